Source: an optimization exercise on an open RTL-to-GDS flow (aim: small area, a short achievable clock period and few clock cycles per item). Production flows keep margins and buffers that such runs may drop.
Where RTL was checked, it was by simulation tests only, not by an equivalence proof against the original.
Order is by start time. A run may have started before the one above it ended, and the first run may already hold edits.
The series may have gaps, and a smaller design here may also do less where the tests do not look.
No functional check of the RTL was part of runs 2 to 4.
Power figures rest on the tool's default switching activity, not on a simulated workload.

### design/flow/run.sh
#!/bin/bash
# synth_recipe.tcl (not shown) runs the flow's synth.tcl, then flattens the netlist and writes it again
# the make line also repeats each setting of config.mk as NAME=value (left out here)
make -C /OpenROAD-flow-scripts/flow DESIGN_CONFIG=/design/flow/config.mk WORK_HOME=/design/flow/orfs CLKGATE_MAP_FILE= SYNTH_SCRIPT=/design/flow/synth_recipe.tcl finish
### design/flow/design.v
module udptl_encoder (
    input  wire        clk,
    input  wire        rst,
    input  wire        cmd_valid,
    output wire        cmd_ready,
    input  wire [5:0]  cmd_len,
    input  wire [1:0]  cfg_mode,
    input  wire [3:0]  cfg_span,
    input  wire [3:0]  cfg_entries,
    input  wire [15:0] cfg_far_max,
    input  wire        in_valid,
    output wire        in_ready,
    input  wire [7:0]  in_data,
    output wire        out_valid,
    input  wire        out_ready,
    output wire [7:0]  out_data,
    output wire        out_last,
    output wire        resp_valid,
    output wire [7:0]  resp_status,
    output wire [15:0] resp_seq,
    output wire [3:0]  resp_kept,
    output wire [9:0]  resp_len
);
    localparam MODE_RED = 2'd1;
    localparam MODE_FEC = 2'd2;
    localparam S_IDLE  = 4'd0;
    localparam S_H0    = 4'd1;
    localparam S_H1    = 4'd2;
    localparam S_H2    = 4'd3;
    localparam S_PAY   = 4'd4;
    localparam S_R0    = 4'd5;
    localparam S_R1    = 4'd6;
    localparam S_R2    = 4'd7;
    localparam S_R3    = 4'd8;
    localparam S_EL    = 4'd9;
    localparam S_ED    = 4'd10;
    localparam S_DRAIN = 4'd11;
    localparam S_ERESP = 4'd12;
    localparam PL_IDLE  = 2'd0;
    localparam PL_INIT  = 2'd1;
    localparam PL_INIT2 = 2'd2;
    localparam PL_SCAN  = 2'd3;
    reg        q_valid;
    reg        q_age;           
    reg [5:0]  q_len;
    reg [1:0]  q_mode;
    reg [3:0]  q_span;
    reg [3:0]  q_ent;
    reg [15:0] q_far;
    reg [7:0]  q_st;
    wire accept = cmd_valid & ~q_valid;
    assign cmd_ready = ~q_valid;
    wire [7:0] q_prod = q_span * q_ent;
    wire [7:0] q_st_c =
        (q_len == 6'd0)                                        ? 8'd6 :
        (q_len > 6'd32)                                        ? 8'd3 :
        (q_mode == MODE_FEC && (q_ent > 4'd4 || q_prod > 8'd15)) ? 8'd7 :
                                                                 8'd0;
    reg [7:0] in_q;
    reg       in_q_v;
    reg       in_rdy;
    reg [7:0] fifo [0:3];
    reg [1:0] f_wr, f_rd;
    reg [2:0] f_cnt;
    assign in_ready = in_rdy;
    wire [7:0] f_head = fifo[f_rd];
    wire       f_ne   = (f_cnt != 3'd0);
    reg [3:0]  state;
    reg [5:0]  a_len;
    reg [1:0]  a_mode;
    reg [3:0]  a_span;
    reg [3:0]  a_ent;
    reg [15:0] a_far;
    reg [7:0]  a_st;
    reg [15:0] seq;
    reg [15:0] sent;
    reg [5:0]  rem;         
    reg [3:0]  em;          
    reg [15:0] use_;        
    reg        o_v;
    reg [7:0]  o_d;
    reg        o_l;
    reg        k_v;
    reg [7:0]  k_d;
    reg        k_l;
    reg        pr_v;        
    reg        r_v;
    reg [7:0]  r_st;
    reg [15:0] r_seq;
    reg [3:0]  r_kept;
    reg [9:0]  r_len;
    assign out_valid   = o_v;
    assign out_data    = o_d;
    assign out_last    = o_l;
    assign resp_valid  = r_v;
    assign resp_status = r_st;
    assign resp_seq    = r_seq;
    assign resp_kept   = r_kept;
    assign resp_len    = r_len;
    reg [1:0]  pl;
    reg        pl_done;
    reg [3:0]  pc;          
    reg [3:0]  ps;          
    reg [3:0]  pm;          
    reg [3:0]  pj;          
    reg [3:0]  ptr;         
    reg [3:0]  pbase;       
    reg [5:0]  pmax;
    reg        pscan_end;
    reg        bv_v;        
    reg [5:0]  bv;
    reg        bok;
    reg [3:0]  bcnt;
    reg [3:0]  kept;
    reg [9:0]  olen;
    reg [15:0] mask0;
    reg [23:0] elen_arr;
    wire [3:0] cur = seq[3:0];
    wire       a_red = (a_mode == MODE_RED);
    wire       a_fec = (a_mode == MODE_FEC);
    wire [127:0] heads;
    wire [15:0]  rest;
    wire [95:0]  lens;
    wire [15:0]  lens_we;
    wire dphase   = (state == S_PAY) || (state == S_ED);
    wire step     = ~k_v & (((state == S_PAY) & f_ne) | (state == S_ED));
    wire wphase   = (state == S_PAY);
    genvar g;
    generate
        for (g = 0; g < 16; g = g + 1) begin : SL
            reg [255:0] d;
            reg [4:0]   ph;
            reg         zf;
            reg [5:0]   ln;
            wire        busy = use_[g] & dphase;
            wire        rot  = busy ? step : (ph != 5'd0);
            wire        wr   = use_[g] & wphase;
            wire [7:0]  tail = wr ? f_head : (zf ? 8'h00 : d[7:0]);
            always @(posedge clk) begin
                if (rot) d <= {tail, d[255:8]};
            end
            always @(posedge clk) begin
                if (rst) begin
                    ph <= 5'd0;
                    zf <= 1'b0;
                end else begin
                    if (rot) ph <= ph + 5'd1;
                    if (wr & step) zf <= 1'b1;
                    else if (ph == 5'd0) zf <= 1'b0;
                end
            end
            always @(posedge clk) begin
                if (lens_we[g]) ln <= a_len;
            end
            assign heads[g*8 +: 8] = d[7:0];
            assign rest[g]         = (ph == 5'd0);
            assign lens[g*6 +: 6]  = ln;
        end
    endgenerate
    assign lens_we = (state == S_H0) ? (16'd1 << cur) : 16'd0;
    reg [7:0] xbyte;
    reg [5:0] use_len;      
    integer k;
    always @(*) begin
        xbyte   = 8'd0;
        use_len = 6'd0;
        for (k = 0; k < 16; k = k + 1) begin
            if (use_[k]) begin
                xbyte   = xbyte ^ heads[k*8 +: 8];
                use_len = use_len | lens[k*6 +: 6];
            end
        end
    end
    wire allrest = &(~use_ | rest);
    wire [5:0] cur_elen = a_red ? use_len : elen_arr[em[1:0]*6 +: 6];
    wire       last_el  = (em + 4'd1 == kept);
    reg [7:0] pbyte;
    reg       pvalid;
    reg       plast;
    always @(*) begin
        pbyte  = 8'd0;
        pvalid = 1'b0;
        plast  = 1'b0;
        case (state)
            S_H0: begin pbyte = seq[15:8]; pvalid = 1'b1; end
            S_H1: begin pbyte = seq[7:0];  pvalid = 1'b1; end
            S_H2: begin pbyte = {2'b00, a_len}; pvalid = allrest; end
            S_PAY: begin pbyte = f_head; pvalid = f_ne; end
            S_R0: begin
                pbyte  = a_fec ? 8'h80 : 8'h00;
                pvalid = 1'b1;
            end
            S_R1: begin
                if (a_fec) begin
                    pbyte  = 8'h01;
                    pvalid = 1'b1;
                end else begin
                    pbyte  = {4'd0, kept};
                    pvalid = pl_done;
                    plast  = (kept == 4'd0);
                end
            end
            S_R2: begin pbyte = {4'd0, ps}; pvalid = pl_done; end
            S_R3: begin
                pbyte  = {4'd0, kept};
                pvalid = pl_done;
                plast  = (kept == 4'd0);
            end
            S_EL: begin
                pbyte  = {2'b00, cur_elen};
                pvalid = allrest;
                plast  = (cur_elen == 6'd0) & last_el;
            end
            S_ED: begin
                pbyte  = xbyte;
                pvalid = 1'b1;
                plast  = (rem == 6'd1) & last_el;
            end
            default: ;
        endcase
    end
    wire pfire  = pvalid & ~k_v;
    wire fpop   = ((state == S_PAY) & step) | ((state == S_DRAIN) & f_ne);
    wire can_act = q_valid & q_age;
    wire act_err = (q_st != 8'd0);
    wire [3:0] start_state = act_err ? ((q_len == 6'd0) ? S_ERESP : S_DRAIN) : S_H0;
    wire finish_ok  = pfire & plast;
    wire finish_err = (state == S_ERESP) & ~pr_v;
    wire act = can_act & ((state == S_IDLE) | finish_ok | finish_err);
    wire o_free = ~o_v | out_ready;
    wire o_fire = o_v & out_ready;
    always @(posedge clk) begin
        if (rst) begin
            q_valid <= 1'b0;
            q_age   <= 1'b0;
            in_q_v  <= 1'b0;
            in_rdy  <= 1'b0;
            f_wr    <= 2'd0;
            f_rd    <= 2'd0;
            f_cnt   <= 3'd0;
            state   <= S_IDLE;
            seq     <= 16'd0;
            sent    <= 16'd0;
            o_v     <= 1'b0;
            k_v     <= 1'b0;
            pr_v    <= 1'b0;
            r_v     <= 1'b0;
            pl      <= PL_IDLE;
            pl_done <= 1'b0;
            bv_v    <= 1'b0;
        end else begin
            if (accept) begin
                q_valid <= 1'b1;
                q_age   <= 1'b0;
                q_len   <= cmd_len;
                q_mode  <= cfg_mode;
                q_span  <= cfg_span;
                q_ent   <= cfg_entries;
                q_far   <= cfg_far_max;
            end else begin
                if (q_valid) q_age <= 1'b1;
                if (act) q_valid <= 1'b0;
            end
            q_st <= q_st_c;
            in_q_v <= in_valid & in_rdy;
            in_q   <= in_data;
            if (in_q_v) begin
                fifo[f_wr] <= in_q;
                f_wr <= f_wr + 2'd1;
            end
            if (fpop) f_rd <= f_rd + 2'd1;
            f_cnt  <= f_cnt + {2'd0, in_q_v} - {2'd0, fpop};
            in_rdy <= ({1'b0, f_cnt} + {3'd0, in_q_v} - {3'd0, fpop} + {3'd0, in_rdy}) <= 4'd3;
            if (o_free) begin
                if (k_v) begin
                    o_v <= 1'b1; o_d <= k_d; o_l <= k_l;
                    k_v <= 1'b0;
                end else if (pfire) begin
                    o_v <= 1'b1; o_d <= pbyte; o_l <= plast;
                end else begin
                    o_v <= 1'b0;
                end
            end else if (pfire) begin
                k_v <= 1'b1; k_d <= pbyte; k_l <= plast;
            end
            r_v <= 1'b0;
            if (pr_v & o_fire & o_l) begin
                r_v  <= 1'b1;
                pr_v <= 1'b0;
            end
            if (finish_ok) begin
                pr_v   <= 1'b1;
                r_st   <= 8'd0;
                r_seq  <= seq;
                r_kept <= kept;
                r_len  <= olen;
                seq    <= seq + 16'd1;
                if (sent != 16'hFFFF) sent <= sent + 16'd1;
            end
            if (finish_err) begin
                r_v    <= 1'b1;
                r_st   <= a_st;
                r_seq  <= 16'd0;
                r_kept <= 4'd0;
                r_len  <= 10'd0;
            end
            if (pfire) begin
                case (state)
                    S_H0: state <= S_H1;
                    S_H1: state <= S_H2;
                    S_H2: state <= S_PAY;
                    S_PAY: begin
                        rem <= rem - 6'd1;
                        if (rem == 6'd1) state <= S_R0;
                    end
                    S_R0: state <= S_R1;
                    S_R1: if (a_fec) state <= S_R2;
                          else if (kept != 4'd0) begin
                              state <= S_EL;
                              em    <= 4'd0;
                              use_  <= {use_[0], use_[15:1]};
                          end
                    S_R2: state <= S_R3;
                    S_R3: if (kept != 4'd0) begin
                              state <= S_EL;
                              em    <= 4'd0;
                              use_  <= mask0;
                          end
                    S_EL: begin
                        rem <= cur_elen;
                        if (cur_elen != 6'd0) state <= S_ED;
                        else begin
                            em   <= em + 4'd1;
                            use_ <= {use_[14:0], use_[15]};
                        end
                    end
                    S_ED: begin
                        rem <= rem - 6'd1;
                        if (rem == 6'd1) begin
                            state <= S_EL;
                            em    <= em + 4'd1;
                            use_  <= a_red ? {use_[0], use_[15:1]} : {use_[14:0], use_[15]};
                        end
                    end
                    default: ;
                endcase
            end
            if (state == S_DRAIN && f_ne) begin
                rem <= rem - 6'd1;
                if (rem == 6'd1) state <= S_ERESP;
            end
            if (state == S_H0 || state == S_H1) use_ <= 16'd1 << cur;
            if (finish_ok | finish_err) state <= S_IDLE;
            if (act) begin
                state  <= start_state;
                a_len  <= q_len;
                a_mode <= q_mode;
                a_span <= q_span;
                a_ent  <= q_ent;
                a_far  <= q_far;
                a_st   <= q_st;
                rem    <= q_len;
            end
            if (act) begin
                pl      <= act_err ? PL_IDLE : PL_INIT;
                pl_done <= 1'b0;
                kept    <= 4'd0;
                bok     <= 1'b1;
                bcnt    <= 4'd0;
                bv_v    <= 1'b0;
                mask0   <= 16'd0;
                olen    <= {4'd0, q_len} + ((q_mode == MODE_FEC) ? 10'd7 : 10'd5);
            end else begin
                bv_v <= 1'b0;
                case (pl)
                    PL_INIT: begin
                        pm <= 4'd0;
                        pj <= 4'd1;
                        pscan_end <= 1'b0;
                        if (a_red) begin
                            pc <= (sent < {12'd0, a_ent}) ? sent[3:0] : a_ent;
                            ps <= 4'd0;
                            pl <= PL_INIT2;
                        end else if (a_fec) begin
                            if (sent < {8'd0, a_span * a_ent}) begin
                                pc <= {3'd0, sent[3:0] >= {1'b0, a_span}}
                                    + {3'd0, {1'b0, sent[3:0]} >= {a_span, 1'b0}}
                                    + {3'd0, {2'b0, sent[3:0]} >= ({2'b0, a_span} + {1'b0, a_span, 1'b0})};
                                ps <= (sent[3:0] < a_span) ? 4'd0 : a_span;
                            end else begin
                                pc <= a_ent;
                                ps <= a_span;
                            end
                            pl <= PL_INIT2;
                        end else begin
                            pc <= 4'd0;
                            ps <= 4'd0;
                            pl <= PL_IDLE;
                            pl_done <= 1'b1;
                        end
                    end
                    PL_INIT2: begin
                        if (pc == 4'd0) begin
                            pl <= PL_IDLE;
                            pl_done <= 1'b1;
                        end else begin
                            pl <= PL_SCAN;
                            if (a_red) ptr <= cur - 4'd1;
                            else begin
                                ptr   <= cur - pc;
                                pbase <= cur - pc + 4'd1;
                            end
                        end
                    end
                    PL_SCAN: begin
                        if (!pscan_end) begin
                            if (a_red) begin
                                bv_v <= 1'b1;
                                bv   <= lens[ptr*6 +: 6];
                                ptr  <= ptr - 4'd1;
                                pm   <= pm + 4'd1;
                                if (pm + 4'd1 == pc) pscan_end <= 1'b1;
                            end else if (ps == 4'd0) begin
                                bv_v <= 1'b1;
                                bv   <= 6'd0;
                                pm   <= pm + 4'd1;
                                if (pm + 4'd1 == pc) pscan_end <= 1'b1;
                            end else begin
                                if (pm == 4'd0) mask0 <= mask0 | (16'd1 << ptr);
                                if (pj == ps) begin
                                    bv_v  <= 1'b1;
                                    bv    <= (pj == 4'd1 || lens[ptr*6 +: 6] > pmax) ? lens[ptr*6 +: 6] : pmax;
                                    pj    <= 4'd1;
                                    ptr   <= pbase;
                                    pbase <= pbase + 4'd1;
                                    pm    <= pm + 4'd1;
                                    if (pm + 4'd1 == pc) pscan_end <= 1'b1;
                                end else begin
                                    pmax <= (pj == 4'd1 || lens[ptr*6 +: 6] > pmax) ? lens[ptr*6 +: 6] : pmax;
                                    pj   <= pj + 4'd1;
                                    ptr  <= ptr - pc;
                                end
                            end
                        end
                        if (bv_v) begin
                            bcnt <= bcnt + 4'd1;
                            if (bok) begin
                                if ({6'd0, olen} + {10'd0, bv} + 16'd1 > a_far) begin
                                    bok <= 1'b0;
                                end else begin
                                    olen <= olen + {4'd0, bv} + 10'd1;
                                    kept <= kept + 4'd1;
                                    elen_arr[kept[1:0]*6 +: 6] <= bv;
                                end
                            end
                            if (bcnt + 4'd1 == pc) begin
                                pl <= PL_IDLE;
                                pl_done <= 1'b1;
                            end
                        end
                    end
                    default: ;
                endcase
            end
        end
    end
endmodule
### design/flow/constraint.sdc
create_clock -name core_clock -period 12.0 [get_ports {clk}]
set_input_delay 2.4000 -clock core_clock [delete_from_list [all_inputs] [get_ports {clk}]]
set_output_delay 2.4000 -clock core_clock [all_outputs]
set_load 0.01 [all_outputs]
### design/flow/config.mk
export PLATFORM = sky130hd
export DESIGN_NAME = udptl_encoder
export DESIGN_NICKNAME = udptl_encoder
export VERILOG_FILES = /design/flow/design.v
export SDC_FILE = /design/flow/constraint.sdc
export NUM_CORES = 4
export LEC_CHECK = 0
export CAP_MARGIN = 20
export CORE_MARGIN = 2
export CORE_UTILIZATION = 30
export SLEW_MARGIN = 20
==> results of run 1 <==
==> flip-flops by register name, indices dropped and copies added, names as in the netlist, 16 cells and up, named ones only <==
name	flops
mask0	16
seq	16
SL.d	4096
q_far	16
a_far	16
SL.zf	16
SL.ln	96
elen_arr	24
r_seq	16
SL.ph	80
use_	16
sent	16
fifo	32
==> cells by family after synthesis <==
logic type	after synthesis	synth area share
buf+inv	318	0.00814
simple gates	1086	0.0340
compound gates	570	0.0232
mux	93	0.0101
fa+ha+maj	155	0.0132
flops	4628	0.896
xor+xnor	262	0.0150
other cells	1	0.0000245
==> metal layers <==
metal | wire length [um] | vias to the layer above
li1 | - | 28400
met1 | 127000 | 32100
met2 | 118000 | 1672
met3 | 14700 | 624
met4 | 11100 | 4
met5 | 21 | -
==> power by group <==
part / switching, mW / leakage, nW / internal (mW)
Combinational: 4.03 / 7.03 / 0.868
Clock: 5.85 / 6.83 / 7.66
Sequential: 1.51 / 41.9 / 25.2
==> final cells by class <==
class,instances,share of cell area
tap,6732,0.0475
clock inverter,284,0.0169
timing repair buffer,183,0.0103
sequential,4628,0.775
multi-input combinational,2171,0.0843
clock buffer,508,0.0627
antenna,9,0.000127
inverter,146,0.00309
==> cell usage in the layout (no fill, tap or decap), drive strengths merged, types with 20 or more instances in the layout <==
cell	instances
nor3	25
edfxtp	4475
o21ai	203
nand4	50
and3	36
clkdlybuf4s50	89
clkinv	186
a221oi	34
and2	59
a21oi	122
bufinv	46
clkbuf	508
mux2	20
o22ai	21
ha	143
nor2	254
a22o	29
a31oi	32
xnor2	142
a22oi	42
mux2i	26
mux4	47
dfxtp	153
nand2	402
nand3	33
clkinvlp	29
xor2	120
buf	94
inv	169
nand2b	145
==> final timing paths <==
kind         cells past startpoint  slack [ns]           end
max                              8        6.13  SL[3].d[111]
min                              0        0.36  SL[0].d[136]
max reg2reg                      8        6.13  SL[3].d[111]
min reg2reg                      0        0.36  SL[0].d[136]
==> through the flow <==
step	instances	utilization	worst slack [ns]	instance area, um2
2_1_floorplan	7117	-	-5.30	153000
3_3_place_gp	13900	0.320	6.51	163000
3_5_place_dp	13900	0.320	6.22	163000
4_1_cts	14600	0.348	6.17	177000
5_1_grt	14700	0.348	5.78	177000
6_report	14700	0.348	6.13	177000
==> worst max-delay path, delay by kind of cell, from the launching register on <==
| kind | cells | cell delay [ns] |
|---|---|---|
| compound gates | 2 | 0.95 |
| buf+inv | 3 | 2.21 |
| flops | 1 | 0.92 |
| simple gates | 3 | 1.19 |
==> flow_summary.json, run 1 <==
{
  "status": "finished clean",
  "top_usage_layer": "met2",
  "syn_inst": 7113,
  "start_util": 0.301,
  "syn_avg_cell_area_um2": 21.6,
  "period_needed_ns": 5.87,
  "syn_area_um2": 153000,
  "die_w_um": 719,
  "routed_wirelength_um": 271000,
  "ctsResizeCount": 0,
  "grt.total_usage": 0.101,
  "drive_above_1_share": 0.107,
  "worstSetupStartpointType": "register",
  "cts.hold.buffers_added": 0,
  "use_met2": 0.148,
  "fp.coreArea_um2": 509000,
  "grt_pass1_wl_um": 399000,
  "synthTopCellsByArea": "edfxtp_1 (88%), dfxtp_1 (2.0%), ha_1 (1.2%)",
  "synth.most_common_cell": "edfxtp_1",
  "p_leak_nw": 55.8,
  "drv_slew": 0,
  "synth.lib_cells_used.distinct": 76,
  "ctsHtreeMaxLevel": 5,
  "fin_skew_ns": 0.0685,
  "path_cells": "nor2b_1 > nand2_1 > nand2_2 > buf_4 > a21oi_1 > a31oi_4 > buf_4 > buf_4",
  "drt_iter0_markers": 6921,
  "crit_top_cell": "buf_4",
  "ir_worst_vdd_mv": 0.236,
  "seq_area_frac_synth": 0.896,
  "crit_type": "reg2reg",
  "via_per_inst": 4.29,
  "slowest_stage": "dfxtp_1",
  "register_area_um2": 137000,
  "cp_slowest_stage_delay_ns": 0.92,
  "postCtsSetupBuffers": 0,
  "place_congestion": 0.860,
  "grt_max_degree": 222,
  "cts_tree": "done",
  "grt_use_met1": 0.146,
  "multi_input_area_um2": 15000,
  "fillers": 46400,
  "grt-ovfl-total": 0,
  "drcViolationCount": 0,
  "nets": 7757,
  "num_io_pins": 96,
  "cap_violations": 0,
  "setup_violations": 0,
  "fin_tns_setup_ns": 0,
  "antenna_left": 0,
  "fin_total_pwr_mw": 45.1,
  "synth-seq-cells": 4628,
  "powerDensity_nw_per_um2": 255,
  "crit_path_start": "state[1]",
  "synth_common_cells": "edfxtp_1 (4475), nand2_1 (402), nor2_1 (254), o21ai_0 (200), dfxtp_1 (153)",
  "antenna_found_initial": 36,
  "cp.arrival_ns": 6.39,
  "min_from": "SL[0].d[144]",
  "hp-class": "reg2reg",
  "r2r-start": "state[1]",
  "fmax_mhz": 170,
  "yosysWarnings": 1,
  "clk_pin_slew_worst_paths_ns": 0.07,
  "synth_edf_count": 4475,
  "insertion_delay_ns": 0.95,
  "routedWlPerCell_um": 18.5,
  "die_h_um": 719,
  "use_met3": 0.0195,
  "rows": 262,
  "first_pass_iters": 7,
  "numCtsBuffers": 428,
  "synth_top_area_share": 0.876,
  "synth_flop_cell": "edfxtp_1",
  "cts_buffer_depth": 4,
  "grt_pass1_vias": 61500,
  "die-area_um2": 517000,
  "io_buffers": 90,
  "endpoint_kind": "register",
  "clockRootBuffer": "clkbuf_16",
  "hold_viol": 0,
  "vias": 62800,
  "whs_ns": 0.359,
  "min_period_over_period": 0.489,
  "cts.sinks": 4628,
  "hpwlAfterDp_um": 164000,
  "async_flop_share": 0,
  "slew-limit-headroom": 0.184,
  "path_max_fanout": 76,
  "synth_top_cell_by_area": "edfxtp_1",
  "tightest_slew_ns": 1.21,
  "crit_required_ns": 12.52,
  "area_growth_syn_to_layout_pct": 15.7,
  "rsz0062_at_grt": "no"
}
Testbench counts, summed over its fixed seeds: cycles 96,506, items 1,280.
==> run 2, diff against run 1 <==
==> design/flow/design.v (replaced) <==
module udptl_encoder (
    input  wire        clk,
    input  wire        rst,
    input  wire        cmd_valid,
    output wire        cmd_ready,
    input  wire [5:0]  cmd_len,
    input  wire [1:0]  cfg_mode,
    input  wire [3:0]  cfg_span,
    input  wire [3:0]  cfg_entries,
    input  wire [15:0] cfg_far_max,
    input  wire        in_valid,
    output wire        in_ready,
    input  wire [7:0]  in_data,
    output wire        out_valid,
    input  wire        out_ready,
    output wire [7:0]  out_data,
    output wire        out_last,
    output wire        resp_valid,
    output wire [7:0]  resp_status,
    output wire [15:0] resp_seq,
    output wire [3:0]  resp_kept,
    output wire [9:0]  resp_len
);
    localparam MODE_RED = 2'd1;
    localparam MODE_FEC = 2'd2;
    localparam S_IDLE  = 4'd0;
    localparam S_H0    = 4'd1;
    localparam S_H1    = 4'd2;
    localparam S_H2    = 4'd3;
    localparam S_PAY   = 4'd4;
    localparam S_R0    = 4'd5;
    localparam S_R1    = 4'd6;
    localparam S_R2    = 4'd7;
    localparam S_R3    = 4'd8;
    localparam S_EL    = 4'd9;
    localparam S_ED    = 4'd10;
    localparam S_ERESP = 4'd11;
    localparam RD_IDLE = 2'd0;
    localparam RD_PAY  = 2'd1;
    localparam RD_WAIT = 2'd2;
    localparam RD_EL   = 2'd3;
    localparam PL_IDLE  = 2'd0;
    localparam PL_INIT  = 2'd1;
    localparam PL_INIT2 = 2'd2;
    localparam PL_SCAN  = 2'd3;
    localparam FL = 3;
    localparam FD = 1 << FL;
    reg [4:0]  G;               
    reg        q_valid;
    reg        q_age;           
    reg        q_wtaken;        
    reg        q_rtaken;        
    reg        q_actd;          
    reg        q_tag;
    reg [3:0]  q_slot;          
    reg [5:0]  q_len;
    reg [1:0]  q_mode;
    reg [3:0]  q_span;
    reg [3:0]  q_ent;
    reg [15:0] q_far;
    reg [2:0]  q_st;            
    reg [7:0]  q_prod;
    reg        tag_ctr;
    reg        w_busy;
    reg        w_ok;
    reg        w_tag;
    reg [3:0]  w_slot;
    reg [5:0]  w_rem;           
    reg [5:0]  w_cnt;           
    reg        w_started;       
    reg        w_started_q;     
    reg [4:0]  w_nxt;           
    reg [3:0]  wseq;
    reg        in_rdy;
    reg        in_q_v;
    reg [7:0]  in_q;
    reg [1:0]  rd;
    reg [5:0]  r_idx;           
    reg [4:0]  r_D;             
    reg [3:0]  r_job;           
    reg [15:0] r_use;           
    reg        r_tag;           
    reg [5:0]  r_plen;          
    reg [7:0]  rf [0:FD-1];
    reg [FL-1:0] rf_wr, rf_rd;
    reg [FL:0] rf_cnt;
    reg [3:0]  state;
    reg        a_tag;
    reg [5:0]  a_len;
    reg [1:0]  a_mode;
    reg [3:0]  a_span;
    reg [3:0]  a_ent;
    reg [3:0]  a_prod;
    reg [2:0]  a_st;
    reg        a_r15;           
    reg [15:0] seq;
    reg [4:0]  sent;            
    reg [5:0]  a_rem;           
    reg [9:0]  a_far;           
    reg [3:0]  em;
    reg [3:0]  eslot;           
    reg        o_v;
    reg [7:0]  o_d;
    reg        o_l;
    reg        k_v;
    reg [7:0]  k_d;
    reg        k_l;
    reg        pr_v;            
    reg        r_v;
    reg [2:0]  r_st;
    reg [15:0] r_seq;
    reg [3:0]  r_kept;
    reg [9:0]  r_len;
    reg [1:0]  pl;
    reg        pl_done;
    reg [3:0]  pc;              
    reg [3:0]  ps;              
    reg [3:0]  pm;
    reg [3:0]  pj;
    reg [3:0]  ptr;
    reg [3:0]  pbase;
    reg        pscan_end;
    reg        lv_v, lv_first, lv_last;
    reg [5:0]  lv;
    reg [5:0]  pmax;
    reg        bv_v;
    reg [5:0]  bv;
    reg        bok;
    reg [3:0]  bcnt;
    reg [3:0]  kept;
    reg [9:0]  olen;
    reg [10:0] room;            
    reg [15:0] mask0;
    reg [23:0] elen_arr;
    assign cmd_ready   = ~q_valid;
    assign in_ready    = in_rdy;
    assign out_valid   = o_v;
    assign out_data    = o_d;
    assign out_last    = o_l;
    assign resp_valid  = r_v;
    assign resp_status = {5'd0, r_st};
    assign resp_seq    = r_seq;
    assign resp_kept   = r_kept;
    assign resp_len    = r_len;
    wire [3:0] cur   = seq[3:0];
    wire       a_red = (a_mode == MODE_RED);
    wire       a_fec = (a_mode == MODE_FEC);
    wire [127:0] rbytes;
    wire [95:0]  lens;
    wire         align = (r_D[1:0] == 2'b00);
    wire         wr_go = in_q_v & w_ok;
    wire         w_take;
    genvar g;
    generate
        for (g = 0; g < 16; g = g + 1) begin : SL
            reg [255:0] d;
            reg [2:0]   wb;
            reg [5:0]   ln;
            wire        wr   = wr_go & (w_slot == g);
            wire [7:0]  tail = wr ? in_q : d[7:0];
            always @(posedge clk) begin
                d <= {tail, d[255:8]};
                if (wr & ~w_started_q) wb <= G[4:2];
                if (w_take && q_st == 3'd0 && wseq == g) ln <= q_len;
            end
            wire [2:0] tap = wb + r_D[4:2];
            reg  [7:0] tapb;
            always @(*) begin
                case (tap)
                    3'd0: tapb = d[  7:  0];
                    3'd1: tapb = d[ 39: 32];
                    3'd2: tapb = d[ 71: 64];
                    3'd3: tapb = d[103: 96];
                    3'd4: tapb = d[135:128];
                    3'd5: tapb = d[167:160];
                    3'd6: tapb = d[199:192];
                    default: tapb = d[231:224];
                endcase
            end
            wire live = r_use[g] & (r_idx < ln);
            assign rbytes[g*8 +: 8] = live ? tapb : 8'h00;
            assign lens[g*6 +: 6]   = ln;
        end
    endgenerate
    reg [7:0] xbyte;
    reg [5:0] r_ulen;
    integer k;
    always @(*) begin
        xbyte  = 8'd0;
        r_ulen = 6'd0;
        for (k = 0; k < 16; k = k + 1) begin
            xbyte = xbyte ^ rbytes[k*8 +: 8];
            if (r_use[k]) r_ulen = r_ulen | lens[k*6 +: 6];
        end
    end
    wire accept = cmd_valid & ~q_valid;
    wire [7:0] q_prod_c = q_span * q_ent;
    wire [2:0] q_st_c =
        (q_len == 6'd0)                                           ? 3'd6 :
        (q_len > 6'd32)                                           ? 3'd3 :
        (q_mode == MODE_FEC && (q_ent > 4'd4 || q_prod_c > 8'd15)) ? 3'd7 :
                                                                    3'd0;
    assign w_take = q_valid & q_age & ~q_wtaken & ~w_busy & ~in_q_v &
                    ~((state != S_IDLE) & a_r15);
    wire in_fire  = in_valid & in_rdy;
    wire [4:0] G2 = G + 5'd2;
    wire [FL-1:0] rf_rd_n = rf_rd + 1'b1;
    wire [7:0] rf_head = rf[rf_rd];
    wire       rf_ne   = (rf_cnt != 0);
    wire       rf_nf   = ~rf_cnt[FL];
    wire       w_on_a  = w_busy & (w_tag == a_tag);
    wire       p_avail = ~(w_busy & (w_tag == r_tag)) | (w_cnt > r_idx);
    wire       r_take  = (rd == RD_IDLE) & q_valid & q_age & q_wtaken & ~q_rtaken;
    wire [5:0] rd_len  = a_red ? r_ulen : elen_arr[r_job[1:0]*6 +: 6];
    wire       r_push  = rf_nf & align & (((rd == RD_PAY) & p_avail) |
                                          ((rd == RD_EL) & (rd_len != 6'd0)));
    wire       r_jend  = (rd == RD_EL) & ((rd_len == 6'd0) | (r_push & (r_idx + 6'd1 == rd_len)));
    wire [5:0] cur_elen = a_red ? lens[eslot*6 +: 6] : elen_arr[em[1:0]*6 +: 6];
    wire       last_el  = (em + 4'd1 == kept);
    reg [7:0] pbyte;
    reg       pvalid;
    reg       plast;
    always @(*) begin
        pbyte  = rf_head;
        pvalid = 1'b0;
        plast  = 1'b0;
        case (state)
            S_H0: begin pbyte = seq[15:8]; pvalid = 1'b1; end
            S_H1: begin pbyte = seq[7:0];  pvalid = 1'b1; end
            S_H2: begin pbyte = {2'b00, a_len}; pvalid = 1'b1; end
            S_PAY: pvalid = rf_ne;
            S_R0: begin
                pbyte  = a_fec ? 8'h80 : 8'h00;
                pvalid = 1'b1;
            end
            S_R1: begin
                if (a_fec) begin
                    pbyte  = 8'h01;
                    pvalid = 1'b1;
                end else begin
                    pbyte  = {4'd0, kept};
                    pvalid = pl_done;
                    plast  = (kept == 4'd0);
                end
            end
            S_R2: begin pbyte = {4'd0, ps}; pvalid = 1'b1; end
            S_R3: begin
                pbyte  = {4'd0, kept};
                pvalid = pl_done;
                plast  = (kept == 4'd0);
            end
            S_EL: begin
                pbyte  = {2'b00, cur_elen};
                pvalid = 1'b1;
                plast  = (cur_elen == 6'd0) & last_el;
            end
            S_ED: begin
                pvalid = rf_ne;
                plast  = (a_rem == 6'd1) & last_el;
            end
            default: ;
        endcase
    end
    wire pfire   = pvalid & ~k_v;
    wire rf_pop  = pfire & ((state == S_PAY) | (state == S_ED));
    wire can_act = q_valid & q_age & q_wtaken & q_rtaken & ~q_actd;
    wire act_err = (q_st != 3'd0);
    wire finish_ok  = pfire & plast;
    wire finish_err = (state == S_ERESP) & ~pr_v & ~w_on_a;
    wire act = can_act & ((state == S_IDLE) | finish_ok | finish_err);
    wire o_free = ~o_v | out_ready;
    wire o_fire = o_v & out_ready;
    always @(posedge clk) begin
        if (rst) begin
            G       <= 5'd0;
            q_valid <= 1'b0;
            w_busy  <= 1'b0;
            w_rem   <= 6'd0;
            wseq    <= 4'd0;
            in_rdy  <= 1'b0;
            in_q_v  <= 1'b0;
            rd      <= RD_IDLE;
            rf_cnt  <= 0;
            rf_wr   <= 0;
            rf_rd   <= 0;
            state   <= S_IDLE;
            seq     <= 16'd0;
            sent    <= 5'd0;
            o_v     <= 1'b0;
            k_v     <= 1'b0;
            pr_v    <= 1'b0;
            r_v     <= 1'b0;
        end else begin
            G <= G + 5'd1;
            if (accept) q_valid <= 1'b1;
            else if (q_wtaken & q_rtaken & (q_actd | act)) q_valid <= 1'b0;
            in_q_v <= in_fire;
            if (w_take) begin
                w_busy <= 1'b1;
                w_rem  <= q_len;
                if (q_st == 3'd0) wseq <= wseq + 4'd1;
                in_rdy <= (q_len != 6'd0) & ((q_st != 3'd0) | (G2[1:0] == 2'b00));
            end else begin
                if (in_fire) w_rem <= w_rem - 6'd1;
                if (w_busy && w_rem == 6'd0 && !in_q_v) w_busy <= 1'b0;
                if (in_fire)
                    in_rdy <= (w_rem != 6'd1) & (~w_ok | ~w_started | (G2 == w_nxt + 5'd1));
                else
                    in_rdy <= (w_rem != 6'd0) & (~w_ok | (w_started ? (G2 == w_nxt) : (G2[1:0] == 2'b00)));
            end
            rf_cnt <= rf_cnt + {{FL{1'b0}}, r_push} - {{FL{1'b0}}, rf_pop};
            if (r_push) rf_wr <= rf_wr + 1'b1;
            if (rf_pop) rf_rd <= rf_rd_n;
            case (rd)
                RD_IDLE: if (r_take && q_st == 3'd0) rd <= RD_PAY;
                RD_PAY:  if (r_push && r_idx + 6'd1 == r_plen) rd <= RD_WAIT;
                RD_WAIT: if (pl_done && a_tag == r_tag && state != S_IDLE)
                             rd <= (kept == 4'd0) ? RD_IDLE : RD_EL;
                default: if (r_jend && r_job + 4'd1 == kept) rd <= RD_IDLE;
            endcase
            if (pfire) begin
                case (state)
                    S_H0:  state <= S_H1;
                    S_H1:  state <= S_H2;
                    S_H2:  state <= S_PAY;
                    S_PAY: if (a_rem == 6'd1) state <= S_R0;
                    S_R0:  state <= S_R1;
                    S_R1:  if (a_fec) state <= S_R2;
                           else if (kept != 4'd0) state <= S_EL;
                    S_R2:  state <= S_R3;
                    S_R3:  if (kept != 4'd0) state <= S_EL;
                    S_EL:  if (cur_elen != 6'd0) state <= S_ED;
                    S_ED:  if (a_rem == 6'd1) state <= S_EL;
                    default: ;
                endcase
            end
            if (finish_ok | finish_err) state <= S_IDLE;
            if (act) state <= act_err ? S_ERESP : S_H0;
            if (finish_ok) begin
                seq <= seq + 16'd1;
                if (!sent[4]) sent <= sent + 5'd1;
            end
            if (o_free) begin
                if (k_v) begin
                    o_v <= 1'b1;
                    k_v <= 1'b0;
                end else begin
                    o_v <= pfire;
                end
            end else if (pfire) begin
                k_v <= 1'b1;
            end
            r_v <= (pr_v & o_fire & o_l) | finish_err;
            if (finish_ok) pr_v <= 1'b1;
            else if (o_fire & o_l) pr_v <= 1'b0;
        end
    end
    always @(posedge clk) begin
        if (accept) begin
            q_age    <= 1'b0;
            q_wtaken <= 1'b0;
            q_rtaken <= 1'b0;
            q_actd   <= 1'b0;
            q_tag    <= tag_ctr;
            tag_ctr  <= ~tag_ctr;
            q_len    <= cmd_len;
            q_mode   <= cfg_mode;
            q_span   <= cfg_span;
            q_ent    <= cfg_entries;
            q_far    <= cfg_far_max;
        end else begin
            q_age <= 1'b1;
            if (w_take) q_wtaken <= 1'b1;
            if (r_take) q_rtaken <= 1'b1;
            if (act) q_actd <= 1'b1;
        end
        q_st   <= q_st_c;
        q_prod <= q_prod_c;
        in_q <= in_data;
        if (in_q_v) begin
            w_cnt       <= w_cnt + 6'd1;
            w_started_q <= 1'b1;
        end
        if (w_take) begin
            w_ok        <= (q_st == 3'd0);
            w_tag       <= q_tag;
            w_slot      <= wseq;
            q_slot      <= wseq;
            w_cnt       <= 6'd0;
            w_started   <= 1'b0;
            w_started_q <= 1'b0;
        end else if (in_fire) begin
            w_started <= 1'b1;
            w_nxt     <= w_started ? w_nxt + 5'd1 : G2;
        end
        if (r_push) rf[rf_wr] <= xbyte;
        r_D <= r_push ? r_D : r_D - 5'd1;
        if (r_push) r_idx <= r_idx + 6'd1;
        case (rd)
            RD_IDLE: if (r_take) begin
                r_idx  <= 6'd0;
                r_D    <= ~G;
                r_use  <= 16'd1 << q_slot;
                r_tag  <= q_tag;
                r_plen <= q_len;
            end
            RD_WAIT: if (pl_done && a_tag == r_tag && state != S_IDLE) begin
                r_job <= 4'd0;
                r_idx <= 6'd0;
                r_D   <= ~G;
                r_use <= a_red ? {r_use[0], r_use[15:1]} : mask0;
            end
            RD_EL: if (r_jend) begin
                r_idx <= 6'd0;
                r_D   <= ~G;
                r_job <= r_job + 4'd1;
                r_use <= a_red ? {r_use[0], r_use[15:1]} : {r_use[14:0], r_use[15]};
            end
            default: ;
        endcase
        if (pfire) begin
            case (state)
                S_H2:  a_rem <= a_len;
                S_PAY: a_rem <= a_rem - 6'd1;
                S_R1:  begin em <= 4'd0; eslot <= cur - 4'd1; end
                S_R3:  em <= 4'd0;
                S_EL:  begin
                    a_rem <= cur_elen;
                    if (cur_elen == 6'd0) em <= em + 4'd1;
                end
                S_ED:  begin
                    a_rem <= a_rem - 6'd1;
                    if (a_rem == 6'd1) begin
                        em    <= em + 4'd1;
                        eslot <= eslot - 4'd1;
                    end
                end
                default: ;
            endcase
        end
        if (act) begin
            a_tag  <= q_tag;
            a_len  <= q_len;
            a_mode <= q_mode;
            a_span <= q_span;
            a_ent  <= q_ent;
            a_prod <= q_prod[3:0];
            a_st   <= q_st;
            a_far  <= (|q_far[15:10]) ? 10'h3FF : q_far[9:0];
            a_r15  <= (q_mode == MODE_RED && q_ent == 4'd15) ||
                      (q_mode == MODE_FEC && q_prod == 8'd15);
        end
        if (o_free) begin
            if (k_v) begin
                o_d <= k_d; o_l <= k_l;
            end else begin
                o_d <= pbyte; o_l <= plast;
            end
        end else if (pfire) begin
            k_d <= pbyte; k_l <= plast;
        end
        if (finish_ok) begin
            r_st   <= 3'd0;
            r_seq  <= seq;
            r_kept <= kept;
            r_len  <= olen;
        end
        if (finish_err) begin
            r_st   <= a_st;
            r_seq  <= 16'd0;
            r_kept <= 4'd0;
            r_len  <= 10'd0;
        end
        lv_v <= 1'b0;
        bv_v <= 1'b0;
        begin
            case (pl)
                PL_INIT: begin
                    kept  <= 4'd0;
                    bok   <= 1'b1;
                    bcnt  <= 4'd0;
                    mask0 <= 16'd0;
                    olen  <= {4'd0, a_len} + (a_fec ? 10'd7 : 10'd5);
                    room  <= {1'b0, a_far} - {5'd0, a_len} - (a_fec ? 11'd7 : 11'd5);
                    pm <= 4'd0;
                    pj <= 4'd1;
                    pscan_end <= 1'b0;
                    pl <= PL_INIT2;
                    if (a_red) begin
                        pc <= (sent < {1'b0, a_ent}) ? sent[3:0] : a_ent;
                        ps <= 4'd0;
                    end else if (a_fec) begin
                        if (sent < {1'b0, a_prod}) begin
                            pc <= {3'd0, sent[3:0] >= {1'b0, a_span}}
                                + {3'd0, {1'b0, sent[3:0]} >= {a_span, 1'b0}}
                                + {3'd0, {2'b0, sent[3:0]} >= ({2'b0, a_span} + {1'b0, a_span, 1'b0})};
                            ps <= (sent[3:0] < a_span) ? 4'd0 : a_span;
                        end else begin
                            pc <= a_ent;
                            ps <= a_span;
                        end
                    end else begin
                        pc <= 4'd0;
                        ps <= 4'd0;
                    end
                end
                PL_INIT2: begin
                    if (pc == 4'd0) begin
                        pl <= PL_IDLE;
                        pl_done <= 1'b1;
                    end else begin
                        pl <= PL_SCAN;
                        if (a_red) ptr <= cur - 4'd1;
                        else begin
                            ptr   <= cur - pc;
                            pbase <= cur - pc + 4'd1;
                        end
                    end
                end
                PL_SCAN: begin
                    if (!pscan_end) begin
                        lv_v     <= 1'b1;
                        lv       <= (a_fec && ps == 4'd0) ? 6'd0 : lens[ptr*6 +: 6];
                        lv_first <= a_red | (ps == 4'd0) | (pj == 4'd1);
                        lv_last  <= a_red | (ps == 4'd0) | (pj == ps);
                        if (a_red) begin
                            ptr <= ptr - 4'd1;
                        end else if (ps != 4'd0) begin
                            if (pm == 4'd0) mask0 <= mask0 | (16'd1 << ptr);
                            if (pj == ps) begin
                                pj    <= 4'd1;
                                ptr   <= pbase;
                                pbase <= pbase + 4'd1;
                            end else begin
                                pj  <= pj + 4'd1;
                                ptr <= ptr - pc;
                            end
                        end
                        if (a_red || ps == 4'd0 || pj == ps) begin
                            pm <= pm + 4'd1;
                            if (pm + 4'd1 == pc) pscan_end <= 1'b1;
                        end
                    end
                    if (lv_v) begin
                        if (lv_last) begin
                            bv_v <= 1'b1;
                            bv   <= (lv_first || lv > pmax) ? lv : pmax;
                        end else begin
                            pmax <= (lv_first || lv > pmax) ? lv : pmax;
                        end
                    end
                    if (bv_v) begin
                        bcnt <= bcnt + 4'd1;
                        if (bok) begin
                            if (!room[10] && room[9:0] > {4'd0, bv}) begin
                                olen <= olen + {4'd0, bv} + 10'd1;
                                room <= room + {5'h1F, ~bv};
                                kept <= kept + 4'd1;
                                elen_arr[kept[1:0]*6 +: 6] <= bv;
                            end else begin
                                bok <= 1'b0;
                            end
                        end
                        if (bcnt + 4'd1 == pc) begin
                            pl <= PL_IDLE;
                            pl_done <= 1'b1;
                        end
                    end
                end
                default: ;
            endcase
        end
        if (act) begin
            pl      <= act_err ? PL_IDLE : PL_INIT;
            pl_done <= 1'b0;
        end
    end
endmodule
--- a/design/flow/config.mk
+++ b/design/flow/config.mk
@@ -8,4 +8,5 @@
 export CAP_MARGIN = 20
 export CORE_MARGIN = 2
-export CORE_UTILIZATION = 30
+export CORE_UTILIZATION = 60
+export PLACE_DENSITY = 0.72
 export SLEW_MARGIN = 20
==> run 2 against run 1 <==
Worst setup slack gained 0.46 ns. Worst hold slack lost 0.076 ns. Synthesized cell count grew 21%. Clock power is essentially flat. Utilization grew 34 points. Die area shrank 58%. Sequential power shrank 36%. Cell count shrank 18%. Critical path type unchanged. Largest cell class unchanged.
==> flow_summary.json, run 2 <==
{
  "r2r_setup_slack_ns": 6.58,
  "io_buffers": 90,
  "top_usage_layer": "met2",
  "cap_violations": 0,
  "antenna_found_initial": 18,
  "whs_ns": 0.282,
  "grt_use_met1": 0.354,
  "synth-seq-cells": 4701,
  "register_area_um2": 98800,
  "worst_slack_ns": 6.58,
  "cts_buffer_depth": 4,
  "synth_edf_count": 467,
  "syn_inst": 8596,
  "path_max_fanout": 21,
  "clk_pin_slew_worst_paths_ns": 0.07,
  "hpwlAfterDp_um": 166000,
  "synth_comb_area_leader": "multiplexers",
  "final_util": 0.689,
  "cp.arrival_ns": 6.07,
  "synth_common_cells": "dfxtp_1 (4234), edfxtp_1 (467), nor2_1 (379), nand2_1 (341), inv_1 (236)",
  "yosysWarnings": 1,
  "synth.most_common_cell": "dfxtp_1",
  "area_growth_syn_to_layout_pct": 14.3,
  "ir_worst_vdd_mv": 0.238,
  "multi_input_area_um2": 27000,
  "synth_top_cell_by_area": "dfxtp_1",
  "antenna_left": 0,
  "grt_pass1_vias": 66300,
  "setup_violations": 0,
  "swShare": 0.269,
  "intPower_mw": 26.9,
  "rows": 169,
  "postCtsSetupBuffers": 0,
  "syn_area_um2": 128000,
  "nets": 9215,
  "drcViolationCount": 0,
  "ctsHtreeMaxLevel": 5,
  "seq_power_share": 0.464,
  "grt.total_usage": 0.248,
  "grt-ovfl-total": 0,
  "num_io_pins": 96,
  "crit_path_start": "r_D[2]",
  "switchingPower_mw": 9.89,
  "die_w_um": 465,
  "routed_wirelength_um": 269000,
  "synth_compound_area_frac": 0.0497,
  "slew-limit-headroom": 0.205,
  "regMostFlops": "SL.d",
  "min_period_over_period": 0.451,
  "routedWlPerCell_um": 22.3,
  "min_from": "SL[3].d[75]",
  "cts.sinks": 4701,
  "fin_tns_setup_ns": 0,
  "insertion_delay_ns": 0.97,
  "synth_flop_cell": "dfxtp_1",
  "r2r-end": "rf[4][4]",
  "drive_above_1_share": 0.128,
  "vias": 64900,
  "crit_type": "reg2reg",
  "dp_slack_ns": 6.61,
  "yosys.area_share.adder": 0.0262,
  "p_leak_nw": 57.9,
  "synth_top_area_share": 0.664,
  "p_comb_frac": 0.165,
  "start_util": 0.603,
  "fmax_mhz": 185,
  "use_met3": 0.0485,
  "drv_slew": 0,
  "die_h_um": 465,
  "first_pass_iters": 6,
  "fp.coreArea_um2": 212000,
  "async_flop_share": 0,
  "place_congestion": 0.968,
  "synthTopCellsByArea": "dfxtp_1 (66%), edfxtp_1 (11%), mux4_2 (2.8%)",
  "rsz0062_at_grt": "no",
  "crit_required_ns": 12.66,
  "tightest_slew_ns": 1.18,
  "fin_skew_ns": 0.0589,
  "grt_max_degree": 92,
  "period_needed_ns": 5.42,
  "hp-class": "reg2reg",
  "reg_top3": "SL.d x4096, SL.ln x96, rf x64",
  "most-common-layout-cells": "dfxtp_1 (4222), edfxtp_1 (467), clkbuf_16 (437), nor2_1 (378), nand2_1 (341)",
  "synthMuxAreaShare": 0.0605,
  "clockRootBuffer": "clkbuf_16",
  "fin_total_pwr_mw": 36.8,
  "worstSetupStartpointType": "register",
  "whs_path_depth": 0,
  "grt_pass1_wl_um": 408000,
  "min_to": "SL[3].d[67]",
  "placed_area_um2": 132000,
  "fin_area_um2": 146000,
  "fillers": 13700,
  "pwr-share-clk": 0.371,
  "drt_iter0_markers": 5605,
  "endpoint_kind": "register",
  "r2r-start": "r_D[2]",
  "seq_area_frac_synth": 0.773,
  "synthSimpleGateAreaFrac": 0.0489,
  "hold_viol": 0,
  "cts.hold.buffers_added": 0,
  "syn_avg_cell_area_um2": 14.9,
  "ctsResizeCount": 0,
  "rr_worst_depth": 10,
  "largest_register_ffs": 4096,
  "via_per_inst": 5.37,
  "synth.lib_cells_used.distinct": 90,
  "status": "finished clean",
  "numCtsBuffers": 423,
  "final_common_cell": "dfxtp_1",
  "stdcell_count": 12100,
  "use_met2": 0.376,
  "synth-xor-area-share": 0.0248,
  "dp.cells": 11300,
  "die-area_um2": 217000,
  "cts_tree": "done",
  "powerDensity_nw_per_um2": 252
}
[run 2: layer usage]
metal	vias to the layer above	share of wire
met5	-	0.000085
met4	4	0.036
met3	552	0.070
met2	2149	0.45
met1	32100	0.45
li1	30100	-
[run 2: worst max path at each step]
| stage | to | slack [ns] | cells past startpoint |
|---|---|---|---|
| 6_report | rf[4][4] | 6.58 | 10 |
| 5_1_grt | rf[4][4] | 6.33 | 10 |
| 4_1_cts | rf[4][4] | 6.58 | 10 |
| 3_5_place_dp | rf[3][7] | 6.61 | 11 |
| 3_3_place_gp | rf[4][4] | 6.51 | 12 |
| 2_1_floorplan | rf[0][3] | 7.76 | 11 |
[run 2: power groups by stage]
stage | registers [mW] | clock network [mW] | logic, mW
global placement | 17.4 | 0 | 5.78
detailed placement | 17.4 | 0 | 5.96
floorplan | 17.2 | 0 | 4.28
finish | 17.1 | 13.6 | 6.09
global route | 17.1 | 14.4 | 6.52
CTS | 17.1 | 13.8 | 6.02
[run 2: critical path, stage by stage, from the launching register on]
cell,delay [ns]
dfxtp_1,0.31
buf_4,0.52
ha_1,0.81
clkinv_1,0.58
nor2_1,0.31
nand2_1,0.22
o211ai_1,0.96
xor2_1,0.21
xnor2_1,0.42
xnor2_1,0.24
xnor3_1,0.49
[run 2: logic make-up after synthesis]
family,Yosys count
flops,4701
simple gates,1319
compound gates,962
mux,551
buf+inv,527
xor+xnor,285
fa+ha+maj,250
other cells,1
[run 2: cell type report]
class | count | area share
sequential | 4701 | 0.676
multi-input combinational | 3372 | 0.185
clock buffer | 610 | 0.0854
tap | 2821 | 0.0242
clock inverter | 149 | 0.0122
timing repair buffer | 178 | 0.0107
inverter | 245 | 0.00630
antenna | 5 | 0.0000857
==> run 3, diff against run 2 <==
==> design/flow/flow/run.sh (new file) <==
#!/bin/bash
set -euo pipefail
bash standard.sh SETUP_SLACK_MARGIN=8.5 finish > orfs_flow.log 2>&1
==> design/flow/standard.sh (new file) <==
#!/bin/bash
# synth_recipe.tcl (not shown) runs the flow's synth.tcl, then flattens the netlist and writes it again
# the make line also repeats each setting of config.mk as NAME=value (left out here)
make -C /OpenROAD-flow-scripts/flow DESIGN_CONFIG=/design/flow/config.mk WORK_HOME=/design/flow/orfs CLKGATE_MAP_FILE= SYNTH_SCRIPT=/design/flow/synth_recipe.tcl "${@:-finish}"
removed: design/flow/run.sh
==> run 3 against run 2 <==
Still clean on timing, DRC and antenna. Non-clock buffer count rose by 291. Clock power is 3% higher. Maximum frequency up 30%. Synthesized area stayed put. First-iteration DRC count grew 12%. Total power rose by 6.1%.
==> flow_summary.json, run 3 <==
{
  "via_per_inst": 5.46,
  "cts.sinks": 4701,
  "synth-xor-area-share": 0.0248,
  "tightest_slew_ns": 1.17,
  "endpoint_kind": "register",
  "rsz0062_at_grt": "yes",
  "grt_pass1_vias": 68200,
  "grt-ovfl-total": 0,
  "io_buffers": 90,
  "fp.coreArea_um2": 212000,
  "die_w_um": 465,
  "cap_violations": 0,
  "slew-limit-headroom": 0.220,
  "routed_wirelength_um": 290000,
  "min_from": "SL[15].d[19]",
  "synth.lib_cells_used.distinct": 90,
  "regMostFlops": "SL.d",
  "first_pass_iters": 6,
  "cts_tree": "done",
  "cts.hold.buffers_added": 0,
  "hp-class": "reg2reg",
  "final_util": 0.717,
  "r2r_setup_slack_ns": 7.84,
  "critPathBufInv": 1,
  "syn_area_um2": 128000,
  "fin_tns_setup_ns": 0,
  "synth_comb_area_leader": "multiplexers",
  "syn_inst": 8596,
  "num_io_pins": 96,
  "vias": 67700,
  "synthTopCellsByArea": "dfxtp_1 (66%), edfxtp_1 (11%), mux4_2 (2.8%)",
  "drt_iter0_markers": 6291,
  "antenna_found_initial": 20,
  "async_flop_share": 0,
  "final_common_cell": "dfxtp_1",
  "clockRootBuffer": "clkbuf_16",
  "syn_avg_cell_area_um2": 14.9,
  "fmax_mhz": 241,
  "fillers": 12800,
  "synth_flop_cell": "dfxtp_1",
  "drive_above_1_share": 0.200,
  "area_growth_syn_to_layout_pct": 19.0,
  "start_util": 0.603,
  "reg_top3": "SL.d x4096, SL.ln x96, rf x64",
  "crit_path_start": "r_D[2]",
  "rr_worst_depth": 12,
  "cts_buffer_depth": 4,
  "place_congestion": 0.924,
  "routedWlPerCell_um": 23.4,
  "path_max_fanout": 8,
  "powerDensity_nw_per_um2": 257,
  "min_period_over_period": 0.346,
  "r2r-start": "r_D[2]",
  "grt_pass1_wl_um": 426000,
  "crit_required_ns": 12.68,
  "synth_common_cells": "dfxtp_1 (4234), edfxtp_1 (467), nor2_1 (379), nand2_1 (341), inv_1 (236)",
  "ir_worst_vdd_mv": 0.192,
  "worstSetupStartpointType": "register",
  "r2r-end": "rf[0][6]",
  "cp.arrival_ns": 4.84,
  "synth.most_common_cell": "dfxtp_1",
  "fin_skew_ns": 0.0878,
  "seq_area_frac_synth": 0.773,
  "synth_compound_area_frac": 0.0497,
  "synth_edf_count": 467,
  "synth_top_cell_by_area": "dfxtp_1",
  "synthMuxAreaShare": 0.0605,
  "hold_viol": 0,
  "path_cells": "buf_12 > ha_4 > fa_2 > xnor3_4 > mux2_4 > a221oi_2 > a31oi_1 > o22ai_1 > nor2_2 > xnor2_4 > xnor3_1 > xnor3_2",
  "yosysWarnings": 1,
  "dp_slack_ns": 6.43,
  "nets": 9520,
  "insertion_delay_ns": 1.00,
  "synthSimpleGateAreaFrac": 0.0489,
  "grt.total_usage": 0.261,
  "status": "finished clean",
  "slowest_stage": "xnor3_4",
  "cp_slowest_stage_delay_ns": 0.50,
  "numCtsBuffers": 426,
  "die_h_um": 465,
  "most-common-layout-cells": "dfxtp_1 (4180), edfxtp_1 (467), clkbuf_16 (445), nor2_1 (344), nand2_1 (325)",
  "drv_slew": 0,
  "p_leak_nw": 60.5,
  "crit_type": "reg2reg",
  "path_depth": 12,
  "grt_max_degree": 68,
  "antenna_left": 0,
  "rows": 169,
  "crit_family": "XOR/XNOR gates",
  "die-area_um2": 217000,
  "yosys.area_share.adder": 0.0262,
  "drcViolationCount": 0,
  "clk_pin_slew_worst_paths_ns": 0.07,
  "period_needed_ns": 4.16,
  "hpwlAfterDp_um": 167000,
  "min_to": "SL[15].d[11]",
  "ctsHtreeMaxLevel": 5,
  "synth_top_area_share": 0.664,
  "whs_path_depth": 0,
  "largest_register_ffs": 4096,
  "worst_slack_ns": 7.84,
  "synth-seq-cells": 4701,
  "setup_violations": 0
}
[run 3: cell count changes in the layout (fill, tap and decap cells not counted), moves of 33 or more]
cell / before / now
buf_4: 87 / 284
nor2_1: 378 / 344
buf_6: 0 / 76
clkdlybuf4s50_1: 89 / 43
dfxtp_2: 12 / 45
dfxtp_1: 4222 / 4180
[run 3: worst max-delay path by stage]
stage                     end
global placement     rf[2][4]
CTS                  rf[1][2]
floorplan           rf_cnt[1]
detailed placement   rf[3][4]
finish               rf[0][6]
global route         rf[0][6]
[run 3: logic make-up after synthesis]
group | Yosys count
compound gates | 962
buf+inv | 527
xor+xnor | 285
simple gates | 1319
fa+ha+maj | 250
flops | 4701
other cells | 1
mux | 551
[run 3: per-layer routing]
layer | vias up | routed length (um) | GRT usage
met5 | - | 33 | 0
met4 | 4 | 10800 | 0.0945
met3 | 685 | 22100 | 0.0524
met2 | 2565 | 131000 | 0.400
met1 | 33600 | 126000 | 0.371
li1 | 30800 | - | -
[run 3: stage by stage]
stage               instance area (um2)  instances  hold WS (ns)  power [mW]
detailed placement               132000      11300         0.312        23.4
global route                     152000      12400         0.260        40.2
floorplan                        128000       8600         0.310        21.5
CTS                              150000      12300         0.260        38.4
global placement                 132000      11300         0.310        23.3
finish                           152000      12400         0.260        39.1
[run 3: cell type report]
| class | instances | area (um2) | share of cell area |
|---|---|---|---|
| timing repair buffer | 469 | 4620 | 0.0304 |
| timing repair inverter | 2 | 10.0 | 0.0000659 |
| tap | 2821 | 3530 | 0.0232 |
| antenna | 11 | 27.5 | 0.000181 |
| inverter | 245 | 947 | 0.00623 |
| clock buffer | 593 | 12500 | 0.0826 |
| sequential | 4701 | 98900 | 0.650 |
| clock inverter | 169 | 2060 | 0.0136 |
| multi-input combinational | 3381 | 29400 | 0.193 |
[run 3: power by group]
part	total (mW)	internal, mW	switching, mW
Combinational	8.08	3.38	4.70
Clock	14.0	8.22	5.74
Sequential	17.0	16.7	0.329
[run 3: repair_timing]
action,CTS,global route
hold endpoints to repair,0,0
setup buffers,186,88
endpoints found under the setup margin,425,369
resized for setup,602,197
cloned,16,7
pin swaps,102,110
==> run 4, diff against run 3 <==
--- a/design/flow/design.v
+++ b/design/flow/design.v
@@ -79,7 +79,12 @@
     reg [4:0]  r_D;             
     reg [3:0]  r_job;           
+    reg [3:0]  r_nj;            
     reg [15:0] r_use;           
     reg        r_tag;           
     reg [5:0]  r_plen;          
+    reg [5:0]  r_el;            
+    reg [3:0]  r_slot;          
+    reg [31:0] x1;              
+    reg        x1_v;
     reg [7:0]  rf [0:FD-1];
     reg [FL-1:0] rf_wr, rf_rd;
@@ -100,4 +105,6 @@
     reg [3:0]  em;
     reg [3:0]  eslot;           
+    reg [5:0]  cel;             
+    reg        lastel;          
     reg        o_v;
     reg [7:0]  o_d;
@@ -130,5 +137,4 @@
     reg [3:0]  kept;
     reg [9:0]  olen;
-    reg [10:0] room;            
     reg [15:0] mask0;
     reg [23:0] elen_arr;
@@ -144,4 +150,5 @@
     assign resp_len    = r_len;
     wire [3:0] cur   = seq[3:0];
+    wire [9:0] olen_n = olen + {4'd0, bv} + 10'd1;    
     wire       a_red = (a_mode == MODE_RED);
     wire       a_fec = (a_mode == MODE_FEC);
@@ -183,15 +190,13 @@
         end
     endgenerate
-    reg [7:0] xbyte;
-    reg [5:0] r_ulen;
-    integer k;
-    always @(*) begin
-        xbyte  = 8'd0;
-        r_ulen = 6'd0;
-        for (k = 0; k < 16; k = k + 1) begin
-            xbyte = xbyte ^ rbytes[k*8 +: 8];
-            if (r_use[k]) r_ulen = r_ulen | lens[k*6 +: 6];
+    wire [31:0] x1_c;
+    genvar h;
+    generate
+        for (h = 0; h < 4; h = h + 1) begin : XG
+            assign x1_c[h*8 +: 8] = rbytes[h*32 +: 8] ^ rbytes[h*32+8 +: 8] ^
+                                    rbytes[h*32+16 +: 8] ^ rbytes[h*32+24 +: 8];
         end
-    end
+    endgenerate
+    wire [7:0] xbyte = x1[7:0] ^ x1[15:8] ^ x1[23:16] ^ x1[31:24];
     wire accept = cmd_valid & ~q_valid;
     wire [7:0] q_prod_c = q_span * q_ent;
@@ -199,5 +204,6 @@
         (q_len == 6'd0)                                           ? 3'd6 :
         (q_len > 6'd32)                                           ? 3'd3 :
-        (q_mode == MODE_FEC && (q_ent > 4'd4 || q_prod_c > 8'd15)) ? 3'd7 :
+        (q_mode == MODE_FEC && (q_ent > 4'd4 || (q_ent == 4'd2 && q_span[3]) ||
+         (q_ent == 4'd3 && q_span > 4'd5) || (q_ent == 4'd4 && q_span[3:2] != 2'b00))) ? 3'd7 :
                                                                     3'd0;
     assign w_take = q_valid & q_age & ~q_wtaken & ~w_busy & ~in_q_v &
@@ -207,15 +213,25 @@
     wire [FL-1:0] rf_rd_n = rf_rd + 1'b1;
     wire [7:0] rf_head = rf[rf_rd];
-    wire       rf_ne   = (rf_cnt != 0);
+    wire       rf_ne   = (rf_cnt != 0) & ~((rf_cnt == 1) & x1_v);
     wire       rf_nf   = ~rf_cnt[FL];
     wire       w_on_a  = w_busy & (w_tag == a_tag);
     wire       p_avail = ~(w_busy & (w_tag == r_tag)) | (w_cnt > r_idx);
     wire       r_take  = (rd == RD_IDLE) & q_valid & q_age & q_wtaken & ~q_rtaken;
-    wire [5:0] rd_len  = a_red ? r_ulen : elen_arr[r_job[1:0]*6 +: 6];
+    wire [5:0] rd_len  = r_el;
+    wire       r_view   = (a_tag == r_tag) & (state != S_IDLE) & (pl != PL_INIT);
+    wire [3:0] r_job_n  = (rd == RD_WAIT) ? r_nj : r_job + 4'd1;
+    wire       r_start  = r_view & (kept > r_job_n) & ((rd == RD_WAIT) | r_jend);
+    wire       r_first  = (r_job_n == 4'd0);
+    wire [3:0] r_slot_n = r_first ? cur - 4'd1 : r_slot - 4'd1;
     wire       r_push  = rf_nf & align & (((rd == RD_PAY) & p_avail) |
                                           ((rd == RD_EL) & (rd_len != 6'd0)));
     wire       r_jend  = (rd == RD_EL) & ((rd_len == 6'd0) | (r_push & (r_idx + 6'd1 == rd_len)));
-    wire [5:0] cur_elen = a_red ? lens[eslot*6 +: 6] : elen_arr[em[1:0]*6 +: 6];
-    wire       last_el  = (em + 4'd1 == kept);
+    wire [5:0] cur_elen = cel;
+    wire       last_el  = lastel;
+    wire       el_first = pfire & (((state == S_R1) & ~a_fec) | (state == S_R3));
+    wire       el_next  = pfire & (((state == S_EL) & (cel == 6'd0)) |
+                                   ((state == S_ED) & (a_rem == 6'd1)));
+    wire [3:0] em_n     = el_first ? 4'd0 : em + 4'd1;
+    wire [3:0] eslot_n  = el_first ? cur - 4'd1 : eslot - 4'd1;
     reg [7:0] pbyte;
     reg       pvalid;
@@ -264,5 +280,5 @@
     wire pfire   = pvalid & ~k_v;
     wire rf_pop  = pfire & ((state == S_PAY) | (state == S_ED));
-    wire can_act = q_valid & q_age & q_wtaken & q_rtaken & ~q_actd;
+    wire can_act = q_valid & q_age & q_wtaken & ~q_actd;
     wire act_err = (q_st != 3'd0);
     wire finish_ok  = pfire & plast;
@@ -284,4 +300,5 @@
             rf_wr   <= 0;
             rf_rd   <= 0;
+            x1_v    <= 1'b0;
             state   <= S_IDLE;
             seq     <= 16'd0;
@@ -310,12 +327,13 @@
             end
             rf_cnt <= rf_cnt + {{FL{1'b0}}, r_push} - {{FL{1'b0}}, rf_pop};
-            if (r_push) rf_wr <= rf_wr + 1'b1;
+            if (x1_v) rf_wr <= rf_wr + 1'b1;
+            x1_v <= r_push;
             if (rf_pop) rf_rd <= rf_rd_n;
             case (rd)
                 RD_IDLE: if (r_take && q_st == 3'd0) rd <= RD_PAY;
                 RD_PAY:  if (r_push && r_idx + 6'd1 == r_plen) rd <= RD_WAIT;
-                RD_WAIT: if (pl_done && a_tag == r_tag && state != S_IDLE)
-                             rd <= (kept == 4'd0) ? RD_IDLE : RD_EL;
-                default: if (r_jend && r_job + 4'd1 == kept) rd <= RD_IDLE;
+                RD_WAIT: if (r_start) rd <= RD_EL;
+                         else if (r_view && pl_done) rd <= RD_IDLE;
+                default: if (r_jend && !r_start) rd <= RD_WAIT;
             endcase
             if (pfire) begin
@@ -394,5 +412,10 @@
             w_nxt     <= w_started ? w_nxt + 5'd1 : G2;
         end
-        if (r_push) rf[rf_wr] <= xbyte;
+        x1 <= x1_c;
+        if (x1_v) rf[rf_wr] <= xbyte;
+        if (r_start) begin
+            r_slot <= r_slot_n;
+            r_el   <= a_red ? lens[r_slot_n*6 +: 6] : elen_arr[r_job_n[1:0]*6 +: 6];
+        end
         r_D <= r_push ? r_D : r_D - 5'd1;
         if (r_push) r_idx <= r_idx + 6'd1;
@@ -405,38 +428,33 @@
                 r_plen <= q_len;
             end
-            RD_WAIT: if (pl_done && a_tag == r_tag && state != S_IDLE) begin
-                r_job <= 4'd0;
-                r_idx <= 6'd0;
-                r_D   <= ~G;
-                r_use <= a_red ? {r_use[0], r_use[15:1]} : mask0;
-            end
-            RD_EL: if (r_jend) begin
-                r_idx <= 6'd0;
-                r_D   <= ~G;
-                r_job <= r_job + 4'd1;
-                r_use <= a_red ? {r_use[0], r_use[15:1]} : {r_use[14:0], r_use[15]};
-            end
+            RD_PAY: r_nj <= 4'd0;
+            RD_EL:  r_nj <= r_job + 4'd1;
             default: ;
         endcase
+        if (r_start) begin
+            r_job <= r_job_n;
+            r_idx <= 6'd0;
+            r_D   <= ~G;
+            r_use <= a_red ? {r_use[0], r_use[15:1]} : (r_first ? mask0 : {r_use[14:0], r_use[15]});
+        end
         if (pfire) begin
             case (state)
                 S_H2:  a_rem <= a_len;
                 S_PAY: a_rem <= a_rem - 6'd1;
-                S_R1:  begin em <= 4'd0; eslot <= cur - 4'd1; end
-                S_R3:  em <= 4'd0;
                 S_EL:  begin
                     a_rem <= cur_elen;
-                    if (cur_elen == 6'd0) em <= em + 4'd1;
                 end
                 S_ED:  begin
                     a_rem <= a_rem - 6'd1;
-                    if (a_rem == 6'd1) begin
-                        em    <= em + 4'd1;
-                        eslot <= eslot - 4'd1;
-                    end
                 end
                 default: ;
             endcase
         end
+        if (el_first | el_next) begin
+            em     <= em_n;
+            eslot  <= eslot_n;
+            cel    <= a_red ? lens[eslot_n*6 +: 6] : elen_arr[em_n[1:0]*6 +: 6];
+            lastel <= (em_n + 4'd1 == kept);
+        end
         if (act) begin
             a_tag  <= q_tag;
@@ -482,5 +500,4 @@
                     mask0 <= 16'd0;
                     olen  <= {4'd0, a_len} + (a_fec ? 10'd7 : 10'd5);
-                    room  <= {1'b0, a_far} - {5'd0, a_len} - (a_fec ? 11'd7 : 11'd5);
                     pm <= 4'd0;
                     pj <= 4'd1;
@@ -553,7 +570,6 @@
                         bcnt <= bcnt + 4'd1;
                         if (bok) begin
-                            if (!room[10] && room[9:0] > {4'd0, bv}) begin
-                                olen <= olen + {4'd0, bv} + 10'd1;
-                                room <= room + {5'h1F, ~bv};
+                            if (olen_n <= a_far) begin
+                                olen <= olen_n;
                                 kept <= kept + 4'd1;
                                 elen_arr[kept[1:0]*6 +: 6] <= bv;
==> design/flow/flow/run.sh (replaced) <==
#!/bin/bash
set -euo pipefail
bash standard.sh SETUP_SLACK_MARGIN=9 finish > orfs_flow.log 2>&1
--- a/design/flow/config.mk
+++ b/design/flow/config.mk
@@ -8,5 +8,7 @@
 export CAP_MARGIN = 20
 export CORE_MARGIN = 2
-export CORE_UTILIZATION = 60
-export PLACE_DENSITY = 0.72
+export CORE_UTILIZATION = 65
+export CTS_CLUSTER_DIAMETER = 60
+export CTS_CLUSTER_SIZE = 28
+export PLACE_DENSITY = 0.75
 export SLEW_MARGIN = 20
==> run 4 against run 3 <==
Critical endpoint is now out_last. Largest power group unchanged. Highest routed layer is now met4. Critical path type is now reg2out. Sequential share of layout area is 3.5 points higher. Count of clock-buffer cells in the layout is 346 lower. Sequential power hardly changed.
==> flow_summary.json, run 4 <==
{
  "area_growth_syn_to_layout_pct": 13.9,
  "numCtsBuffers": 211,
  "die_h_um": 448,
  "clk_pin_slew_worst_paths_ns": 0.10,
  "grt_pass1_vias": 65700,
  "routedWlPerCell_um": 23.2,
  "place_congestion": 0.954,
  "slowest_stage": "edfxtp_1",
  "final_util": 0.746,
  "routed_wirelength_um": 279000,
  "r2r-end": "kept[0]",
  "worstSetupStartpointType": "register",
  "async_flop_share": 0,
  "insertion_delay_ns": 0.92,
  "reg_top3": "SL.d x4096, SL.ln x96, rf x64",
  "syn_area_um2": 128000,
  "num_io_pins": 96,
  "drcViolationCount": 0,
  "clockRootBuffer": "clkbuf_16",
  "cap_violations": 0,
  "hpwlAfterDp_um": 167000,
  "most-common-layout-cells": "dfxtp_1 (4206), edfxtp_1 (477), nand2_1 (466), nor2_1 (353), buf_4 (317)",
  "r2r_setup_slack_ns": 8.53,
  "fmax_mhz": 261,
  "path_cells": "buf_2",
  "path_depth": 1,
  "cp_slowest_stage_delay_ns": 0.40,
  "fin_skew_ns": 0.0809,
  "hp-class": "reg2reg",
  "synth_common_cells": "dfxtp_1 (4267), nand2_1 (478), edfxtp_1 (477), nor2_1 (398), o21ai_0 (257)",
  "p_leak_nw": 57.2,
  "crit_path_start": "o_l",
  "critPathBufInv": 1,
  "regMostFlops": "SL.d",
  "first_pass_iters": 6,
  "synth_top_cell_by_area": "dfxtp_1",
  "crit_required_ns": 9.60,
  "die-area_um2": 200000,
  "fp.coreArea_um2": 195000,
  "cts_tree": "done",
  "grt_max_degree": 63,
  "largest_register_ffs": 4096,
  "ir_worst_vdd_mv": 0.193,
  "tightest_slew_ns": 1.21,
  "antenna_found_initial": 13,
  "crit_path_end": "out_last",
  "fin_tns_setup_ns": 0,
  "grt_pass1_wl_um": 411000,
  "antenna_left": 0,
  "via_per_inst": 5.52,
  "path_max_fanout": 2,
  "crit_family": "flip-flops",
  "rows": 162,
  "nets": 9596,
  "die_w_um": 448,
  "period_needed_ns": 3.83,
  "r2r-start": "olen[0]",
  "start_util": 0.655,
  "min_period_over_period": 0.319,
  "synth_top_area_share": 0.668,
  "cts_buffer_depth": 3,
  "cp.arrival_ns": 1.43,
  "seq_area_frac_synth": 0.780,
  "rr_worst_depth": 19,
  "setup_violations": 0,
  "synth_edf_count": 477,
  "syn_avg_cell_area_um2": 14.5,
  "synth.lib_cells_used.distinct": 91,
  "synth-seq-cells": 4744,
  "vias": 66500,
  "crit_type": "reg2out",
  "status": "finished clean",
  "rsz0062_at_grt": "yes",
  "fillers": 11600,
  "synth_flop_cell": "dfxtp_1",
  "dp.cells": 11300,
  "yosysWarnings": 1,
  "drt_iter0_markers": 6375,
  "powerDensity_nw_per_um2": 226,
  "drive_above_1_share": 0.168,
  "syn_inst": 8807,
  "endpoint_kind": "primary output",
  "stdcell_count": 12000,
  "ctsHtreeMaxLevel": 4,
  "hold_viol": 0,
  "io_buffers": 90,
  "grt-ovfl-total": 0,
  "cts.sinks": 4744,
  "slew-limit-headroom": 0.193,
  "final_common_cell": "dfxtp_1",
  "synthTopCellsByArea": "dfxtp_1 (67%), edfxtp_1 (11%), ha_1 (2.1%)",
  "drv_slew": 0,
  "cts.hold.buffers_added": 0,
  "grt.total_usage": 0.273,
  "synth.most_common_cell": "dfxtp_1"
}
## run 4: changes by cell type in the layout (fill, tap and decap cells not counted), sizes merged, moves of 26 or more
cell,before,now
xor2,76,113
dfxtp,4234,4267
bufinv,43,5
clkbuf,597,256
clkinv,103,46
a221oi,48,19
mux4,158,99
nand2,342,478
o21ai,236,271
xnor3,35,9
o22ai,46,83
buf,418,495
## run 4: worst min path at each step
stage	to	startpoint	slack [ns]	cells after the start
3_3_place_gp	SL[4].d[143]	SL[4].d[151]	0.31	0
5_1_grt	SL[1].d[209]	SL[1].d[217]	0.25	0
2_1_floorplan	SL[0].d[0]	SL[0].d[8]	0.31	0
3_5_place_dp	SL[0].d[10]	SL[0].d[18]	0.31	0
4_1_cts	SL[1].d[209]	SL[1].d[217]	0.26	0
6_report	SL[1].d[209]	SL[1].d[217]	0.27	0
## run 4: logic make-up after synthesis
family                     Yosys count  synth area share
adders and majority gates          246            0.0256
AOI/OAI and AO/OA                 1049            0.0534
other                                1         0.0000293
DFF                               4744             0.780
and+or+nand+nor                   1429            0.0515
xor gates and xnor gates           315            0.0233
muxes                              497            0.0504
buffers and inverters              526            0.0159
## run 4: layer usage
layer	wire, um	track usage
met1	125000	0.400
met2	127000	0.419
met3	19000	0.0422
met4	8630	0.0923
met5	0	0
## run 4: per-stage QoR
step	setup slack [ns]	instance area, um2	hold slack [ns]	total power [mW]
finish	8.17	146000	0.266	33.0
global route	8.11	146000	0.255	34.1
CTS	8.10	143000	0.262	32.2
detailed placement	7.47	132000	0.312	22.7
global placement	7.52	132000	0.310	22.6
floorplan	8.62	128000	0.310	20.7
## run 4: what timing repair did
action,in CTS,in global routing
resized for setup,693,270
gates cloned,37,12
endpoints found under the setup margin,536,323
pin swaps,149,201
setup buffers,195,130
## run 4: layout make-up
class                           instances  area [um2]  share of cell area
Multi-Input combinational cell       3555       29200               0.200
Sequential cell                      4744       99900               0.685
Clock buffer                          247        5460              0.0374
Timing Repair Buffer                  551        5750              0.0394
Inverter                              235         946             0.00649
Tap cell                             2624        3280              0.0225
Antenna cell                           10        25.0            0.000172
Timing Repair inverter                  8         135            0.000927
Clock inverter                         68        1090             0.00746
## run 4: where the power goes
| group | total [mW] | switching, mW | leakage, nW | internal (mW) |
|---|---|---|---|---|
| Sequential | 16.8 | 0.310 | 38.8 | 16.5 |
| Clock | 8.40 | 4.91 | 3.16 | 3.49 |
| Combinational | 7.80 | 4.57 | 15.2 | 3.24 |
==> run 5, diff against run 4 <==
--- a/design/flow/design.v
+++ b/design/flow/design.v
@@ -110,4 +110,6 @@
     reg [7:0]  o_d;
     reg        o_l;
+    reg        o_lr;            
+    reg        c_rdy;           
     reg        k_v;
     reg [7:0]  k_d;
@@ -139,5 +141,5 @@
     reg [15:0] mask0;
     reg [23:0] elen_arr;
-    assign cmd_ready   = ~q_valid;
+    assign cmd_ready   = c_rdy;
     assign in_ready    = in_rdy;
     assign out_valid   = o_v;
@@ -287,8 +289,11 @@
     wire o_free = ~o_v | out_ready;
     wire o_fire = o_v & out_ready;
+    wire pr_v_n = finish_ok | (pr_v & ~(o_fire & o_lr));
     always @(posedge clk) begin
         if (rst) begin
             G       <= 5'd0;
             q_valid <= 1'b0;
+            c_rdy   <= 1'b1;
+            o_lr    <= 1'b0;
             w_busy  <= 1'b0;
             w_rem   <= 6'd0;
@@ -310,6 +315,11 @@
         end else begin
             G <= G + 5'd1;
-            if (accept) q_valid <= 1'b1;
-            else if (q_wtaken & q_rtaken & (q_actd | act)) q_valid <= 1'b0;
+            if (accept) begin
+                q_valid <= 1'b1;
+                c_rdy   <= 1'b0;
+            end else if (q_wtaken & q_rtaken & (q_actd | act)) begin
+                q_valid <= 1'b0;
+                c_rdy   <= 1'b1;
+            end
             in_q_v <= in_fire;
             if (w_take) begin
@@ -369,7 +379,7 @@
                 k_v <= 1'b1;
             end
-            r_v <= (pr_v & o_fire & o_l) | finish_err;
-            if (finish_ok) pr_v <= 1'b1;
-            else if (o_fire & o_l) pr_v <= 1'b0;
+            r_v  <= (o_fire & o_lr) | finish_err;
+            pr_v <= pr_v_n;
+            if (o_free) o_lr <= (k_v ? k_l : plast) & pr_v_n;
         end
     end
==> run 5 against run 4 <==
Utilization down 0.33 points. Still clean. Worst hold slack better by 0.051 ns. Global-route usage down 0.32 points. Synthesized cell count down 0.26%. Wire length down 0.25%. Largest cell class unchanged. Sequential share of layout area up 0.26 points. Total power up 0.52%. Critical path depth unchanged. Maximum frequency down 0.11%.
==> flow_summary.json, run 5 <==
{
  "grt_pass1_vias": 64400,
  "synth_top_cell_by_area": "dfxtp_1",
  "io_buffers": 90,
  "status": "finished clean",
  "seq_power_share": 0.509,
  "fin_tns_setup_ns": 0,
  "wl_met1_um": 126000,
  "synth_top_area_share": 0.667,
  "final_util": 0.743,
  "cp.arrival_ns": 1.43,
  "antenna_left": 0,
  "syn_inst": 8784,
  "endpoint_kind": "primary output",
  "place_congestion": 0.951,
  "top_layer": "met5",
  "crit_family": "flip-flops",
  "cp_slowest_stage_delay_ns": 0.41,
  "r2r_setup_slack_ns": 8.48,
  "routed_wirelength_um": 278000,
  "wl_met3_um": 14100,
  "slew-limit-headroom": 0.223,
  "first_pass_iters": 6,
  "cts_buffer_depth": 3,
  "die_w_um": 448,
  "stdcell_count": 12000,
  "synth.lib_cells_used.distinct": 103,
  "syn_avg_cell_area_um2": 14.6,
  "reg_top3": "SL.d x4096, SL.ln x96, rf x64",
  "insertion_delay_ns": 0.89,
  "route.met2.wl_um": 128000,
  "synth.most_common_cell": "dfxtp_1",
  "grt_pass1_wl_um": 406000,
  "cap_violations": 0,
  "setup_violations": 0,
  "crit_required_ns": 9.60,
  "num_io_pins": 96,
  "path_cells": "buf_2",
  "numCtsBuffers": 210,
  "worstSetupStartpointType": "register",
  "min_period_over_period": 0.319,
  "p_leak_nw": 56.7,
  "min_to": "SL[9].d[112]",
  "placed_area_um2": 132000,
  "crit_type": "reg2out",
  "pwr-share-clk": 0.250,
  "period_needed_ns": 3.83,
  "via_per_inst": 5.50,
  "whs_path_depth": 0,
  "regMostFlops": "SL.d",
  "dp.cells": 11300,
  "cts_tree": "done",
  "final_common_cell": "dfxtp_1",
  "async_flop_share": 0,
  "die-area_um2": 201000,
  "antenna_found_initial": 14,
  "hold_viol": 0,
  "drv_slew": 0,
  "area_growth_syn_to_layout_pct": 13.3,
  "cts.sinks": 4746,
  "syn_area_um2": 128000,
  "drt_iter0_markers": 5259,
  "synth_common_cells": "dfxtp_1 (4269), edfxtp_1 (477), nand2_1 (388), nor2_1 (370), o21ai_0 (259)",
  "p_comb_frac": 0.241,
  "critPathBufInv": 1,
  "fin_skew_ns": 0.0500,
  "synth_edf_count": 477,
  "grt-ovfl-total": 0,
  "seq_area_frac_synth": 0.779,
  "r2r-start": "bv[1]",
  "min_from": "SL[9].d[120]",
  "fillers": 11900,
  "drive_above_1_share": 0.166,
  "fp.coreArea_um2": 195000,
  "intPower_mw": 23.4,
  "yosysWarnings": 1,
  "ctsHtreeMaxLevel": 4,
  "rr_worst_depth": 18,
  "fmax_mhz": 261,
  "routedWlPerCell_um": 23.3,
  "slowest_stage": "edfxtp_1",
  "nets": 9522,
  "die_h_um": 448,
  "rows": 162,
  "switchingPower_mw": 9.74,
  "tightest_slew_ns": 1.17,
  "start_util": 0.656,
  "synthTopCellsByArea": "dfxtp_1 (67%), edfxtp_1 (11%), ha_1 (2.1%)",
  "clockRootBuffer": "clkbuf_16",
  "clk_pin_slew_worst_paths_ns": 0.10,
  "r2r-end": "elen_arr[1]",
  "synth_flop_cell": "dfxtp_1",
  "drcViolationCount": 0,
  "synth-seq-cells": 4746,
  "rsz0062_at_grt": "yes",
  "powerDensity_nw_per_um2": 228,
  "grt.total_usage": 0.270,
  "swShare": 0.294,
  "hp-class": "reg2reg",
  "vias": 65800,
  "grt_max_degree": 65,
  "hpwlAfterDp_um": 170000,
  "ir_worst_vdd_mv": 0.176,
  "largest_register_ffs": 4096,
  "fin_area_um2": 145000,
  "path_max_fanout": 1,
  "most-common-layout-cells": "dfxtp_1 (4209), edfxtp_1 (477), nand2_1 (375), nor2_1 (324), buf_4 (295)"
}
==> run 5: changes by cell type after synthesis, moves of 13 or more <==
| cell | before | now |
|---|---|---|
| nor3_1 | 94 | 123 |
| nand2_1 | 478 | 388 |
| nand3_1 | 137 | 170 |
| o22ai_1 | 83 | 45 |
| a21oi_1 | 193 | 212 |
| buf_1 | 19 | 32 |
| a21boi_0 | 8 | 23 |
| o31ai_1 | 7 | 30 |
| nor2_1 | 398 | 370 |
==> run 5: metal layers <==
layer	vias to the layer above	global-route usage
li1	30700	-
met3	491	0.0323
met5	-	0
met2	1873	0.427
met4	2	0.0855
met1	32700	0.392
==> run 5: worst reg2reg max path: cells and delay by family (launching register included) <==
family,cells,cell delay (ns)
flops,1,0.50
fa+ha+maj,2,0.62
compound gates,7,0.96
simple gates,6,0.75
buf+inv,2,0.23
xor+xnor,1,0.17
==> run 5: worst max-delay path by stage <==
stage                     startpoint     endpoint  slack (ns)  cells past startpoint
final                         o_d[5]  out_data[5]        8.17                      1
after floorplan            cmd_valid        c_rdy        8.62                      3
after global routing          o_d[4]  out_data[4]        8.12                      1
after CTS                     o_d[5]  out_data[5]        8.10                      1
after global placement         rd[0]      r_el[0]        7.49                     11
after detailed placement       rd[0]      r_el[0]        7.43                     11
==> run 5: cells by family (layout without fill, tap and decap cells) <==
family          after synthesis  in the layout  share of synthesized area
compound gates             1085           1087                     0.0557
xor+xnor                    312            320                     0.0228
fa+ha+maj                   246            246                     0.0256
buf+inv                     537           1058                     0.0162
flops                      4746           4746                      0.779
mux                         494            494                     0.0511
other cells                   1             11                  0.0000293
simple gates               1363           1367                     0.0499
==> run 5: what timing repair did <==
| action | in CTS | in global routing |
|---|---|---|
| setup buffers | 172 | 127 |
| hold buffers | 0 | 0 |
| cloned | 22 | 18 |
| pin swaps | 101 | 200 |
| resized for setup | 653 | 307 |
| setup endpoints to repair | 587 | 288 |
==> run 5: cell type report <==
class,instances,area (um2),share of cell area
inverter,236,938,0.00646
clock inverter,55,841,0.00579
antenna,6,15.0,0.000103
multi-input combinational,3519,29300,0.202
clock buffer,248,5570,0.0383
sequential,4746,99900,0.688
timing repair inverter,2,12.5,0.0000862
timing repair buffer,517,5340,0.0368
tap,2624,3280,0.0226
==> run 5: stage by stage <==
step	total power, mW	setup slack (ns)	hold slack, ns
2_1_floorplan	21.0	8.62	0.310
3_3_place_gp	22.8	7.49	0.310
3_5_place_dp	23.0	7.43	0.312
4_1_cts	32.0	8.10	0.316
5_1_grt	34.3	8.12	0.321
6_report	33.2	8.17	0.317
==> run 5: power groups by stage <==
stage          registers [mW]  logic [mW]  clock network, mW
4_1_cts                  16.9        6.80               8.35
3_3_place_gp             17.2        5.60                  0
5_1_grt                  16.9        8.48               8.94
2_1_floorplan            17.1        3.89                  0
3_5_place_dp             17.2        5.70                  0
6_report                 16.9        8.01               8.28
Testbench counts for the RTL of run 5, summed over its fixed seeds: cycles 97,335, items 1,280.
==> run 6, diff against run 5 <==
--- a/design/flow/design.v
+++ b/design/flow/design.v
@@ -82,6 +82,7 @@
     reg [15:0] r_use;           
     reg        r_tag;           
-    reg [5:0]  r_plen;          
-    reg [5:0]  r_el;            
+    reg [5:0]  r_plm1;          
+    reg [5:0]  r_elm1;          
+    reg        r_el0;           
     reg [3:0]  r_slot;          
     reg [31:0] x1;              
@@ -153,4 +154,22 @@
     wire [3:0] cur   = seq[3:0];
     wire [9:0] olen_n = olen + {4'd0, bv} + 10'd1;    
+    reg  [3:0] pc_c, ps_c;
+    always @(*) begin
+        pc_c = 4'd0;
+        ps_c = 4'd0;
+        if (a_red) begin
+            pc_c = (sent < {1'b0, a_ent}) ? sent[3:0] : a_ent;
+        end else if (a_fec) begin
+            if (sent < {1'b0, a_prod}) begin
+                pc_c = {3'd0, sent[3:0] >= {1'b0, a_span}}
+                     + {3'd0, {1'b0, sent[3:0]} >= {a_span, 1'b0}}
+                     + {3'd0, {2'b0, sent[3:0]} >= ({2'b0, a_span} + {1'b0, a_span, 1'b0})};
+                ps_c = (sent[3:0] < a_span) ? 4'd0 : a_span;
+            end else begin
+                pc_c = a_ent;
+                ps_c = a_span;
+            end
+        end
+    end
     wire       a_red = (a_mode == MODE_RED);
     wire       a_fec = (a_mode == MODE_FEC);
@@ -219,14 +238,16 @@
     wire       w_on_a  = w_busy & (w_tag == a_tag);
     wire       p_avail = ~(w_busy & (w_tag == r_tag)) | (w_cnt > r_idx);
-    wire       r_take  = (rd == RD_IDLE) & q_valid & q_age & q_wtaken & ~q_rtaken;
-    wire [5:0] rd_len  = r_el;
+    wire       r_fin;
+    wire       r_take  = ((rd == RD_IDLE) | r_fin) & q_valid & q_age & q_wtaken & ~q_rtaken;
     wire       r_view   = (a_tag == r_tag) & (state != S_IDLE) & (pl != PL_INIT);
     wire [3:0] r_job_n  = (rd == RD_WAIT) ? r_nj : r_job + 4'd1;
     wire       r_start  = r_view & (kept > r_job_n) & ((rd == RD_WAIT) | r_jend);
+    assign     r_fin    = r_view & pl_done & ~(kept > r_job_n) & ((rd == RD_WAIT) | r_jend);
     wire       r_first  = (r_job_n == 4'd0);
     wire [3:0] r_slot_n = r_first ? cur - 4'd1 : r_slot - 4'd1;
+    wire [5:0] r_el_n   = a_red ? lens[r_slot_n*6 +: 6] : elen_arr[r_job_n[1:0]*6 +: 6];
     wire       r_push  = rf_nf & align & (((rd == RD_PAY) & p_avail) |
-                                          ((rd == RD_EL) & (rd_len != 6'd0)));
-    wire       r_jend  = (rd == RD_EL) & ((rd_len == 6'd0) | (r_push & (r_idx + 6'd1 == rd_len)));
+                                          ((rd == RD_EL) & ~r_el0));
+    wire       r_jend  = (rd == RD_EL) & (r_el0 | (r_push & (r_idx == r_elm1)));
     wire [5:0] cur_elen = cel;
     wire       last_el  = lastel;
@@ -341,10 +362,12 @@
             if (rf_pop) rf_rd <= rf_rd_n;
             case (rd)
-                RD_IDLE: if (r_take && q_st == 3'd0) rd <= RD_PAY;
-                RD_PAY:  if (r_push && r_idx + 6'd1 == r_plen) rd <= RD_WAIT;
+                RD_PAY:  if (r_push && r_idx == r_plm1) rd <= RD_WAIT;
                 RD_WAIT: if (r_start) rd <= RD_EL;
-                         else if (r_view && pl_done) rd <= RD_IDLE;
-                default: if (r_jend && !r_start) rd <= RD_WAIT;
+                         else if (r_fin) rd <= RD_IDLE;
+                RD_EL:   if (r_fin) rd <= RD_IDLE;
+                         else if (r_jend && !r_start) rd <= RD_WAIT;
+                default: ;
             endcase
+            if (r_take) rd <= (q_st == 3'd0) ? RD_PAY : RD_IDLE;
             if (pfire) begin
                 case (state)
@@ -426,20 +449,21 @@
         if (r_start) begin
             r_slot <= r_slot_n;
-            r_el   <= a_red ? lens[r_slot_n*6 +: 6] : elen_arr[r_job_n[1:0]*6 +: 6];
+            r_elm1 <= r_el_n - 6'd1;
+            r_el0  <= (r_el_n == 6'd0);
         end
         r_D <= r_push ? r_D : r_D - 5'd1;
         if (r_push) r_idx <= r_idx + 6'd1;
         case (rd)
-            RD_IDLE: if (r_take) begin
-                r_idx  <= 6'd0;
-                r_D    <= ~G;
-                r_use  <= 16'd1 << q_slot;
-                r_tag  <= q_tag;
-                r_plen <= q_len;
-            end
             RD_PAY: r_nj <= 4'd0;
             RD_EL:  r_nj <= r_job + 4'd1;
             default: ;
         endcase
+        if (r_take) begin
+            r_idx  <= 6'd0;
+            r_D    <= ~G;
+            r_use  <= 16'd1 << q_slot;
+            r_tag  <= q_tag;
+            r_plm1 <= q_len - 6'd1;
+        end
         if (r_start) begin
             r_job <= r_job_n;
@@ -513,34 +537,18 @@
                     pj <= 4'd1;
                     pscan_end <= 1'b0;
-                    pl <= PL_INIT2;
-                    if (a_red) begin
-                        pc <= (sent < {1'b0, a_ent}) ? sent[3:0] : a_ent;
-                        ps <= 4'd0;
-                    end else if (a_fec) begin
-                        if (sent < {1'b0, a_prod}) begin
-                            pc <= {3'd0, sent[3:0] >= {1'b0, a_span}}
-                                + {3'd0, {1'b0, sent[3:0]} >= {a_span, 1'b0}}
-                                + {3'd0, {2'b0, sent[3:0]} >= ({2'b0, a_span} + {1'b0, a_span, 1'b0})};
-                            ps <= (sent[3:0] < a_span) ? 4'd0 : a_span;
-                        end else begin
-                            pc <= a_ent;
-                            ps <= a_span;
-                        end
-                    end else begin
-                        pc <= 4'd0;
-                        ps <= 4'd0;
-                    end
-                end
-                PL_INIT2: begin
-                    if (pc == 4'd0) begin
+                    pc <= pc_c;
+                    ps <= ps_c;
+                    case (pc_c)
+                        4'd1:    begin ptr <= cur - 4'd1; pbase <= cur;        end
+                        4'd2:    begin ptr <= cur - 4'd2; pbase <= cur - 4'd1; end
+                        4'd3:    begin ptr <= cur - 4'd3; pbase <= cur - 4'd2; end
+                        default: begin ptr <= cur - 4'd4; pbase <= cur - 4'd3; end
+                    endcase
+                    if (a_red) ptr <= cur - 4'd1;
+                    if (pc_c == 4'd0) begin
                         pl <= PL_IDLE;
                         pl_done <= 1'b1;
                     end else begin
                         pl <= PL_SCAN;
-                        if (a_red) ptr <= cur - 4'd1;
-                        else begin
-                            ptr   <= cur - pc;
-                            pbase <= cur - pc + 4'd1;
-                        end
                     end
                 end
==> design/flow/flow/run.sh (replaced) <==
#!/bin/bash
set -euo pipefail
bash standard.sh SETUP_SLACK_MARGIN=8.3 finish > orfs_flow.log 2>&1
--- a/design/flow/config.mk
+++ b/design/flow/config.mk
@@ -8,7 +8,7 @@
 export CAP_MARGIN = 20
 export CORE_MARGIN = 2
-export CORE_UTILIZATION = 65
+export CORE_UTILIZATION = 60
 export CTS_CLUSTER_DIAMETER = 60
 export CTS_CLUSTER_SIZE = 28
-export PLACE_DENSITY = 0.75
+export PLACE_DENSITY = 0.72
 export SLEW_MARGIN = 20
==> run 6 against run 5 <==
Still clean on timing, DRC and antenna. Combinational power down 45%. Maximum frequency down 1.3%. Die area up 8.5%. Non-clock buffer count down 185. Worst hold slack worse by 0.017 ns. Sequential cell count up 1. Critical path depth up 14. Count of clock-buffer cells in the layout up 5. Wire length down 3.7%. Register-to-register slack worse by 0.36 ns. First-iteration DRC count down 0.57%. Critical path type is now reg2reg. Largest cell class unchanged.
==> flow_summary.json, run 6 <==
{
  "status": "finished clean",
  "synth_flop_cell": "dfxtp_1",
  "powerDensity_nw_per_um2": 208,
  "setup_violations": 0,
  "reg_top3": "SL.d x4096, SL.ln x96, rf x64",
  "ctsHtreeMaxLevel": 4,
  "drive_above_1_share": 0.123,
  "fmax_mhz": 258,
  "die-area_um2": 218000,
  "fin_tns_setup_ns": 0,
  "cts_buffer_depth": 3,
  "drcViolationCount": 0,
  "rsz0062_at_grt": "yes",
  "synthTopCellsByArea": "dfxtp_1 (66%), edfxtp_1 (11%), mux4_2 (2.2%)",
  "cts.sinks": 4747,
  "period_needed_ns": 3.88,
  "cp.arrival_ns": 4.62,
  "clk_pin_slew_worst_paths_ns": 0.10,
  "async_flop_share": 0,
  "cts_tree": "done",
  "hold_viol": 0,
  "num_io_pins": 96,
  "slew-limit-headroom": 0.239,
  "area_growth_syn_to_layout_pct": 10.4,
  "cp_slowest_stage_delay_ns": 0.46,
  "p_leak_nw": 55.0,
  "regMostFlops": "SL.d",
  "drt_iter0_markers": 5229,
  "ir_worst_vdd_mv": 0.174,
  "slowest_stage": "edfxtp_1",
  "synth_edf_count": 483,
  "synth_top_area_share": 0.665,
  "drv_slew": 0,
  "hpwlAfterDp_um": 172000,
  "whs_ns": 0.300,
  "grt_pass1_wl_um": 399000,
  "hp-class": "reg2reg",
  "place_congestion": 0.957,
  "largest_register_ffs": 4096,
  "final_common_cell": "dfxtp_1",
  "synth_top_cell_by_area": "dfxtp_1",
  "grt-ovfl-total": 0,
  "insertion_delay_ns": 0.92,
  "dp.cells": 11700,
  "synth.lib_cells_used.distinct": 88,
  "cap_violations": 0,
  "via_per_inst": 5.35,
  "min_period_over_period": 0.323,
  "die_w_um": 467,
  "routedWlPerCell_um": 22.1,
  "crit_required_ns": 12.73,
  "syn_avg_cell_area_um2": 14.4,
  "yosysWarnings": 1,
  "grt_pass1_vias": 63600,
  "syn_area_um2": 128000,
  "path_max_fanout": 7,
  "grt.total_usage": 0.243,
  "clockRootBuffer": "clkbuf_16",
  "io_buffers": 90,
  "dp_slack_ns": 6.40,
  "synth-seq-cells": 4747,
  "fillers": 14900,
  "seq_area_frac_synth": 0.778,
  "fp.coreArea_um2": 213000,
  "tightest_slew_ns": 1.14,
  "first_pass_iters": 6,
  "routed_wirelength_um": 268000,
  "endpoint_kind": "register",
  "final_util": 0.667,
  "synth_common_cells": "dfxtp_1 (4264), nand2_1 (539), edfxtp_1 (483), nor2_1 (388), o21ai_0 (277)",
  "die_h_um": 467,
  "antenna_left": 0,
  "crit_type": "reg2reg",
  "worst_slack_ns": 8.12,
  "grt_max_degree": 65,
  "worstSetupStartpointType": "register",
  "fin_skew_ns": 0.0575,
  "most-common-layout-cells": "dfxtp_1 (4208), nand2_1 (536), edfxtp_1 (483), nor2_1 (368), o21ai_0 (267)",
  "antenna_found_initial": 16,
  "stdcell_count": 12100,
  "path_cells": "ha_2 > inv_2 > fa_2 > ha_4 > a21o_1 > a21oi_2 > a2111oi_4 > fa_1 > mux2i_2 > o22a_2 > clkinvlp_4 > buf_6 > o211ai_1 > o2111ai_1 > a21oi_1",
  "rows": 169,
  "syn_inst": 8920,
  "numCtsBuffers": 217,
  "nets": 9477,
  "start_util": 0.604,
  "vias": 64900,
  "synth.most_common_cell": "dfxtp_1"
}
[run 6: cell count changes in the layout (fill, tap and decap cells not counted), moves of 37 or more]
cell	change
a21oi_1	+51
a31oi_1	+37
buf_4	-89
nand2_1	+161
nor2_1	+44
o21ai_0	+44
[run 6: layout make-up]
type | count | area [um2] | share of cell area
Clock inverter | 76 | 1070 | 0.00755
Inverter | 240 | 961 | 0.00677
Tap cell | 2821 | 3530 | 0.0249
Clock buffer | 253 | 5720 | 0.0403
Timing Repair Buffer | 332 | 2960 | 0.0208
Antenna cell | 4 | 10.0 | 0.0000706
Sequential cell | 4747 | 100000 | 0.705
Multi-Input combinational cell | 3642 | 27600 | 0.195
Timing Repair inverter | 6 | 47.5 | 0.000335
[run 6: routing by layer]
layer / vias up / share of wire / global-route usage
met4: 4 / 0.035 / 0.0872
met3: 435 / 0.057 / 0.0315
met1: 31900 / 0.47 / 0.357
met2: 1814 / 0.44 / 0.371
li1: 30700 / - / -
met5: - / 0.000086 / 0
[run 6: stage by stage]
stage / total power, mW / instance area (um2)
after CTS: 29.6 / 141000
after global routing: 30.6 / 142000
after global placement: 21.1 / 133000
final: 29.5 / 142000
after detailed placement: 21.2 / 133000
after floorplan: 19.5 / 128000
[run 6: final timing paths]
path | startpoint | end | slack (ns) | depth (start not counted)
worst max-delay path | a_span[1] | ptr[1] | 8.12 | 15
worst min-delay path | SL[14].d[117] | SL[14].d[109] | 0.30 | 0
worst max register to register | a_span[1] | ptr[1] | 8.12 | 15
worst min register to register | SL[14].d[117] | SL[14].d[109] | 0.30 | 0
[run 6: worst max-delay path, delay by kind of cell, from the launching register on]
kind | cells | cell delay [ns]
compound gates | 7 | 1.19
mux | 1 | 0.18
flops | 1 | 0.46
fa+ha+maj | 4 | 1.42
buf+inv | 3 | 0.49
[run 6: kinds of logic after synthesis]
logic type,synth area share
DFF,0.778
muxes,0.0491
buffers and inverters,0.0164
and+or+nand+nor,0.0526
AOI/OAI and AO/OA,0.0567
adders and majority gates,0.0256
xor gates and xnor gates,0.0220
other,0.0000292
[run 6: where the power goes]
group / internal, mW / total (mW) / switching, mW / leakage [nW]
clock network: 3.60 / 8.52 / 4.92 / 3.29
logic: 1.47 / 4.44 / 2.97 / 12.9
registers: 16.3 / 16.5 / 0.253 / 38.8
[run 6: what timing repair did]
action,in CTS,in global routing
endpoints found under the setup margin,375,240
pin swaps,21,47
cloned,9,9
resized for setup,381,126
hold buffers,0,0
setup buffers,61,58
Testbench counts for the RTL of run 6, summed over its fixed seeds: cycles 96,739, items 1,280.
==> run 7, diff against run 6 <==
--- a/design/flow/design.v
+++ b/design/flow/design.v
@@ -58,5 +58,6 @@
     reg [3:0]  q_span;
     reg [3:0]  q_ent;
-    reg [15:0] q_far;
+    reg [9:0]  q_far;           
+    reg        q_farhi;         
     reg [2:0]  q_st;            
     reg [7:0]  q_prod;
@@ -175,5 +176,5 @@
     wire       a_fec = (a_mode == MODE_FEC);
     wire [127:0] rbytes;
-    wire [95:0]  lens;
+    wire [79:0]  lens;          
     wire         align = (r_D[1:0] == 2'b00);
     wire         wr_go = in_q_v & w_ok;
@@ -184,5 +185,5 @@
             reg [255:0] d;
             reg [2:0]   wb;
-            reg [5:0]   ln;
+            reg [4:0]   ln;         
             wire        wr   = wr_go & (w_slot == g);
             wire [7:0]  tail = wr ? in_q : d[7:0];
@@ -190,5 +191,5 @@
                 d <= {tail, d[255:8]};
                 if (wr & ~w_started_q) wb <= G[4:2];
-                if (w_take && q_st == 3'd0 && wseq == g) ln <= q_len;
+                if (w_take && q_st == 3'd0 && wseq == g) ln <= q_len[4:0] - 5'd1;
             end
             wire [2:0] tap = wb + r_D[4:2];
@@ -206,7 +207,7 @@
                 endcase
             end
-            wire live = r_use[g] & (r_idx < ln);
+            wire live = r_use[g] & ~r_idx[5] & (r_idx[4:0] <= ln);
             assign rbytes[g*8 +: 8] = live ? tapb : 8'h00;
-            assign lens[g*6 +: 6]   = ln;
+            assign lens[g*5 +: 5]   = ln;
         end
     endgenerate
@@ -246,5 +247,7 @@
     wire       r_first  = (r_job_n == 4'd0);
     wire [3:0] r_slot_n = r_first ? cur - 4'd1 : r_slot - 4'd1;
-    wire [5:0] r_el_n   = a_red ? lens[r_slot_n*6 +: 6] : elen_arr[r_job_n[1:0]*6 +: 6];
+    wire [5:0] r_fel_n  = elen_arr[r_job_n[1:0]*6 +: 6];
+    wire [5:0] r_elm1_n = a_red ? {1'b0, lens[r_slot_n*5 +: 5]} : r_fel_n - 6'd1;
+    wire       r_el0_n  = ~a_red & (r_fel_n == 6'd0);
     wire       r_push  = rf_nf & align & (((rd == RD_PAY) & p_avail) |
                                           ((rd == RD_EL) & ~r_el0));
@@ -419,5 +422,6 @@
             q_span   <= cfg_span;
             q_ent    <= cfg_entries;
-            q_far    <= cfg_far_max;
+            q_far    <= cfg_far_max[9:0];
+            q_farhi  <= |cfg_far_max[15:10];
         end else begin
             q_age <= 1'b1;
@@ -449,6 +453,6 @@
         if (r_start) begin
             r_slot <= r_slot_n;
-            r_elm1 <= r_el_n - 6'd1;
-            r_el0  <= (r_el_n == 6'd0);
+            r_elm1 <= r_elm1_n;
+            r_el0  <= r_el0_n;
         end
         r_D <= r_push ? r_D : r_D - 5'd1;
@@ -488,5 +492,5 @@
             em     <= em_n;
             eslot  <= eslot_n;
-            cel    <= a_red ? lens[eslot_n*6 +: 6] : elen_arr[em_n[1:0]*6 +: 6];
+            cel    <= a_red ? {1'b0, lens[eslot_n*5 +: 5]} + 6'd1 : elen_arr[em_n[1:0]*6 +: 6];
             lastel <= (em_n + 4'd1 == kept);
         end
@@ -499,5 +503,5 @@
             a_prod <= q_prod[3:0];
             a_st   <= q_st;
-            a_far  <= (|q_far[15:10]) ? 10'h3FF : q_far[9:0];
+            a_far  <= q_farhi ? 10'h3FF : q_far;
             a_r15  <= (q_mode == MODE_RED && q_ent == 4'd15) ||
                       (q_mode == MODE_FEC && q_prod == 8'd15);
@@ -556,5 +560,5 @@
                     if (!pscan_end) begin
                         lv_v     <= 1'b1;
-                        lv       <= (a_fec && ps == 4'd0) ? 6'd0 : lens[ptr*6 +: 6];
+                        lv       <= (a_fec && ps == 4'd0) ? 6'd0 : {1'b0, lens[ptr*5 +: 5]} + 6'd1;
                         lv_first <= a_red | (ps == 4'd0) | (pj == 4'd1);
                         lv_last  <= a_red | (ps == 4'd0) | (pj == ps);
==> run 7 against run 6 <==
Critical path depth down 14. Wire length down 6.0%. Count of clock-buffer cells in the layout down 4. Worst hold slack better by 0.0030 ns. Still clean on timing, DRC and antenna. Total power up 1.7%. Highest routed layer is now met4. Design area down 1.3%. Critical endpoint is now out_data[3]. Clock skew up 0.0083 ns. Sequential power about the same. Critical path type is now reg2out. Clock power down 2%. Cell count down 1.1%. Synthesized cell count down 1.0%. Die area down 0.91%.
==> flow_summary.json, run 7 <==
{
  "status": "finished clean",
  "cts_buffer_depth": 3,
  "min_period_over_period": 0.328,
  "fmax_mhz": 254,
  "yosysWarnings": 1,
  "final_common_cell": "dfxtp_1",
  "numCtsBuffers": 209,
  "cp.arrival_ns": 1.53,
  "crit_type": "reg2out",
  "io_buffers": 90,
  "grt-ovfl-total": 0,
  "cts_tree": "done",
  "dp_slack_ns": 6.89,
  "first_pass_iters": 8,
  "grt_pass1_wl_um": 383000,
  "synth_flop_cell": "dfxtp_1",
  "async_flop_share": 0,
  "drt_iter0_markers": 5241,
  "period_needed_ns": 3.93,
  "most-common-layout-cells": "dfxtp_1 (4213), nand2_1 (545), nor2_1 (482), edfxtp_1 (462), o21ai_0 (232)",
  "die-area_um2": 216000,
  "vias": 63500,
  "grt.total_usage": 0.232,
  "powerDensity_nw_per_um2": 214,
  "grt_pass1_vias": 63000,
  "worst_slack_ns": 8.07,
  "antenna_found_initial": 14,
  "slowest_stage": "edfxtp_1",
  "synth_top_area_share": 0.671,
  "hp-class": "reg2reg",
  "crit_path_start": "o_d[3]",
  "regMostFlops": "SL.d",
  "synth.lib_cells_used.distinct": 97,
  "cts.sinks": 4726,
  "fin_skew_ns": 0.0658,
  "synthTopCellsByArea": "dfxtp_1 (67%), edfxtp_1 (11%), ha_1 (2.2%)",
  "register_area_um2": 99300,
  "ir_worst_vdd_mv": 0.179,
  "insertion_delay_ns": 0.93,
  "drive_above_1_share": 0.114,
  "synth_top_cell_by_area": "dfxtp_1",
  "rsz0062_at_grt": "yes",
  "multi_input_area_um2": 27000,
  "routed_wirelength_um": 252000,
  "start_util": 0.602,
  "p_leak_nw": 54.4,
  "nets": 9355,
  "ctsHtreeMaxLevel": 4,
  "num_io_pins": 96,
  "area_growth_syn_to_layout_pct": 10.0,
  "setup_violations": 0,
  "seq_area_frac_synth": 0.780,
  "critPathBufInv": 1,
  "drv_slew": 0,
  "path_cells": "buf_2",
  "syn_avg_cell_area_um2": 14.4,
  "endpoint_kind": "primary output",
  "synth_edf_count": 462,
  "fillers": 14700,
  "tightest_slew_ns": 1.12,
  "worstSetupStartpointType": "register",
  "clockRootBuffer": "clkbuf_16",
  "fp.coreArea_um2": 211000,
  "min_from": "SL[13].d[9]",
  "synth_common_cells": "dfxtp_1 (4264), nand2_1 (548), nor2_1 (489), edfxtp_1 (462), o21ai_0 (244)",
  "rows": 169,
  "crit_required_ns": 9.60,
  "synth-seq-cells": 4726,
  "clk_pin_slew_worst_paths_ns": 0.10,
  "antenna_left": 0,
  "syn_inst": 8827,
  "die_w_um": 465,
  "routedWlPerCell_um": 21.0,
  "cap_violations": 0,
  "path_max_fanout": 1,
  "largest_register_ffs": 4096,
  "grt_max_degree": 65,
  "hpwlAfterDp_um": 163000,
  "r2r-start": "a_span[0]",
  "fin_tns_setup_ns": 0,
  "die_h_um": 465,
  "crit_family": "flip-flops",
  "slew-limit-headroom": 0.245,
  "syn_area_um2": 127000,
  "via_per_inst": 5.29,
  "synth.most_common_cell": "dfxtp_1",
  "drcViolationCount": 0,
  "hold_viol": 0,
  "cp_slowest_stage_delay_ns": 0.44,
  "reg_top3": "SL.d x4096, SL.ln x80, rf x64",
  "place_congestion": 0.955
}
[run 7: cell types whose count changed after synthesis, moves of 34 or more]
cell      change
a21o_1       -43
a21oi_1      -46
clkbuf_1     -34
mux2i_1      +59
nor2_1      +101
o211ai_1     -41
o22ai_1      +49
[run 7: logic make-up (layout without fill, tap and decap cells)]
kind of cell / after synthesis / in the layout / synth area share
mux: 510 / 510 / 0.0523
other cells: 1 / 9 / 0.0000295
fa+ha+maj: 251 / 251 / 0.0262
xor+xnor: 319 / 319 / 0.0221
compound gates: 1007 / 1007 / 0.0513
buf+inv: 498 / 827 / 0.0153
simple gates: 1515 / 1518 / 0.0529
flops: 4726 / 4726 / 0.780
[run 7: worst paths after layout]
| path | to | slack [ns] | depth (start not counted) |
|---|---|---|---|
| worst min-delay path | SL[13].d[1] | 0.30 | 0 |
| worst min register to register | SL[13].d[1] | 0.30 | 0 |
| worst max-delay path | out_data[3] | 8.07 | 1 |
| worst max register to register | pbase[2] | 8.15 | 15 |
[run 7: area by class of cell]
cell class              count  share of cell area
flip-flops and latches   4726               0.709
multi-input cells        3610               0.193
clock buffers             249              0.0392
well taps                2821              0.0252
repair buffers            293              0.0190
clock inverters            64             0.00798
inverters                 218             0.00605
repair inverters            3            0.000277
diodes                      4           0.0000715
[run 7: routing by layer]
metal	GRT usage	share of wire	up-vias
li1	-	-	30200
met1	0.346	0.48	31200
met2	0.353	0.44	1639
met3	0.0298	0.053	398
met4	0.0750	0.032	0
met5	0	0	-
[run 7: timing repair]
item / CTS / global route
endpoints found under the hold margin: 0 / 0
resized for setup: 368 / 99
pin swaps: 26 / 43
gates cloned: 7 / 3
endpoints found under the setup margin: 339 / 298
setup buffers: 46 / 37
hold buffers: 0 / 0
[run 7: power breakdown]
group	total (mW)	internal, mW	switching (mW)
Clock	8.34	3.51	4.84
Sequential	16.6	16.3	0.280
Combinational	5.08	1.80	3.28
Total	30.0	21.6	8.39
[run 7: through the flow]
stage / std cells / power (mW) / hold slack, ns / utilization / instance area [um2]
floorplan: 8831 / 20.0 / 0.310 / - / 127000
global placement: 11600 / 21.7 / 0.310 / 0.623 / 132000
detailed placement: 11600 / 21.8 / 0.312 / 0.623 / 132000
CTS: 11900 / 30.1 / 0.296 / 0.659 / 139000
global route: 12000 / 31.2 / 0.306 / 0.662 / 140000
finish: 12000 / 30.0 / 0.303 / 0.662 / 140000
Testbench counts for the RTL of run 7, summed over its fixed seeds: cycles 96,739, items 1,280.
==> run 8, diff against run 7 <==
--- a/design/flow/design.v
+++ b/design/flow/design.v
@@ -99,4 +99,5 @@
     reg [3:0]  a_ent;
     reg [3:0]  a_prod;
+    reg [4:0]  a_s3;            
     reg [2:0]  a_st;
     reg        a_r15;           
@@ -109,12 +110,18 @@
     reg [5:0]  cel;             
     reg        lastel;          
-    reg        o_v;
-    reg [7:0]  o_d;
-    reg        o_l;
-    reg        o_lr;            
+    reg [7:0]  oe_d [0:1];
+    reg        oe_l [0:1];
+    reg        o_wp, o_rp;
+    reg [1:0]  o_cnt;
+    reg        p_v;             
+    reg [7:0]  p_d;             
+    reg        p_l;             
+    reg        p_lr;            
+    reg        e_v;             
+    reg [2:0]  ro_st;           
+    reg [15:0] ro_seq;
+    reg [3:0]  ro_kept;
+    reg [9:0]  ro_len;
     reg        c_rdy;           
-    reg        k_v;
-    reg [7:0]  k_d;
-    reg        k_l;
     reg        pr_v;            
     reg        r_v;
@@ -145,29 +152,38 @@
     assign cmd_ready   = c_rdy;
     assign in_ready    = in_rdy;
-    assign out_valid   = o_v;
-    assign out_data    = o_d;
-    assign out_last    = o_l;
+    assign out_valid   = p_v;
+    assign out_data    = p_d;
+    assign out_last    = p_l;
     assign resp_valid  = r_v;
-    assign resp_status = {5'd0, r_st};
-    assign resp_seq    = r_seq;
-    assign resp_kept   = r_kept;
-    assign resp_len    = r_len;
+    assign resp_status = {5'd0, ro_st};
+    assign resp_seq    = ro_seq;
+    assign resp_kept   = ro_kept;
+    assign resp_len    = ro_len;
     wire [3:0] cur   = seq[3:0];
     wire [9:0] olen_n = olen + {4'd0, bv} + 10'd1;    
-    reg  [3:0] pc_c, ps_c;
+    wire       f_ramp = (sent < {1'b0, a_prod});
+    wire       f_c1   = (sent >= {1'b0, a_span});
+    wire       f_c2   = (sent >= {a_span, 1'b0});
+    wire       f_c3   = (sent >= a_s3);
+    wire [3:0] cur_me = cur - a_ent;
+    reg  [3:0] pc_c, ps_c, ptr_c, pbase_c;
     always @(*) begin
-        pc_c = 4'd0;
-        ps_c = 4'd0;
+        pc_c    = 4'd0;
+        ps_c    = 4'd0;
+        ptr_c   = cur - 4'd1;
+        pbase_c = cur;
         if (a_red) begin
             pc_c = (sent < {1'b0, a_ent}) ? sent[3:0] : a_ent;
         end else if (a_fec) begin
-            if (sent < {1'b0, a_prod}) begin
-                pc_c = {3'd0, sent[3:0] >= {1'b0, a_span}}
-                     + {3'd0, {1'b0, sent[3:0]} >= {a_span, 1'b0}}
-                     + {3'd0, {2'b0, sent[3:0]} >= ({2'b0, a_span} + {1'b0, a_span, 1'b0})};
-                ps_c = (sent[3:0] < a_span) ? 4'd0 : a_span;
+            if (f_ramp) begin
+                pc_c    = {2'b00, f_c2, (f_c1 & ~f_c2) | f_c3};
+                ps_c    = f_c1 ? a_span : 4'd0;
+                ptr_c   = f_c3 ? cur - 4'd3 : (f_c2 ? cur - 4'd2 : cur - 4'd1);
+                pbase_c = f_c3 ? cur - 4'd2 : (f_c2 ? cur - 4'd1 : cur);
             end else begin
-                pc_c = a_ent;
-                ps_c = a_span;
+                pc_c    = a_ent;
+                ps_c    = a_span;
+                ptr_c   = cur_me;
+                pbase_c = cur_me + 4'd1;
             end
         end
@@ -304,5 +320,5 @@
         endcase
     end
-    wire pfire   = pvalid & ~k_v;
+    wire pfire   = pvalid & (o_cnt != 2'd2);
     wire rf_pop  = pfire & ((state == S_PAY) | (state == S_ED));
     wire can_act = q_valid & q_age & q_wtaken & ~q_actd;
@@ -311,7 +327,11 @@
     wire finish_err = (state == S_ERESP) & ~pr_v & ~w_on_a;
     wire act = can_act & ((state == S_IDLE) | finish_ok | finish_err);
-    wire o_free = ~o_v | out_ready;
-    wire o_fire = o_v & out_ready;
-    wire pr_v_n = finish_ok | (pr_v & ~(o_fire & o_lr));
+    wire o_fire = p_v & out_ready;
+    wire pr_v_n = finish_ok | (pr_v & ~(o_fire & p_lr));
+    wire [1:0] o_cnt_ap = o_cnt - {1'b0, o_fire};       
+    wire       o_rp_n   = o_rp ^ o_fire;
+    wire       o_hd_new = (o_cnt_ap == 2'd0);            
+    wire [7:0] o_hd_d   = o_hd_new ? pbyte : oe_d[o_rp_n];
+    wire       o_hd_l   = o_hd_new ? plast : oe_l[o_rp_n];
     always @(posedge clk) begin
         if (rst) begin
@@ -319,5 +339,5 @@
             q_valid <= 1'b0;
             c_rdy   <= 1'b1;
-            o_lr    <= 1'b0;
+            p_lr    <= 1'b0;
             w_busy  <= 1'b0;
             w_rem   <= 6'd0;
@@ -333,6 +353,9 @@
             seq     <= 16'd0;
             sent    <= 5'd0;
-            o_v     <= 1'b0;
-            k_v     <= 1'b0;
+            p_v     <= 1'b0;
+            o_cnt   <= 2'd0;
+            o_wp    <= 1'b0;
+            o_rp    <= 1'b0;
+            e_v     <= 1'b0;
             pr_v    <= 1'b0;
             r_v     <= 1'b0;
@@ -395,17 +418,12 @@
                 if (!sent[4]) sent <= sent + 5'd1;
             end
-            if (o_free) begin
-                if (k_v) begin
-                    o_v <= 1'b1;
-                    k_v <= 1'b0;
-                end else begin
-                    o_v <= pfire;
-                end
-            end else if (pfire) begin
-                k_v <= 1'b1;
-            end
-            r_v  <= (o_fire & o_lr) | finish_err;
+            o_cnt <= o_cnt_ap + {1'b0, pfire};
+            p_v   <= (o_cnt_ap != 2'd0) | pfire;
+            if (pfire)  o_wp <= ~o_wp;
+            if (o_fire) o_rp <= o_rp_n;
+            p_lr  <= o_hd_l & pr_v_n;
+            e_v  <= finish_err;
+            r_v  <= (o_fire & p_lr) | e_v;
             pr_v <= pr_v_n;
-            if (o_free) o_lr <= (k_v ? k_l : plast) & pr_v_n;
         end
     end
@@ -502,4 +520,5 @@
             a_ent  <= q_ent;
             a_prod <= q_prod[3:0];
+            a_s3   <= (q_span > 4'd5) ? 5'd16 : {1'b0, q_span} + {q_span, 1'b0};
             a_st   <= q_st;
             a_far  <= q_farhi ? 10'h3FF : q_far;
@@ -507,13 +526,14 @@
                       (q_mode == MODE_FEC && q_prod == 8'd15);
         end
-        if (o_free) begin
-            if (k_v) begin
-                o_d <= k_d; o_l <= k_l;
-            end else begin
-                o_d <= pbyte; o_l <= plast;
-            end
-        end else if (pfire) begin
-            k_d <= pbyte; k_l <= plast;
+        if (pfire) begin
+            oe_d[o_wp] <= pbyte;
+            oe_l[o_wp] <= plast;
         end
+        p_d <= o_hd_d;
+        p_l <= o_hd_l;
+        ro_st   <= r_st;
+        ro_seq  <= r_seq;
+        ro_kept <= r_kept;
+        ro_len  <= r_len;
         if (finish_ok) begin
             r_st   <= 3'd0;
@@ -543,11 +563,6 @@
                     pc <= pc_c;
                     ps <= ps_c;
-                    case (pc_c)
-                        4'd1:    begin ptr <= cur - 4'd1; pbase <= cur;        end
-                        4'd2:    begin ptr <= cur - 4'd2; pbase <= cur - 4'd1; end
-                        4'd3:    begin ptr <= cur - 4'd3; pbase <= cur - 4'd2; end
-                        default: begin ptr <= cur - 4'd4; pbase <= cur - 4'd3; end
-                    endcase
-                    if (a_red) ptr <= cur - 4'd1;
+                    ptr   <= ptr_c;
+                    pbase <= pbase_c;
                     if (pc_c == 4'd0) begin
                         pl <= PL_IDLE;
==> design/flow/flow/run.sh (replaced) <==
#!/bin/bash
set -euo pipefail
bash standard.sh SETUP_SLACK_MARGIN=8.4 finish > orfs_flow.log 2>&1
==> run 8 against run 7 <==
Clock skew decreased by 0.022 ns. Synthesized area increased by 0.86%. Total power increased by 1.5%. First-iteration DRC count increased by 5.0%. Worst setup slack improved by 0.16 ns. Clock power decreased by 1%. Critical path depth unchanged. Critical endpoint is now cmd_ready.
==> flow_summary.json, run 8 <==
{
  "period_needed_ns": 3.77,
  "seq_area_frac_synth": 0.781,
  "synth_top_area_share": 0.672,
  "dp_slack_ns": 6.65,
  "via_per_inst": 5.29,
  "synth_top_cell_by_area": "dfxtp_1",
  "wl_met1_um": 121000,
  "fp.coreArea_um2": 212000,
  "fillers": 14800,
  "status": "finished clean",
  "crit_type": "reg2out",
  "async_flop_share": 0,
  "crit_family": "flip-flops",
  "r2r_setup_slack_ns": 8.30,
  "hp-class": "reg2reg",
  "tightest_slew_ns": 1.10,
  "syn_avg_cell_area_um2": 14.5,
  "regMostFlops": "SL.d",
  "routedWlPerCell_um": 21.4,
  "die_h_um": 467,
  "wl_met3_um": 13800,
  "powerDensity_nw_per_um2": 216,
  "most-common-layout-cells": "dfxtp_1 (4259), nor2_1 (497), edfxtp_1 (467), nand2_1 (466), o21ai_0 (248)",
  "setup_violations": 0,
  "fmax_mhz": 265,
  "top_layer": "met5",
  "synthTopCellsByArea": "dfxtp_1 (67%), edfxtp_1 (11%), ha_1 (2.3%)",
  "die_w_um": 467,
  "p_leak_nw": 55.3,
  "grt.total_usage": 0.235,
  "drt_iter0_markers": 5501,
  "drv_slew": 0,
  "cp_slowest_stage_delay_ns": 0.38,
  "crit_required_ns": 9.60,
  "synthSimpleGateAreaFrac": 0.0524,
  "io_buffers": 90,
  "hpwlAfterDp_um": 166000,
  "path_cells": "buf_6",
  "slew-limit-headroom": 0.268,
  "slowest_stage": "dfxtp_4",
  "routed_wirelength_um": 257000,
  "synth_comb_area_leader": "simple AND/OR/NAND/NOR gates",
  "clk_pin_slew_worst_paths_ns": 0.10,
  "synth-xor-area-share": 0.0222,
  "fin_area_um2": 141000,
  "yosysWarnings": 1,
  "largest_register_ffs": 4096,
  "grt_max_degree": 70,
  "placed_area_um2": 133000,
  "path_max_fanout": 2,
  "drive_above_1_share": 0.117,
  "synth_flop_cell": "dfxtp_1",
  "place_congestion": 0.911,
  "final_util": 0.665,
  "numCtsBuffers": 210,
  "rows": 169,
  "start_util": 0.605,
  "fin_tns_setup_ns": 0,
  "insertion_delay_ns": 0.89,
  "vias": 63600,
  "ctsHtreeMaxLevel": 4,
  "worstSetupStartpointType": "register",
  "synth_common_cells": "dfxtp_1 (4310), nor2_1 (505), nand2_1 (473), edfxtp_1 (467), o21ai_0 (254)",
  "grt-ovfl-total": 0,
  "die-area_um2": 218000,
  "final_common_cell": "dfxtp_1",
  "worst_slack_ns": 8.23,
  "cap_violations": 0,
  "cts.sinks": 4777,
  "route.met2.wl_um": 116000,
  "synth.most_common_cell": "dfxtp_1",
  "critPathBufInv": 1,
  "fin_skew_ns": 0.0435,
  "synth_edf_count": 467,
  "min_period_over_period": 0.314,
  "rsz0062_at_grt": "yes",
  "synth-seq-cells": 4777,
  "synthMuxAreaShare": 0.0498,
  "antenna_left": 0,
  "area_growth_syn_to_layout_pct": 9.98,
  "cts.hold.buffers_added": 0,
  "endpoint_kind": "primary output",
  "synth_compound_area_frac": 0.0520,
  "synth.lib_cells_used.distinct": 88,
  "antenna_found_initial": 17,
  "nets": 9392,
  "grt_pass1_wl_um": 389000,
  "fin_total_pwr_mw": 30.5,
  "cp.arrival_ns": 1.37,
  "drcViolationCount": 0,
  "cts_tree": "done",
  "syn_area_um2": 128000,
  "syn_inst": 8831,
  "grt_pass1_vias": 63200,
  "first_pass_iters": 8,
  "cts_buffer_depth": 3,
  "yosys.area_share.adder": 0.0269,
  "clockRootBuffer": "clkbuf_16",
  "hold_viol": 0,
  "num_io_pins": 96,
  "ir_worst_vdd_mv": 0.180,
  "reg_top3": "SL.d x4096, SL.ln x80, rf x64"
}
## run 8: stage by stage
stage | instances | hold slack [ns]
2_1_floorplan | 8835 | 0.310
3_5_place_dp | 11600 | 0.312
3_3_place_gp | 11600 | 0.310
6_report | 12000 | 0.302
5_1_grt | 12000 | 0.293
4_1_cts | 11900 | 0.293
## run 8: cells by family after synthesis
family | Yosys count
flops | 4777
simple gates | 1477
mux | 459
compound gates | 1028
xor+xnor | 325
buf+inv | 503
fa+ha+maj | 261
other cells | 1
## run 8: cell type report
class | instances | area [um2] | area share
Multi-Input combinational cell | 3563 | 27200 | 0.192
Clock inverter | 60 | 856 | 0.00606
Timing Repair Buffer | 307 | 2820 | 0.0200
Clock buffer | 246 | 5480 | 0.0388
Antenna cell | 6 | 15.0 | 0.000106
Sequential cell | 4777 | 100000 | 0.711
Inverter | 227 | 893 | 0.00633
Timing Repair inverter | 2 | 20.0 | 0.000142
Tap cell | 2821 | 3530 | 0.0250
## run 8: worst paths after layout
check	start	to	cells after the start
max	c_rdy	cmd_ready	1
min	SL[5].d[50]	SL[5].d[42]	0
max reg2reg	bv[1]	elen_arr[15]	18
min reg2reg	SL[5].d[50]	SL[5].d[42]	0
## run 8: metal layers
| layer | vias to the layer above | GRT usage |
|---|---|---|
| met2 | 1578 | 0.367 |
| met5 | - | 0 |
| met4 | 2 | 0.0638 |
| met1 | 31300 | 0.346 |
| met3 | 398 | 0.0318 |
| li1 | 30300 | - |
## run 8: timing repair
action	CTS	global route
cloned	8	7
setup buffers	37	58
pin swaps	29	38
endpoints found under the setup margin	357	201
resized for setup	369	97
## run 8: power by group
group,total (mW),switching (mW),internal (mW)
Combinational,5.50,3.56,1.94
Sequential,16.7,0.228,16.5
Clock,8.22,4.79,3.43
Total,30.5,8.58,21.9
Testbench counts for the RTL of run 8, summed over its fixed seeds: cycles 96,739, items 1,280.
==> run 9, diff against run 8 <==
--- a/design/flow/design.v
+++ b/design/flow/design.v
@@ -148,4 +148,5 @@
     reg [3:0]  kept;
     reg [9:0]  olen;
+    reg [10:0] room;            
     reg [15:0] mask0;
     reg [23:0] elen_arr;
@@ -558,4 +559,5 @@
                     mask0 <= 16'd0;
                     olen  <= {4'd0, a_len} + (a_fec ? 10'd7 : 10'd5);
+                    room  <= {1'b0, a_far} - {5'd0, a_len} - (a_fec ? 11'd7 : 11'd5);
                     pm <= 4'd0;
                     pj <= 4'd1;
@@ -607,6 +609,7 @@
                         bcnt <= bcnt + 4'd1;
                         if (bok) begin
-                            if (olen_n <= a_far) begin
+                            if (!room[10] && room[9:0] > {4'd0, bv}) begin
                                 olen <= olen_n;
+                                room <= room + {5'h1F, ~bv};
                                 kept <= kept + 4'd1;
                                 elen_arr[kept[1:0]*6 +: 6] <= bv;
==> run 9 against run 8 <==
Largest power group unchanged. Combinational power down 2%. Clock skew is 0.047 ns higher. Sequential power hardly changed. Worst setup slack got worse by 0.0076 ns. Still clean. Critical path depth stayed put. Wire length up 1.2%. Critical endpoint is now resp_seq[5]. Register-to-register slack is essentially flat. Sequential cell count up 11. Count of clock-buffer cells in the layout rose by 5.
==> flow_summary.json, run 9 <==
{
  "status": "finished clean",
  "synth_common_cells": "dfxtp_1 (4310), nand2_1 (548), edfxtp_1 (478), nor2_1 (466), o21ai_0 (268)",
  "cp_slowest_stage_delay_ns": 0.37,
  "synth.most_common_cell": "dfxtp_1",
  "fin_tns_setup_ns": 0,
  "fp.coreArea_um2": 215000,
  "min_from": "SL[5].d[47]",
  "grt_pass1_wl_um": 393000,
  "largest_register_ffs": 4096,
  "endpoint_kind": "primary output",
  "seq_area_frac_synth": 0.777,
  "die-area_um2": 220000,
  "hold_viol": 0,
  "crit_type": "reg2out",
  "syn_avg_cell_area_um2": 14.4,
  "regMostFlops": "SL.d",
  "cts.sinks": 4788,
  "area_growth_syn_to_layout_pct": 9.82,
  "r2r_setup_slack_ns": 8.30,
  "synth_flop_cell": "dfxtp_1",
  "cp.arrival_ns": 1.38,
  "critPathBufInv": 1,
  "numCtsBuffers": 216,
  "vias": 65200,
  "grt.total_usage": 0.235,
  "final_common_cell": "dfxtp_1",
  "die_h_um": 469,
  "hpwlAfterDp_um": 169000,
  "first_pass_iters": 6,
  "tightest_slew_ns": 1.13,
  "io_buffers": 90,
  "p_leak_nw": 55.3,
  "synth_top_area_share": 0.666,
  "synthTopCellsByArea": "dfxtp_1 (67%), edfxtp_1 (11%), ha_1 (2.3%)",
  "nets": 9556,
  "slew-limit-headroom": 0.242,
  "rr_worst_depth": 14,
  "most-common-layout-cells": "dfxtp_1 (4259), nand2_1 (541), edfxtp_1 (478), nor2_1 (453), o21ai_0 (266)",
  "rows": 170,
  "start_util": 0.604,
  "cts_tree": "done",
  "antenna_left": 0,
  "reg_top3": "SL.d x4096, SL.ln x80, rf x64",
  "setup_violations": 0,
  "fmax_mhz": 265,
  "syn_area_um2": 130000,
  "path_cells": "buf_6",
  "synth_edf_count": 478,
  "min_period_over_period": 0.315,
  "fin_skew_ns": 0.0909,
  "rsz0062_at_grt": "yes",
  "worstSetupStartpointType": "register",
  "cts_buffer_depth": 3,
  "path_depth": 1,
  "routedWlPerCell_um": 21.4,
  "fin_area_um2": 142000,
  "synth_top_cell_by_area": "dfxtp_1",
  "async_flop_share": 0,
  "syn_inst": 9021,
  "drive_above_1_share": 0.112,
  "fillers": 15100,
  "cap_violations": 0,
  "grt_pass1_vias": 64300,
  "synth-seq-cells": 4788,
  "r2r-end": "cel[4]",
  "drcViolationCount": 0,
  "crit_required_ns": 9.60,
  "die_w_um": 469,
  "path_max_fanout": 1,
  "insertion_delay_ns": 0.91,
  "grt-ovfl-total": 0,
  "clockRootBuffer": "clkbuf_16",
  "register_area_um2": 101000,
  "multi_input_area_um2": 27700,
  "ctsHtreeMaxLevel": 4,
  "drt_iter0_markers": 5439,
  "routed_wirelength_um": 260000,
  "num_io_pins": 96,
  "hp-class": "reg2reg",
  "slowest_stage": "dfxtp_2",
  "drv_slew": 0,
  "powerDensity_nw_per_um2": 216,
  "placed_area_um2": 134000,
  "period_needed_ns": 3.78,
  "r2r-start": "state[1]",
  "ir_worst_vdd_mv": 0.153,
  "clk_pin_slew_worst_paths_ns": 0.10,
  "antenna_found_initial": 12,
  "min_to": "SL[5].d[39]",
  "synth.lib_cells_used.distinct": 92,
  "via_per_inst": 5.35,
  "whs_path_depth": 0,
  "grt_max_degree": 68,
  "place_congestion": 0.934,
  "yosysWarnings": 1,
  "crit_family": "flip-flops"
}
==> run 9: how the worst max path moves through the flow <==
stage / from / end / slack [ns]
detailed placement: state[2] / cel[4] / 6.59
global route: in_rdy / in_ready / 8.15
CTS: in_rdy / in_ready / 8.15
floorplan: out_ready / p_d[4] / 8.40
finish: ro_seq[5] / resp_seq[5] / 8.22
global placement: state[2] / cel[4] / 6.64
==> run 9: report_power, final <==
part	switching (mW)	leakage [nW]	internal [mW]
combinational	3.49	12.9	1.88
sequential	0.258	39.1	16.5
clock	4.94	3.29	3.58
total	8.69	55.3	22.0
==> run 9: per-stage QoR <==
stage / power (mW) / utilization / setup slack, ns / cells / hold slack (ns)
after floorplan: 20.3 / - / 8.40 / 9025 / 0.310
after CTS: 30.7 / 0.659 / 8.15 / 12100 / 0.295
after global routing: 31.9 / 0.663 / 8.15 / 12200 / 0.304
after detailed placement: 22.2 / 0.624 / 6.59 / 11800 / 0.312
after global placement: 22.1 / 0.624 / 6.64 / 11800 / 0.310
final: 30.7 / 0.663 / 8.22 / 12200 / 0.292
==> run 9: cell families (layout without fill, tap and decap cells) <==
kind of cell,count (synthesis),after routing,synth area share
xor+xnor,342,342,0.0232
mux,433,434,0.0468
simple gates,1527,1528,0.0535
buf+inv,526,843,0.0157
other cells,1,10,0.0000289
compound gates,1133,1134,0.0563
flops,4788,4788,0.777
fa+ha+maj,271,271,0.0278
==> run 9: final cells by class <==
| cell class | instances | share of cell area |
|---|---|---|
| Clock buffer | 251 | 0.0398 |
| Antenna cell | 5 | 0.0000879 |
| Sequential cell | 4788 | 0.708 |
| Clock inverter | 71 | 0.00783 |
| Tap cell | 2838 | 0.0250 |
| Timing Repair Buffer | 284 | 0.0181 |
| Inverter | 237 | 0.00663 |
| Multi-Input combinational cell | 3714 | 0.195 |
==> run 9: repair_timing <==
item | 4_1_cts | 5_1_grt
endpoints found under the setup margin | 247 | 195
resized for setup | 322 | 93
hold buffers | 0 | 0
setup buffers | 31 | 46
gates cloned | 5 | 2
pin swaps | 9 | 18
==> run 9: routing by layer <==
metal / up-vias / routed length, um / global-route usage
met5: - / 0 / 0
met4: 0 / 7470 / 0.0704
met3: 408 / 13600 / 0.0322
met2: 1703 / 118000 / 0.368
met1: 32100 / 121000 / 0.343
li1: 31000 / - / -
Testbench counts for the RTL of run 9, summed over its fixed seeds: cycles 96,739, items 1,280.
==> run 10, diff against run 9 <==
--- a/design/flow/config.mk
+++ b/design/flow/config.mk
@@ -8,7 +8,7 @@
 export CAP_MARGIN = 20
 export CORE_MARGIN = 2
-export CORE_UTILIZATION = 60
+export CORE_UTILIZATION = 62
 export CTS_CLUSTER_DIAMETER = 60
 export CTS_CLUSTER_SIZE = 28
-export PLACE_DENSITY = 0.72
+export PLACE_DENSITY = 0.8
 export SLEW_MARGIN = 20
==> run 10 against run 9 <==
Still clean. Worst hold slack improved by 0.0021 ns. Maximum frequency about the same. Non-clock buffer count unchanged. First-iteration DRC count increased by 2.1%. Design area about the same. Clock power increased by 0.5%. Register-to-register slack improved by 0.10 ns. Sequential cell count unchanged. Clock skew decreased by 0.028 ns. Largest power group unchanged.
==> flow_summary.json, run 10 <==
{
  "path_cells": "buf_6",
  "synth_common_cells": "dfxtp_1 (4310), nand2_1 (548), edfxtp_1 (478), nor2_1 (466), o21ai_0 (268)",
  "seq_area_frac_synth": 0.777,
  "nets": 9552,
  "crit_type": "reg2out",
  "clockRootBuffer": "clkbuf_16",
  "area_growth_syn_to_layout_pct": 9.80,
  "period_needed_ns": 3.78,
  "synth.most_common_cell": "dfxtp_1",
  "path_depth": 1,
  "regMostFlops": "SL.d",
  "grt_pass1_vias": 66300,
  "insertion_delay_ns": 0.90,
  "hold_viol": 0,
  "drcViolationCount": 0,
  "syn_avg_cell_area_um2": 14.4,
  "cp_slowest_stage_delay_ns": 0.37,
  "routed_wirelength_um": 271000,
  "cts_tree": "done",
  "via_per_inst": 5.47,
  "async_flop_share": 0,
  "place_congestion": 0.965,
  "syn_inst": 9021,
  "first_pass_iters": 6,
  "io_buffers": 90,
  "rows": 167,
  "synth_edf_count": 478,
  "tightest_slew_ns": 1.12,
  "rr_worst_depth": 15,
  "antenna_found_initial": 11,
  "slowest_stage": "dfxtp_4",
  "setup_violations": 0,
  "r2r-start": "state[2]",
  "ir_worst_vdd_mv": 0.159,
  "synth-seq-cells": 4788,
  "cts_buffer_depth": 3,
  "clk_pin_slew_worst_paths_ns": 0.10,
  "die_w_um": 461,
  "cts.sinks": 4788,
  "fillers": 13200,
  "cp.arrival_ns": 1.38,
  "start_util": 0.624,
  "fin_skew_ns": 0.0631,
  "endpoint_kind": "primary output",
  "worstSetupStartpointType": "register",
  "path_max_fanout": 2,
  "cts.hold.buffers_added": 0,
  "drt_iter0_markers": 5551,
  "synthTopCellsByArea": "dfxtp_1 (67%), edfxtp_1 (11%), ha_1 (2.3%)",
  "synth_flop_cell": "dfxtp_1",
  "vias": 66300,
  "ctsHtreeMaxLevel": 4,
  "fin_tns_setup_ns": 0,
  "cap_violations": 0,
  "fmax_mhz": 265,
  "rsz0062_at_grt": "yes",
  "critPathBufInv": 1,
  "grt-ovfl-total": 0,
  "num_io_pins": 96,
  "dp.cells": 11700,
  "hpwlAfterDp_um": 171000,
  "drive_above_1_share": 0.111,
  "die_h_um": 461,
  "crit_path_end": "cmd_ready",
  "grt.total_usage": 0.251,
  "antenna_left": 0,
  "final_common_cell": "dfxtp_1",
  "synth.lib_cells_used.distinct": 92,
  "numCtsBuffers": 213,
  "crit_family": "flip-flops",
  "synth_top_area_share": 0.666,
  "most-common-layout-cells": "dfxtp_1 (4276), nand2_1 (541), edfxtp_1 (478), nor2_1 (458), o21ai_0 (265)",
  "yosysWarnings": 1,
  "powerDensity_nw_per_um2": 217,
  "grt_max_degree": 68,
  "grt_pass1_wl_um": 406000,
  "slew-limit-headroom": 0.256,
  "synth_top_cell_by_area": "dfxtp_1",
  "die-area_um2": 213000,
  "stdcell_count": 12100,
  "largest_register_ffs": 4096,
  "r2r_setup_slack_ns": 8.40,
  "min_from": "SL[0].d[42]",
  "status": "finished clean",
  "crit_required_ns": 9.60,
  "drv_slew": 0,
  "hp-class": "reg2reg",
  "fp.coreArea_um2": 207000,
  "routedWlPerCell_um": 22.4,
  "p_leak_nw": 55.3,
  "reg_top3": "SL.d x4096, SL.ln x80, rf x64",
  "r2r-end": "cel[4]",
  "crit_path_start": "c_rdy",
  "min_period_over_period": 0.315,
  "syn_area_um2": 130000
}
-- run 10: changes by cell type in the layout (fill, tap and decap cells not counted), moves of 11 or more --
cell / delta
dfxtp_1: +17
dfxtp_2: -16
buf_2: +14
buf_6: -13
a211oi_1: -11
a211oi_2: +11
-- run 10: cell families (layout without fill, tap and decap cells) --
kind of cell               after synthesis  count (layout)  synth area share
buffers and inverters                  526             841            0.0157
AOI/OAI and AO/OA                     1133            1134            0.0563
adders and majority gates              271             271            0.0278
other                                    1               8         0.0000289
muxes                                  433             433            0.0468
and+or+nand+nor                       1527            1527            0.0535
DFF                                   4788            4788             0.777
xor gates and xnor gates               342             342            0.0232
-- run 10: through the flow --
stage | setup slack [ns] | hold WS [ns] | instance area, um2 | utilization | power [mW]
2_1_floorplan | 8.40 | 0.310 | 130000 | - | 20.3
3_3_place_gp | 6.93 | 0.309 | 134000 | 0.645 | 22.0
3_5_place_dp | 6.88 | 0.312 | 134000 | 0.645 | 22.2
4_1_cts | 8.17 | 0.292 | 141000 | 0.681 | 30.7
5_1_grt | 8.17 | 0.293 | 142000 | 0.686 | 31.9
6_report | 8.22 | 0.294 | 142000 | 0.686 | 30.8
-- run 10: how the worst min path moves through the flow --
| stage | endpoint | depth (start not counted) |
|---|---|---|
| final | SL[0].d[34] | 0 |
| after global placement | SL[15].d[177] | 0 |
| after global routing | SL[7].d[177] | 0 |
| after CTS | SL[4].d[179] | 0 |
| after detailed placement | SL[13].d[65] | 0 |
| after floorplan | SL[0].d[0] | 0 |
-- run 10: final cells by class --
type                    instances  area (um2)  share of cell area
flip-flops and latches       4788      101000               0.708
multi-input cells            3712       27900               0.196
clock buffers                 260        5730              0.0403
well taps                    2788        3490              0.0245
repair buffers                284        2490              0.0175
clock inverters                59        1050             0.00741
inverters                     237         925             0.00650
diodes                          3        7.51           0.0000528
repair inverters                1        5.00           0.0000352
-- run 10: what timing repair did --
| action | in CTS | in global routing |
|---|---|---|
| endpoints found under the setup margin | 278 | 275 |
| cloned | 3 | 4 |
| pin swaps | 8 | 24 |
| resized for setup | 307 | 106 |
| setup buffers | 27 | 46 |
-- run 10: per-layer routing --
metal	wire length, um	track usage	share of wire
met2	125000	0.398	0.46
met3	17100	0.0405	0.063
met4	9660	0.0895	0.036
met1	119000	0.353	0.44
met5	46	0	0.00017
-- run 10: where the power goes --
group	internal, mW	total, mW	leakage, nW	switching, mW
registers	16.5	16.8	39.1	0.244
clock network	3.58	8.56	3.27	4.98
logic	1.90	5.50	12.9	3.60

==> re-timing with driven ports <==
How much do the figures lean on ideal ports? The routed layouts below were timed once more, with nothing changed but the port constraints. Step 1, drivers: a clkbuf_16 drives clk and a buf_2 each remaining input, both assumed. Step 2 adds t to the input delays and takes it off the output delays; t is the mean of the earliest and latest rising clock arrival at the registers after step 1. Input paths then give back, and output paths get back, about the clock's delay inside the block. a / b / c = no drivers / after step 1 / after step 2; a / b = the first two.
run | t (ns) | slack for setup (ns) | worst setup path after step 2
run 1 | 1.032 | 6.127 / 6.127 / 6.127 | register to register
run 2 | 1.037 | 6.585 / 6.585 / 6.585 | register to register
run 3 | 1.042 | 7.843 / 7.843 / 7.456 | input to register
run 4 | 0.974 | 8.171 / 8.079 / 8.238 | input to register
run 5 | 0.952 | 8.167 / 8.081 / 8.253 | input to register
run 6 | 0.975 | 8.118 / 8.080 / 7.555 | input to register
run 7 | 0.979 | 8.066 / 7.980 / 7.612 | input to register
run 8 | 0.957 | 8.230 / 8.143 / 7.751 | input to register
run 9 | 0.952 | 8.223 / 8.134 / 7.650 | input to register
run 10 | 0.958 | 8.222 / 8.142 / 7.660 | input to register
After both steps every run listed still meets setup and hold. The setup slack of run 9, which loses most, moves by -0.089 ns with the drivers and by -0.573 ns with both steps.
